From an optimization exercise on the open Yosys and OpenROAD flow, aimed at a short achievable clock period and few clock cycles per item; shortcuts taken in it are not production practice. The RTL was checked by simulation tests, not by an equivalence proof against the original design. Order is by start time. A run may have started before the one above it ended, and the first run may already hold edits. The series may have gaps, and a smaller design here may also do less where the tests do not look. Power figures rest on the tool's default switching activity, not on a simulated workload.

--- flow/config.mk ---
export PLATFORM = sky130hd
export DESIGN_NAME = yay0_dec
export DESIGN_NICKNAME = yay0_dec
export VERILOG_FILES = /design/flow/design.v
export SDC_FILE = /design/flow/constraint.sdc
export NUM_CORES = 4
export LEC_CHECK = 0
export CAP_MARGIN = 20
export CORE_MARGIN = 2
export CORE_UTILIZATION = 40
export SLEW_MARGIN = 20
--- flow/constraint.sdc ---
create_clock -name core_clock -period 8.0 [get_ports {clk}]
set_input_delay 1.6000 -clock core_clock [delete_from_list [all_inputs] [get_ports {clk}]]
set_output_delay 1.6000 -clock core_clock [all_outputs]
set_load 0.01 [all_outputs]
--- flow/design.v ---
module yay0_dec (
    input  wire        clk,
    input  wire        rst,         
    input  wire        start,       
    input  wire [31:0] base,        
    input  wire [31:0] in_len,      
    input  wire [31:0] out_cap,     
    output wire        busy,
    output wire        done,        
    output wire [3:0]  err,         
    output wire [31:0] size,        
    output reg         in_re,
    output reg  [31:0] in_addr,
    input  wire [7:0]  in_rdata,
    output reg         out_we,
    output reg  [31:0] out_waddr,
    output reg  [7:0]  out_wdata,
    output reg         out_re,
    output reg  [31:0] out_raddr,
    input  wire [7:0]  out_rdata
);
    localparam [3:0] E_NONE   = 4'd0,
                     E_MAGIC  = 4'd1,
                     E_BOUNDS = 4'd4,
                     E_TRUNC  = 4'd5,
                     E_BADREF = 4'd8;
    localparam [2:0] P_IDLE = 3'd0,
                     P_INIT = 3'd1,
                     P_HDR  = 3'd2,
                     P_EV1  = 3'd3,
                     P_EV2  = 3'd4,
                     P_RUN  = 3'd5,
                     P_FIN  = 3'd6;
    localparam KD = 8;      
    localparam PD = 4;      
    localparam CD = 2;      
    localparam [1:0] T_C = 2'd0, T_P = 2'd1, T_K = 2'd2;
    localparam [1:0] R_CWT = 2'd0, R_LIT = 2'd1, R_CPY = 2'd2;
    localparam [1:0] O_LIT = 2'd0, O_CPY = 2'd1, O_END = 2'd2;
    localparam [1:0] K_LIT = 2'd0, K_D1 = 2'd1, K_D2 = 2'd2, K_MEM = 2'd3;
    reg        busy_r, done_r;
    reg [3:0]  err_r;
    reg [2:0]  ph;
    reg [31:0] c_base, c_len, c_cap;
    reg [31:0] h_size;
    assign busy = busy_r;
    assign done = done_r;
    assign err  = err_r;
    assign size = h_size;
    wire start_acc = start && !busy_r;
    reg [31:0] ca, pa, ka;           
    reg [33:0] cl, pl, kl;           
    reg        ce, pe, ke;           
    reg [3:0]  c_res, p_res, k_res;  
    reg [1:0]  i_tag;
    reg        i_ok;
    reg        r_v;                  
    reg [1:0]  r_tag;
    reg        r_ok;
    reg [23:0] c_asm;
    reg [1:0]  c_asm_n;
    reg [33*CD-1:0] cq;              
    reg [1:0]  cq_n;
    reg [7:0]  p_hi;
    reg        p_half;
    reg [17*PD-1:0] pq;              
    reg [2:0]  pq_n;
    reg [9*KD-1:0] kq;               
    reg [3:0]  kq_n;
    wire [32:0] cq0 = cq[32:0];
    wire [16:0] pq0 = pq[16:0];
    wire [8:0]  kq0 = kq[8:0];
    reg [1:0]  h_n;
    reg [31:0] h_magic, h_po, h_ko;
    reg        h_t0, h_t3;
    reg [33:0] pa34, ka34;
    reg [31:0] cw;
    reg        cw_t;
    reg [5:0]  cb;
    reg        r1_v;
    reg [1:0]  r1_t;
    reg [15:0] r1_pair;
    reg [7:0]  r1_byte;
    reg        r1_pt, r1_kt;
    reg [8:0]  r1_n;
    reg [31:0] rem;
    reg        rem_z;
    reg [31:0] opc;
    reg [12:0] op_sat;
    reg        dq_v;
    reg [1:0]  dq_t;
    reg [7:0]  dq_byte;
    reg [8:0]  dq_n;
    reg [31:0] dq_src;
    reg [1:0]  dq_kind;
    reg [3:0]  dq_err;
    reg        cv;
    reg [1:0]  ct;
    reg [7:0]  cbyte;
    reg [8:0]  ccnt;
    reg [31:0] csrc;
    reg [1:0]  ckind;
    reg [3:0]  cerr;
    reg        clast;
    reg [31:0] wp;
    reg        rv, rend;
    reg [3:0]  rerr;
    reg [1:0]  rkind;
    reg [7:0]  rbyte;
    reg [31:0] rpos;
    reg        mv, mend;
    reg [3:0]  merr;
    reg [1:0]  mkind;
    reg [7:0]  mbyte;
    reg [31:0] mpos;
    reg [7:0]  prevw;
    wire w_take = dq_v && (!cv || clast);
    wire e_can  = (ph == P_RUN) && (!dq_v || w_take);
    wire e_take = e_can && !rem_z && r1_v;
    wire [8:0]  e_n    = (r1_t == R_LIT) ? 9'd1 : r1_n;
    wire [32:0] e_diff = {1'b0, rem} - {24'd0, e_n};
    wire [11:0] r1_d   = r1_pair[11:0];
    wire        e_bad  = {1'b0, r1_d} >= op_sat;
    wire [31:0] e_src  = opc + {20'hFFFFF, ~r1_d};    
    wire [13:0] e_sat  = {1'b0, op_sat} + {5'd0, e_n};
    wire d_space  = !r1_v || e_take;
    wire d_on     = (ph == P_RUN) && (cb != 6'd0) && d_space;
    wire pf0      = (pq0[15:12] == 4'd0);
    wire d_cwt    = d_on && cw_t;
    wire d_lit    = d_on && !cw_t && cw[31] && (kq_n != 4'd0);
    wire d_cpy    = d_on && !cw_t && !cw[31] && (pq_n != 3'd0) && (!pf0 || (kq_n != 4'd0));
    wire d_fire   = d_cwt || d_lit || d_cpy;
    wire d_load   = (ph == P_RUN) && (cq_n != 2'd0) && ((cb == 6'd0) || ((cb == 6'd1) && d_fire));
    wire h_take   = (ph == P_HDR) && (cq_n != 2'd0);
    wire pop_c = d_load || h_take;
    wire pop_p = d_cpy;
    wire pop_k = d_lit || (d_cpy && pf0);
    wire want_c = ce && (c_res < 4'd8);
    wire want_p = pe && (p_res < 2 * PD);
    wire want_k = ke && (k_res < KD);
    wire iss_c  = want_c;
    wire iss_k  = !want_c && want_k && (!want_p || (k_res <= p_res));
    wire iss_p  = !want_c && !iss_k && want_p;
    wire push_c = r_v && (r_tag == T_C) && (c_asm_n == 2'd3);
    wire push_p = r_v && (r_tag == T_P) && p_half;
    wire push_k = r_v && (r_tag == T_K);
    integer i;
    always @(posedge clk) begin
        if (rst) begin
            ph     <= P_IDLE;
            busy_r <= 1'b0;
            done_r <= 1'b0;
            err_r  <= E_NONE;
            in_re  <= 1'b0;
            out_we <= 1'b0;
            out_re <= 1'b0;
            ce <= 1'b0; pe <= 1'b0; ke <= 1'b0;
            r_v  <= 1'b0;
            r1_v <= 1'b0;
            dq_v <= 1'b0;
            cv   <= 1'b0;
            rv   <= 1'b0;
            mv   <= 1'b0;
        end else begin
            in_re <= iss_c || iss_k || iss_p;
            if (iss_c) begin
                in_addr <= ca; i_tag <= T_C; i_ok <= (cl != 34'd0);
                ca <= ca + 32'd1;
                if (cl != 34'd0) cl <= cl - 34'd1;
            end else if (iss_k) begin
                in_addr <= ka; i_tag <= T_K; i_ok <= (kl != 34'd0);
                ka <= ka + 32'd1;
                if (kl != 34'd0) kl <= kl - 34'd1;
            end else if (iss_p) begin
                in_addr <= pa; i_tag <= T_P; i_ok <= (pl != 34'd0);
                pa <= pa + 32'd1;
                if (pl != 34'd0) pl <= pl - 34'd1;
            end
            r_v   <= in_re;
            r_tag <= i_tag;
            r_ok  <= i_ok;
            c_res <= c_res + {3'd0, iss_c} - (pop_c ? 4'd4 : 4'd0);
            p_res <= p_res + {3'd0, iss_p} - (pop_p ? 4'd2 : 4'd0);
            k_res <= k_res + {3'd0, iss_k} - {3'd0, pop_k};
            if (r_v && r_tag == T_C) begin
                c_asm   <= {c_asm[15:0], in_rdata};
                c_asm_n <= c_asm_n + 2'd1;
            end
            if (r_v && r_tag == T_P) begin
                p_hi   <= in_rdata;
                p_half <= !p_half;
            end
            for (i = 0; i < CD; i = i + 1) begin
                if (pop_c) begin
                    if (push_c && i == cq_n - 1)
                        cq[33*i +: 33] <= {!r_ok, c_asm, in_rdata};
                    else if (i < CD - 1)
                        cq[33*i +: 33] <= cq[33*(i+1) +: 33];
                end else if (push_c && i == cq_n)
                    cq[33*i +: 33] <= {!r_ok, c_asm, in_rdata};
            end
            cq_n <= cq_n + {1'b0, push_c} - {1'b0, pop_c};
            for (i = 0; i < PD; i = i + 1) begin
                if (pop_p) begin
                    if (push_p && i == pq_n - 1)
                        pq[17*i +: 17] <= {!r_ok, p_hi, in_rdata};
                    else if (i < PD - 1)
                        pq[17*i +: 17] <= pq[17*(i+1) +: 17];
                end else if (push_p && i == pq_n)
                    pq[17*i +: 17] <= {!r_ok, p_hi, in_rdata};
            end
            pq_n <= pq_n + {2'd0, push_p} - {2'd0, pop_p};
            for (i = 0; i < KD; i = i + 1) begin
                if (pop_k) begin
                    if (push_k && i == kq_n - 1)
                        kq[9*i +: 9] <= {!r_ok, in_rdata};
                    else if (i < KD - 1)
                        kq[9*i +: 9] <= kq[9*(i+1) +: 9];
                end else if (push_k && i == kq_n)
                    kq[9*i +: 9] <= {!r_ok, in_rdata};
            end
            kq_n <= kq_n + {3'd0, push_k} - {3'd0, pop_k};
            case (ph)
                P_INIT: begin
                    ca <= c_base;
                    cl <= (c_len >= c_base) ? {2'b00, c_len - c_base} : 34'd0;
                    ce <= 1'b1;
                    ph <= P_HDR;
                end
                P_HDR: begin
                    if (h_take) begin
                        h_n <= h_n + 2'd1;
                        case (h_n)
                            2'd0: begin h_magic <= cq0[31:0]; h_t0 <= cq0[32]; end
                            2'd1: h_size <= cq0[31:0];
                            2'd2: h_po   <= cq0[31:0];
                            default: begin h_ko <= cq0[31:0]; h_t3 <= cq0[32]; ph <= P_EV1; end
                        endcase
                    end
                end
                P_EV1: begin
                    pa34   <= {2'b00, c_base} + {2'b00, h_po};
                    ka34   <= {2'b00, c_base} + {2'b00, h_ko};
                    rem    <= h_size;
                    rem_z  <= (h_size == 32'd0);
                    opc    <= 32'd0;
                    op_sat <= 13'd0;
                    cb     <= 6'd0;
                    cw_t   <= 1'b0;
                    if (h_t0 || h_magic != 32'h59617930 || h_t3 || h_size > c_cap) begin
                        dq_v   <= 1'b1;
                        dq_t   <= O_END;
                        dq_err <= h_t0 ? E_TRUNC :
                                  (h_magic != 32'h59617930) ? E_MAGIC :
                                  h_t3 ? E_TRUNC : E_BOUNDS;
                        ce <= 1'b0;
                        ph <= P_FIN;
                    end else begin
                        ph <= P_EV2;
                    end
                end
                P_EV2: begin
                    pa <= pa34[31:0];
                    ka <= ka34[31:0];
                    pl <= ({2'b00, c_len} > pa34) ? {2'b00, c_len} - pa34 : 34'd0;
                    kl <= ({2'b00, c_len} > ka34) ? {2'b00, c_len} - ka34 : 34'd0;
                    pe <= 1'b1;
                    ke <= 1'b1;
                    ph <= P_RUN;
                end
                default: ;
            endcase
            if (d_load) begin
                cw   <= cq0[31:0];
                cw_t <= cq0[32];
                cb   <= 6'd32;
            end else if (d_fire) begin
                cw <= {cw[30:0], 1'b0};
                cb <= cb - 6'd1;
            end
            if (d_fire) begin
                r1_v    <= 1'b1;
                r1_t    <= d_cwt ? R_CWT : d_lit ? R_LIT : R_CPY;
                r1_pair <= pq0[15:0];
                r1_pt   <= pq0[16];
                r1_byte <= kq0[7:0];
                r1_kt   <= kq0[8];
                r1_n    <= pf0 ? {1'b0, kq0[7:0]} + 9'd18 : {5'd0, pq0[15:12]} + 9'd2;
            end else if (e_take) begin
                r1_v <= 1'b0;
            end
            if (w_take) dq_v <= 1'b0;
            if (e_can) begin
                if (rem_z) begin
                    dq_v   <= 1'b1;
                    dq_t   <= O_END;
                    dq_err <= E_NONE;
                    ph     <= P_FIN;
                end else if (r1_v) begin
                    dq_v    <= 1'b1;
                    dq_byte <= r1_byte;
                    dq_n    <= r1_n;
                    dq_src  <= e_src;
                    dq_kind <= (r1_d == 12'd0) ? K_D1 : (r1_d == 12'd1) ? K_D2 : K_MEM;
                    rem     <= e_diff[31:0];
                    rem_z   <= (e_diff[31:0] == 32'd0);
                    opc     <= opc + {23'd0, e_n};
                    op_sat  <= e_sat[13:12] != 2'd0 ? 13'd4096 : e_sat[12:0];
                    if (r1_t == R_CWT) begin
                        dq_t <= O_END; dq_err <= E_TRUNC; ph <= P_FIN;
                    end else if (r1_t == R_LIT) begin
                        if (r1_kt) begin
                            dq_t <= O_END; dq_err <= E_TRUNC; ph <= P_FIN;
                        end else
                            dq_t <= O_LIT;
                    end else begin
                        if (r1_pt || (r1_pair[15:12] == 4'd0 && r1_kt)) begin
                            dq_t <= O_END; dq_err <= E_TRUNC; ph <= P_FIN;
                        end else if (e_bad) begin
                            dq_t <= O_END; dq_err <= E_BADREF; ph <= P_FIN;
                        end else if (e_diff[32]) begin
                            dq_t <= O_END; dq_err <= E_BOUNDS; ph <= P_FIN;
                        end else
                            dq_t <= O_CPY;
                    end
                end
            end
            if (w_take) begin
                cv    <= 1'b1;
                ct    <= dq_t;
                cbyte <= dq_byte;
                ccnt  <= dq_n;
                csrc  <= dq_src;
                ckind <= dq_kind;
                cerr  <= dq_err;
                clast <= (dq_t != O_CPY);
            end else if (cv) begin
                if (clast) cv <= 1'b0;
                ccnt  <= ccnt - 9'd1;
                csrc  <= csrc + 32'd1;
                clast <= (ccnt == 9'd2);
            end
            rv        <= cv;
            rend      <= (ct == O_END);
            rerr      <= cerr;
            rkind     <= (ct == O_LIT) ? K_LIT : ckind;
            rbyte     <= cbyte;
            rpos      <= wp;
            out_re    <= cv && (ct == O_CPY) && (ckind == K_MEM);
            out_raddr <= csrc;
            if (cv && ct != O_END) wp <= wp + 32'd1;
            mv    <= rv;
            mend  <= rend;
            merr  <= rerr;
            mkind <= rkind;
            mbyte <= rbyte;
            mpos  <= rpos;
            out_we    <= mv && !mend;
            out_waddr <= mpos;
            if (mv && !mend) begin
                prevw <= out_wdata;
                case (mkind)
                    K_LIT:   out_wdata <= mbyte;
                    K_D1:    out_wdata <= out_wdata;
                    K_D2:    out_wdata <= prevw;
                    default: out_wdata <= out_rdata;
                endcase
            end
            done_r <= mv && mend;
            if (mv && mend) begin
                err_r  <= merr;
                busy_r <= 1'b0;
            end
            if (start_acc) begin
                c_base <= base;
                c_len  <= in_len;
                c_cap  <= out_cap;
                busy_r <= 1'b1;
                ph     <= P_INIT;
                in_re  <= 1'b0;
                r_v    <= 1'b0;
                ce <= 1'b0; pe <= 1'b0; ke <= 1'b0;
                c_res <= 4'd0; p_res <= 4'd0; k_res <= 4'd0;
                c_asm_n <= 2'd0;
                p_half  <= 1'b0;
                cq_n <= 2'd0; pq_n <= 3'd0; kq_n <= 4'd0;
                h_n  <= 2'd0;
                cb   <= 6'd0;
                r1_v <= 1'b0;
                dq_v <= 1'b0;
                cv   <= 1'b0;
                rv   <= 1'b0;
                mv   <= 1'b0;
                wp   <= 32'd0;
            end
        end
    end
endmodule
--- flow/run.sh ---
#!/bin/bash
# synth_recipe.tcl (not shown) runs the flow's synth.tcl, then flattens the netlist and writes it again
# the make line also repeats each setting of config.mk as NAME=value (left out here)
make -C /OpenROAD-flow-scripts/flow DESIGN_CONFIG=/design/flow/config.mk WORK_HOME=/design/flow/orfs CLKGATE_MAP_FILE= SYNTH_SCRIPT=/design/flow/synth_recipe.tcl finish
==> metrics.yaml, run 1 <==
layout:
  design_area_sq_um: 74770
  area_growth_pct: 16.13
  drive_gt1_share_pct: 9.156
  nets: 6068
floorplanning:
  rows: 147
  io_pins: 260
  chipWidth_um: 405.2
  core_sq_um: 160200
  die_h_um: 405.2
  dieArea_sq_um: 164200
  initial_utilization_pct: 40.19
timing:
  max_freq_mhz: 219.0
  fin_crit_sh_pct: 57.07
  setup_viol: 0
  period_needed_ns: 4.566
  rsz0062_at_grt: "no"
  holdWs_ns: 0.4022
  maxSlewViolCount: 0
  setup_tns_ns: 0
  hold_viol: 0
  clock_skew_ns: 0.05171
  worstMarginPinSlew_ns: 1.149
  maxSlewHeadroom_pct: 22.42
cts:
  post-cts-setup-buffers: 0
  cts_inserted_buffers: 142
  cts_tree: "built"
  cts.sinks: 1287
  insertion_delay_ns: 0.80
  clk_pin_slew_worst_paths_ns: 0.06
  cts.path.max_buffers: 3
  cts_resized: 0
  cts_root_buffer: "clkbuf_16"
  h-tree-depth: 4
  holdBufCountCts: 0
logic_synthesis:
  synth_comb_area_leader: "simple AND/OR/NAND/NOR gates"
  syn_inst: 5338
  synthTopCellsByCount: "edfxtp_1, nand2_1, nor2_1, a21oi_1, inv_1"
  ys_warn_count: 1
  synth_seq_cells: 1287
  synth_top_area_share_pct: 59.09
  synth.distinct_cells: 86
  ys_async_sr_fraction_pct: 0
  synth-edff-count: 1267
  yosys.area_share.simple_pct: 11.31
  synth_xor_area_share_pct: 6.201
  syn-num-nets: 5760
  synth.area.top_cells: "edfxtp_1, ha_1, xnor2_1, mux2_2, xor2_1"
  yosysSeqAreaShare_pct: 59.71
  synth_mux_area_share_pct: 3.432
  yosysTopAreaCell: "edfxtp_1"
  synth_area_per_cell_sq_um: 12.06
  synth-adder-area-share_pct: 6.106
  yosysMostFrequentCell: "edfxtp_1"
  netlist_area_sq_um: 64390
  synthFlopType: "edfxtp_1"
  synth_compound_area_share_pct: 10.57
route:
  wl_per_cell_um: 21.61
  drtAntennaViolNets: 0
  drt-initial-drc-count: 4145
  vias: 43570
  drc: 0
  firstDrtPassIters: 5
  viasPerCell: 5.494
  wl_um: 171400
run:
  maxCapViolCount: 0
setup_path:
  cp.arrival_ns: 5.06
  startpoint_type: "flop"
  worstPathCellList: "nand2b_1, nand2b_1, ha_1, fa_1, nor4bb_1, nand4_1, and4b_1, nand4_1, a2111oi_0, nand4b_1, o41ai_2"
  max_stage_delay_ns: 0.74
  crit_type: "reg -> reg"
  slowest_stage: "o41ai_2"
  worstPathRequired_ns: 8.49
  end_kind: "flop"
  crit_fanout: 10
global_routing:
  grt_pass1_vias: 41610
  grt-ovfl-total: 0
  grt_start_max_net_pins: 181
  gr-usage-all-layers_pct: 20.56
  grt_pass1_wl_um: 256200
  antenna_found_initial: 4
power_and_ir_drop:
  p_leak_nw: 26.27
  power_density_nw_per_um2: 207.3
  worst_ir_drop_vdd_uv: 216.1
worst_hold_path:
  hold_class: "reg -> reg"
placement:
  place_area_sq_um: 69780
  place.gp.congestion: 0.9000
  dp_hpwl_um: 124200
  portBuffers: 259
run_status:
  status: "timing/DRC/antenna clean"
## worst max-delay path, delay by kind of cell, from the launching register on
| family | cells | cell delay (ns) |
|---|---|---|
| AOI/OAI and AO/OA | 2 | 1.38 |
| adders and majority gates | 2 | 0.85 |
| DFF | 1 | 0.36 |
| and+or+nand+nor | 7 | 1.68 |
## routing by layer
metal	GRT usage [%]	share of wire [%]	vias to the layer above
li1	-	-	20480
met1	30.49	47	21430
met2	31.11	44	1434
met3	3.131	6.8	221
met4	5.865	2.6	0
met5	0	0	-
## cell usage in the layout, fill, tap and decap left out, drive strengths merged, types with 16 or more instances in the layout
| master | n |
|---|---|
| a21oi | 325 |
| nand3 | 139 |
| o22ai | 82 |
| edfxtp | 1267 |
| nor2 | 392 |
| xor2 | 212 |
| mux2i | 25 |
| and2 | 36 |
| nor3 | 90 |
| buf | 61 |
| clkinv | 70 |
| inv | 306 |
| or3 | 39 |
| a22oi | 33 |
| o31ai | 20 |
| clkdlybuf4s50 | 258 |
| mux2 | 174 |
| nand4 | 72 |
| a31oi | 41 |
| or4 | 25 |
| nor2b | 38 |
| ha | 295 |
| a21o | 73 |
| o211ai | 22 |
| nand2 | 488 |
| dfxtp | 20 |
| o21bai | 23 |
| and3 | 59 |
| clkbuf | 169 |
| o21a | 45 |
| xnor2 | 243 |
| o21ai | 284 |
| nor4 | 51 |
| nand2b | 32 |
| a211oi | 29 |
| nand3b | 16 |
## power breakdown
| part | internal, W | switching, W | total (W) |
|---|---|---|---|
| registers | 0.00757 | 0.000158 | 0.00772 |
| logic | 0.000428 | 0.000591 | 0.00102 |
| clock network | 0.00389 | 0.00286 | 0.00676 |
| total | 0.0119 | 0.00361 | 0.0155 |
## kinds of logic after synthesis
family	count (synthesis)
xor gates and xnor gates	455
adders and majority gates	307
buffers and inverters	457
muxes	199
AOI/OAI and AO/OA	1102
and+or+nand+nor	1531
DFF	1287
## sequential cells by signal (all words and copies together) (netlist names), 33 cells and up
| signal | count |
|---|---|
| pq | 68 |
| pa34 | 33 |
| ka34 | 33 |
| cl | 34 |
| pl | 34 |
| kl | 34 |
| kq | 72 |
| cq | 66 |
## path summary, 6_finish.rpt
check	to	depth (start not counted)	start	slack, ns
worst max-delay path	rem_z$_DFFE_PN_	11	r1_t[1]$_SDFFCE_PP0P_	3.43
worst min-delay path	out_waddr[15]$_DFFE_PN_	0	mpos[15]$_DFFE_PN_	0.40
worst max register to register	rem_z$_DFFE_PN_	11	r1_t[1]$_SDFFCE_PP0P_	3.43
worst min register to register	out_waddr[15]$_DFFE_PN_	0	mpos[15]$_DFFE_PN_	0.40
## cell type report
| type | instances | area (sq um) |
|---|---|---|
| well taps | 2160 | 2703 |
| flip-flops and latches | 1287 | 38450 |
| clock buffers | 169 | 3737 |
| inverters | 302 | 1137 |
| fillers | 14280 | 85430 |
| clock inverters | 96 | 1146 |
| diodes | 2 | 5.005 |
| repair buffers | 319 | 3120 |
| multi-input cells | 3594 | 24480 |
## stage by stage
stage	total power, W	setup slack (ns)	util, %	std cells
floorplan	0.008479	0.8488	-	5338
detailed placement	0.008869	3.063	43.56	7659
global route	0.01603	3.135	46.67	7927
finish	0.01550	3.434	46.67	7929
CTS	0.01565	3.011	46.60	7924
global placement	0.008853	3.152	43.53	7657
Testbench counts, summed over its fixed seeds: cycles 237,183, bytes 233,110.
==> run 2, diff against run 1 <==
==> flow/design.v (replaced) <==
module yay0_dec (
    input  wire        clk,
    input  wire        rst,         
    input  wire        start,       
    input  wire [31:0] base,        
    input  wire [31:0] in_len,      
    input  wire [31:0] out_cap,     
    output wire        busy,
    output wire        done,        
    output wire [3:0]  err,         
    output wire [31:0] size,        
    output reg         in_re,
    output reg  [31:0] in_addr,
    input  wire [7:0]  in_rdata,
    output reg         out_we,
    output reg  [31:0] out_waddr,
    output reg  [7:0]  out_wdata,
    output reg         out_re,
    output reg  [31:0] out_raddr,
    input  wire [7:0]  out_rdata
);
    localparam [3:0] E_NONE   = 4'd0,
                     E_MAGIC  = 4'd1,
                     E_BOUNDS = 4'd4,
                     E_TRUNC  = 4'd5,
                     E_BADREF = 4'd8;
    localparam [2:0] P_IDLE = 3'd0,
                     P_HDR  = 3'd2,
                     P_EV1  = 3'd3,
                     P_RUN  = 3'd5,
                     P_FIN  = 3'd6;
    localparam KD = 8;      
    localparam PD = 4;      
    localparam CD = 2;      
    localparam [1:0] T_C = 2'd0, T_P = 2'd1, T_K = 2'd2;
    localparam [1:0] R_CWT = 2'd0, R_LIT = 2'd1, R_CPY = 2'd2;
    localparam [1:0] O_LIT = 2'd0, O_CPY = 2'd1, O_END = 2'd2;
    localparam [1:0] K_LIT = 2'd0, K_D1 = 2'd1, K_D2 = 2'd2, K_MEM = 2'd3;
    reg        busy_r, done_r;
    reg [3:0]  err_r;
    reg [2:0]  ph;
    reg        start_q;
    reg [31:0] c_base, c_len, c_cap;
    reg [31:0] h_size;
    reg [31:0] size_o;
    reg        size_gt;              
    assign busy = busy_r;
    assign done = done_r;
    assign err  = err_r;
    assign size = size_o;
    reg [32:0] ca;                   
    reg [33:0] pa, ka;               
    reg        ce, pe, ke;           
    reg [3:0]  c_res, p_res, k_res;  
    reg [1:0]  i_tag;
    reg        i_ok;
    reg        r_v;                  
    reg [1:0]  r_tag;
    reg        r_ok;
    reg [23:0] c_asm;
    reg [1:0]  c_asm_n;
    reg [33*CD-1:0] cq;              
    reg [1:0]  cq_n;
    reg [7:0]  p_hi;
    reg        p_half;
    reg [17*PD-1:0] pq;              
    reg [2:0]  pq_n;
    reg [9*KD-1:0] kq;               
    reg [3:0]  kq_n;
    wire [32:0] cq0 = cq[32:0];
    wire [16:0] pq0 = pq[16:0];
    wire [8:0]  kq0 = kq[8:0];
    reg [1:0]  h_n;
    reg        h_magic_ok, h_t0, h_t3;
    reg [31:0] cw;
    reg        cw_t;
    reg [5:0]  cb;
    reg        cb_nz, cb_1;          
    reg [31:0] cw2;                  
    reg        cw2_t, cw2_v;
    reg        cq_ne, pq_ne, kq_ne;  
    localparam RW = 2 + 16 + 8 + 1 + 1 + 9;
    reg [2*RW-1:0] rq;
    reg [1:0]  rq_n;
    reg [22:0] rh;                   
    reg [22:0] rhm1;                 
    reg        rh_z, rh_1;           
    reg [8:0]  rl;                   
    reg        rem_z;                
    reg [11:0] ol;                   
    reg        obig;                 
    localparam QW = 2 + 8 + 9 + 12 + 4;
    reg [2*QW-1:0] dq;
    reg [1:0]  dq_n;
    reg        cv;
    reg [1:0]  ct;
    reg [7:0]  cbyte;
    reg [8:0]  ccnt;
    reg [11:0] cd;                   
    reg [1:0]  ckind;
    reg [3:0]  cerr;
    reg        clast;
    reg [31:0] wp;                   
    reg        rv, rend;
    reg [3:0]  rerr;
    reg [1:0]  rkind;
    reg [7:0]  rbyte;
    reg        mv, mend;
    reg [3:0]  merr;
    reg [1:0]  mkind;
    reg [7:0]  mbyte;
    reg [7:0]  l1, l2;               
    wire [QW-1:0] dq0 = dq[QW-1:0];
    wire [1:0]  dq0_t    = dq0[34:33];
    wire [7:0]  dq0_byte = dq0[32:25];
    wire [8:0]  dq0_n    = dq0[24:16];
    wire [11:0] dq0_d    = dq0[15:4];
    wire [3:0]  dq0_err  = dq0[3:0];
    wire w_take = (dq_n != 2'd0) && (!cv || clast);
    wire [RW-1:0] rq0 = rq[RW-1:0];
    wire [1:0]  r0_t    = rq0[36:35];
    wire [15:0] r0_pair = rq0[34:19];
    wire [7:0]  r0_byte = rq0[18:11];
    wire        r0_pt   = rq0[10];
    wire        r0_kt   = rq0[9];
    wire [8:0]  r0_n    = rq0[8:0];
    wire [11:0] r0_d    = r0_pair[11:0];
    wire h_fail = (ph == P_EV1) && (h_t0 || !h_magic_ok || h_t3 || size_gt);
    wire [3:0] h_code = h_t0 ? E_TRUNC : !h_magic_ok ? E_MAGIC : h_t3 ? E_TRUNC : E_BOUNDS;
    wire e_can  = (ph == P_RUN) && (dq_n != 2'd2);
    wire e_end0 = e_can && rem_z;
    wire e_take = e_can && !rem_z && (rq_n != 2'd0);
    wire [8:0]  e_n    = (r0_t == R_LIT) ? 9'd1 : r0_n;
    wire [9:0]  e_dlo  = {1'b0, rl} - {1'b0, e_n};
    wire        e_b    = e_dlo[9];
    wire        e_bnd  = rh_z && e_b;
    wire        e_bad  = !obig && (r0_d >= ol);
    wire [12:0] e_osum = {1'b0, ol} + {4'd0, e_n};
    wire        e_trunc = (r0_t == R_CWT) ||
                          ((r0_t == R_LIT) && r0_kt) ||
                          ((r0_t == R_CPY) && (r0_pt || (r0_pair[15:12] == 4'd0 && r0_kt)));
    wire        e_err  = e_trunc || ((r0_t == R_CPY) && (e_bad || e_bnd));
    wire [3:0]  e_code = e_trunc ? E_TRUNC : e_bad ? E_BADREF : E_BOUNDS;
    wire [1:0]  e_t    = (h_fail || e_end0 || e_err) ? O_END : (r0_t == R_LIT) ? O_LIT : O_CPY;
    wire [3:0]  e_ec   = h_fail ? h_code : e_end0 ? E_NONE : e_code;
    wire e_push = e_end0 || e_take || h_fail;
    wire [QW-1:0] q_ent = {e_t, r0_byte, r0_n, r0_d, e_ec};
    wire d_space  = (rq_n != 2'd2);
    wire d_on     = (ph == P_RUN) && cb_nz && d_space;
    wire pf0      = (pq0[15:12] == 4'd0);
    wire d_cwt    = d_on && cw_t;
    wire d_lit    = d_on && !cw_t && cw[31] && kq_ne;
    wire d_cpy    = d_on && !cw_t && !cw[31] && pq_ne && (!pf0 || kq_ne);
    wire d_fire   = d_cwt || d_lit || d_cpy;
    wire c_mv     = (ph == P_RUN) && cq_ne && !cw2_v;
    wire d_load   = (ph == P_RUN) && cw2_v && (!cb_nz || (cb_1 && d_fire));
    wire h_take   = (ph == P_HDR) && cq_ne;
    wire [8:0] d_n = pf0 ? {1'b0, kq0[7:0]} + 9'd18 : {5'd0, pq0[15:12]} + 9'd2;
    wire [RW-1:0] d_ent = {d_cwt ? R_CWT : d_lit ? R_LIT : R_CPY,
                           pq0[15:0], kq0[7:0], pq0[16], kq0[8], d_n};
    wire pop_c = c_mv || h_take;
    wire pop_p = d_cpy;
    wire pop_k = d_lit || (d_cpy && pf0);
    wire want_c = ce && (c_res < 4'd8);
    wire want_p = pe && (p_res < 2 * PD);
    wire want_k = ke && (k_res < KD);
    wire urg_c  = want_c && (!ke || (c_res < 4'd4));
    wire iss_c  = urg_c || (want_c && !want_k && !want_p);
    wire iss_k  = !urg_c && want_k && (!want_p || (k_res <= p_res));
    wire iss_p  = !urg_c && !iss_k && want_p;
    wire c_ok   = ({1'b0, ca} < {2'b00, c_len});
    wire p_ok   = (pa < {2'b00, c_len});
    wire k_ok   = (ka < {2'b00, c_len});
    wire push_c = r_v && (r_tag == T_C) && (c_asm_n == 2'd3);
    wire push_p = r_v && (r_tag == T_P) && p_half;
    wire push_k = r_v && (r_tag == T_K);
    wire       w_en  = mv && !mend;
    wire [7:0] w_val = (mkind == K_LIT) ? mbyte :
                       (mkind == K_D1)  ? l1 :
                       (mkind == K_D2)  ? l2 : out_rdata;
    integer i;
    always @(posedge clk) begin
        if (!busy_r) begin
            c_base <= base;
            c_len  <= in_len;
            c_cap  <= out_cap;
            ca     <= {1'b0, base} + 33'd1;
        end
        in_re <= iss_c || iss_k || iss_p;
        in_addr <= iss_k ? ka[31:0] : iss_p ? pa[31:0] : ca[31:0];
        i_tag   <= iss_k ? T_K : iss_p ? T_P : T_C;
        i_ok    <= iss_k ? k_ok : iss_p ? p_ok : c_ok;
        if (iss_c) ca <= ca + 33'd1;
        if (iss_k) ka <= ka + 34'd1;
        if (iss_p) pa <= pa + 34'd1;
        r_v   <= in_re;
        r_tag <= i_tag;
        r_ok  <= i_ok;
        c_res <= c_res + {3'd0, iss_c} - (pop_c ? 4'd4 : 4'd0);
        p_res <= p_res + {3'd0, iss_p} - (pop_p ? 4'd2 : 4'd0);
        k_res <= k_res + {3'd0, iss_k} - {3'd0, pop_k};
        if (r_v && r_tag == T_C) begin
            c_asm   <= {c_asm[15:0], in_rdata};
            c_asm_n <= c_asm_n + 2'd1;
        end
        if (r_v && r_tag == T_P) begin
            p_hi   <= in_rdata;
            p_half <= !p_half;
        end
        for (i = 0; i < CD; i = i + 1) begin
            if (pop_c) begin
                if (push_c && i == cq_n - 1)
                    cq[33*i +: 33] <= {!r_ok, c_asm, in_rdata};
                else if (i < CD - 1)
                    cq[33*i +: 33] <= cq[33*(i+1) +: 33];
            end else if (push_c && i == cq_n)
                cq[33*i +: 33] <= {!r_ok, c_asm, in_rdata};
        end
        cq_n <= cq_n + {1'b0, push_c} - {1'b0, pop_c};
        cq_ne <= push_c || (cq_n == 2'd2) || (cq_n == 2'd1 && !pop_c);
        for (i = 0; i < PD; i = i + 1) begin
            if (pop_p) begin
                if (push_p && i == pq_n - 1)
                    pq[17*i +: 17] <= {!r_ok, p_hi, in_rdata};
                else if (i < PD - 1)
                    pq[17*i +: 17] <= pq[17*(i+1) +: 17];
            end else if (push_p && i == pq_n)
                pq[17*i +: 17] <= {!r_ok, p_hi, in_rdata};
        end
        pq_n <= pq_n + {2'd0, push_p} - {2'd0, pop_p};
        pq_ne <= push_p || (pq_n > 3'd1) || (pq_n == 3'd1 && !pop_p);
        for (i = 0; i < KD; i = i + 1) begin
            if (pop_k) begin
                if (push_k && i == kq_n - 1)
                    kq[9*i +: 9] <= {!r_ok, in_rdata};
                else if (i < KD - 1)
                    kq[9*i +: 9] <= kq[9*(i+1) +: 9];
            end else if (push_k && i == kq_n)
                kq[9*i +: 9] <= {!r_ok, in_rdata};
        end
        kq_n <= kq_n + {3'd0, push_k} - {3'd0, pop_k};
        kq_ne <= push_k || (kq_n > 4'd1) || (kq_n == 4'd1 && !pop_k);
        case (ph)
            P_HDR: begin
                if (h_take) begin
                    h_n <= h_n + 2'd1;
                    case (h_n)
                        2'd0: begin h_magic_ok <= (cq0[31:0] == 32'h59617930); h_t0 <= cq0[32]; end
                        2'd1: begin h_size <= cq0[31:0]; size_gt <= (cq0[31:0] > c_cap); end
                        2'd2: begin pa <= {2'b00, c_base} + {2'b00, cq0[31:0]}; pe <= 1'b1; end
                        default: begin
                            ka <= {2'b00, c_base} + {2'b00, cq0[31:0]};
                            ke <= 1'b1;
                            h_t3 <= cq0[32];
                            ph   <= P_EV1;
                        end
                    endcase
                end
            end
            P_EV1: begin
                {rh, rl} <= h_size;
                rhm1  <= h_size[31:9] - 23'd1;
                rh_z  <= (h_size[31:9] == 23'd0);
                rh_1  <= (h_size[31:9] == 23'd1);
                rem_z <= (h_size == 32'd0);
                ol    <= 12'd0;
                obig  <= 1'b0;
                cb    <= 6'd0;
                cb_nz <= 1'b0;
                cb_1  <= 1'b0;
                cw_t  <= 1'b0;
                cw2_v <= 1'b0;
                if (h_fail) begin
                    ce <= 1'b0; pe <= 1'b0; ke <= 1'b0;
                    ph <= P_FIN;
                end else begin
                    ph <= P_RUN;
                end
            end
            default: ;
        endcase
        if (c_mv) begin
            cw2   <= cq0[31:0];
            cw2_t <= cq0[32];
            cw2_v <= 1'b1;
        end else if (d_load) begin
            cw2_v <= 1'b0;
        end
        if (d_load) begin
            cw   <= cw2;
            cw_t <= cw2_t;
            cb   <= 6'd32;
            cb_nz <= 1'b1;
            cb_1  <= 1'b0;
        end else if (d_fire) begin
            cw <= {cw[30:0], 1'b0};
            cb <= cb - 6'd1;
            cb_nz <= !cb_1;
            cb_1  <= (cb == 6'd2);
        end
        if (e_take) begin
            if (d_fire && rq_n == 2'd1) rq[0 +: RW] <= d_ent;
            else rq[0 +: RW] <= rq[RW +: RW];
        end else if (d_fire) begin
            if (rq_n == 2'd0) rq[0 +: RW] <= d_ent;
            else rq[RW +: RW] <= d_ent;
        end
        rq_n <= rq_n + {1'b0, d_fire} - {1'b0, e_take};
        if (e_take) begin
            rl    <= e_dlo[8:0];
            if (e_b) begin
                rh   <= rhm1;
                rhm1 <= rhm1 - 23'd1;
                rh_z <= rh_1;
                rh_1 <= (rhm1 == 23'd1);
            end
            rem_z <= (e_dlo[8:0] == 9'd0) && (e_b ? rh_1 : rh_z);
            ol    <= e_osum[11:0];
            obig  <= obig || e_osum[12];
        end
        if (e_push && (e_end0 || e_err)) begin
            ph <= P_FIN;
            ce <= 1'b0; pe <= 1'b0; ke <= 1'b0;
        end
        if (w_take) begin
            if (e_push && dq_n == 2'd1) dq[0 +: QW] <= q_ent;
            else dq[0 +: QW] <= dq[QW +: QW];
        end else if (e_push) begin
            if (dq_n == 2'd0) dq[0 +: QW] <= q_ent;
            else dq[QW +: QW] <= q_ent;
        end
        dq_n <= dq_n + {1'b0, e_push} - {1'b0, w_take};
        if (w_take) begin
            cv    <= 1'b1;
            ct    <= dq0_t;
            cbyte <= dq0_byte;
            ccnt  <= dq0_n;
            cd    <= dq0_d;
            ckind <= (dq0_d == 12'd0) ? K_D1 : (dq0_d == 12'd1) ? K_D2 : K_MEM;
            cerr  <= dq0_err;
            clast <= (dq0_t != O_CPY);
        end else if (cv) begin
            if (clast) cv <= 1'b0;
            ccnt  <= ccnt - 9'd1;
            clast <= (ccnt == 9'd2);
        end
        rv        <= cv;
        rend      <= (ct == O_END);
        rerr      <= cerr;
        rkind     <= (ct == O_LIT) ? K_LIT : ckind;
        rbyte     <= cbyte;
        out_re    <= cv && (ct == O_CPY) && (ckind == K_MEM);
        out_raddr <= wp + {20'hFFFFF, ~cd};      
        if (cv && ct != O_END) wp <= wp + 32'd1;
        mv    <= rv;
        mend  <= rend;
        merr  <= rerr;
        mkind <= rkind;
        mbyte <= rbyte;
        out_we    <= w_en;
        out_waddr <= out_waddr + {31'd0, w_en};
        out_wdata <= w_val;
        if (w_en) begin
            l1 <= w_val;
            l2 <= l1;
        end
        size_o <= h_size;
        err_r  <= merr;
        done_r <= mv && mend;
        if (mv && mend)
            busy_r <= 1'b0;
        start_q <= start && !busy_r;
        if (start && !busy_r) begin
            in_re   <= 1'b1;
            in_addr <= base;
            i_tag   <= T_C;
            i_ok    <= 1'b1;
            busy_r  <= 1'b1;
            ph      <= P_HDR;
            ce      <= 1'b1;
            c_res   <= 4'd1;
            c_asm_n <= 2'd0;
            cq_n    <= 2'd0;
            cq_ne   <= 1'b0;
            h_n     <= 2'd0;
        end
        if (start_q) begin
            p_res <= 4'd0; k_res <= 4'd0;
            p_half  <= 1'b0;
            pq_n <= 3'd0; kq_n <= 4'd0;
            pq_ne <= 1'b0; kq_ne <= 1'b0;
            rq_n <= 2'd0;
            dq_n <= 2'd0;
            wp   <= 32'd0;
            out_waddr <= 32'hFFFFFFFF;
        end
        if (rst) begin
            ph      <= P_IDLE;
            start_q <= 1'b0;
            busy_r  <= 1'b0;
            done_r  <= 1'b0;
            in_re   <= 1'b0;
            out_we  <= 1'b0;
            out_re  <= 1'b0;
            ce <= 1'b0; pe <= 1'b0; ke <= 1'b0;
            r_v  <= 1'b0;
            rq_n <= 2'd0;
            dq_n <= 2'd0;
            cv   <= 1'b0;
            rv   <= 1'b0;
            mv   <= 1'b0;
        end
    end
endmodule
--- a/flow/config.mk
+++ b/flow/config.mk
@@ -8,4 +8,7 @@
 export CAP_MARGIN = 20
 export CORE_MARGIN = 2
-export CORE_UTILIZATION = 40
+export CORE_UTILIZATION = 60
+export CTS_CLUSTER_DIAMETER = 100
+export CTS_CLUSTER_SIZE = 20
+export SETUP_SLACK_MARGIN = 5
 export SLEW_MARGIN = 20
==> run 2 against run 1 <==
Compared with the run above: largest power group unchanged; hold slack lost 0.072 ns; critical path type unchanged; clock skew fell by 0.025 ns; register-to-register slack better by 1.4 ns; synthesized cell count decreased by 25%; worst setup slack improved by 1.4 ns; global-route usage grew 7.3 points; largest cell class unchanged; sequential cell count shrank 244; sequential power down 14%; die area shrank 50%; fmax increased by 46%; non-clock buffer count rose by 110.
==> metrics.yaml, run 2 <==
layout:
  mostFrequentLayoutCells: "edfxtp_1, nand2_1, dfxtp_1, nor2_1, ha_1"  # was edfxtp_1, nand2_1, nor2_1, a21oi_1, inv_1
  area_growth_pct: 16.33  # was 16.13%
  largest_reg_flops: 74  # was 72
  drive_gt1_share_pct: 15.83  # was 9.156%
  regMostFlops: "rq"  # was kq
  nets: 4758  # was 6068
  largestRegisters: "rq: 74 flops, kq: 72 flops"  # was kq: 72 flops, pq: 68 flops, cq: 66 flops
  antenna_cells: 0  # was 2
  final_core_util_pct: 70.19  # was 46.67%
  layout_commonest_cell: "edfxtp_1"  # unchanged
timing:
  fin_crit_sh_pct: 39.01  # was 57.07%
  maxSlewHeadroom_pct: 17.37  # was 22.42%
  rsz0062_at_grt: "yes"  # was no
  hold_viol: 0  # unchanged
  holdWs_ns: 0.3301  # was 0.4022 ns
  worstMarginPinSlew_ns: 1.226  # was 1.149 ns
  period_needed_ns: 3.120  # was 4.566 ns
  maxSlewViolCount: 0  # unchanged
  setup_tns_ns: 0  # unchanged
  clock_skew_ns: 0.02666  # was 0.05171 ns
  setup_viol: 0  # unchanged
  max_freq_mhz: 320.5  # was 219.0 MHz
floorplanning:
  io_pins: 260  # unchanged
  initial_utilization_pct: 60.34  # was 40.19%
  dieArea_sq_um: 81320  # was 164200 sq um
  chipWidth_um: 285.2  # was 405.2 um
  core_sq_um: 78610  # was 160200 sq um
  die_h_um: 285.2  # was 405.2 um
  rows: 103  # was 147
placement:
  place.gp.congestion: 0.9060  # was 0.9000
  portBuffers: 258  # was 259
  dp_hpwl_um: 79360  # was 124200 um
logic_synthesis:
  syn_inst: 4010  # was 5338
  netlist_area_sq_um: 47430  # was 64390 sq um
  synth_xor_area_share_pct: 5.078  # was 6.201%
  ys_warn_count: 1  # unchanged
  yosysMostFrequentCell: "edfxtp_1"  # unchanged
  synth_area_per_cell_sq_um: 11.83  # was 12.06 sq um
  syn-num-nets: 4389  # was 5760
  synth.area.top_cells: "edfxtp_1, dfxtp_1, ha_1, mux2_2, nand2_1"  # was edfxtp_1, ha_1, xnor2_1, mux2_2, xor2_1
  synth_comb_area_leader: "simple AND/OR/NAND/NOR gates"  # unchanged
  synthTopCellsByCount: "edfxtp_1, nand2_1, dfxtp_1, ha_1, nor2_1"  # was edfxtp_1, nand2_1, nor2_1, a21oi_1, inv_1
  yosysTopAreaCell: "edfxtp_1"  # unchanged
  synth_top_area_share_pct: 43.49  # was 59.09%
  yosysSeqAreaShare_pct: 58.52  # was 59.71%
  synth.distinct_cells: 88  # was 86
  synthFlopType: "edfxtp_1"  # unchanged
  synth_seq_cells: 1043  # was 1287
  synth_mux_area_share_pct: 6.152  # was 3.432%
  yosys.area_share.simple_pct: 12.97  # was 11.31%
  synth-adder-area-share_pct: 7.075  # was 6.106%
  ys_async_sr_fraction_pct: 0  # unchanged
  synth_compound_area_share_pct: 7.610  # was 10.57%
  synth-edff-count: 687  # was 1267
route:
  drtAntennaViolNets: 0  # unchanged
  vias: 31640  # was 43570
  wl_per_cell_um: 21.29  # was 21.61 um
  wl_um: 116500  # was 171400 um
  drc: 0  # unchanged
  firstDrtPassIters: 6  # was 5
  drt-initial-drc-count: 2775  # was 4145
  viasPerCell: 5.781  # was 5.494
setup_path:
  startpoint: "rq[36]$_DFFE_PP_"  # was r1_t[1]$_SDFFCE_PP0P_
  crit_type: "reg -> reg"  # unchanged
  worstPathRequired_ns: 8.50  # was 8.49 ns
  r2r-end: "ol[4]$_SDFFCE_PN0P_"  # was rem_z$_DFFE_PN_
  reg2reg_slack_ns: 4.88  # was 3.43 ns
  r2r-start: "rq[36]$_DFFE_PP_"  # was r1_t[1]$_SDFFCE_PP0P_
  crit_fanout: 5  # was 10
  end_kind: "flop"  # unchanged
  reg2reg_depth: 18  # was 11
  cp.arrival_ns: 3.62  # was 5.06 ns
  startpoint_type: "flop"  # unchanged
  endpoint: "ol[4]$_SDFFCE_PN0P_"  # was rem_z$_DFFE_PN_
global_routing:
  grt_pass1_wl_um: 175900  # was 256200 um
  grt-ovfl-total: 0  # unchanged
  antenna_found_initial: 2  # was 4
  grt_start_max_net_pins: 65  # was 181
  grt_pass1_vias: 29580  # was 41610
  gr-usage-all-layers_pct: 27.88  # was 20.56%
cts:
  holdBufCountCts: 0  # unchanged
  cts.sinks: 1043  # was 1287
  clk_pin_slew_worst_paths_ns: 0.09  # was 0.06 ns
  cts_tree: "built"  # unchanged
  cts.path.max_buffers: 3  # unchanged
  h-tree-depth: 2  # was 4
  cts_inserted_buffers: 58  # was 142
  insertion_delay_ns: 0.67  # was 0.80 ns
  cts_root_buffer: "clkbuf_16"  # unchanged
power_and_ir_drop:
  worst_ir_drop_vdd_uv: 180.4  # was 216.1 uV
  p_leak_nw: 21.45  # was 26.27 nW
  power_density_nw_per_um2: 213.1  # was 207.3 nW/um^2
worst_hold_path:
  hold_class: "reg -> reg"  # unchanged
run:
  maxCapViolCount: 0  # unchanged
run_status:
  status: "timing/DRC/antenna clean"  # unchanged
==> run 2: cell count changes in the layout (fill, tap and decap cells not counted), sizes merged, moves of 81 or more <==
cell and delta:
edfxtp -580, dfxtp +336, clkdlybuf4s50 -164, a21oi -160, dlygate4sd2 +148, nor2 -138, o21ai -116, inv -115
buf +108, xnor2 -99, xor2 -81
==> run 2: final cells by class <==
cell class,instances,area [sq um]
sequential,1043,27790
fill,5708,23430
multi-input combinational,2657,19750
timing repair buffer,429,3913
clock buffer,98,1602
tap,1050,1314
inverter,190,728.2
clock inverter,6,82.58
==> run 2: kinds of logic (layout without fill, tap and decap cells) <==
logic type               Yosys count  in the layout
adder cells (fa/ha/maj)          264            264
multiplexers                     256            256
other                              1              1
AND/OR/NAND/NOR                 1290           1294
XOR/XNOR                         275            275
flip-flops                      1043           1043
buffers and inverters            315            723
AO/OA/AOI/OAI                    566            567
==> run 2: worst min path at each step <==
stage / cells after the start / endpoint / slack (ns) / startpoint
floorplan: 0 / err_r[0]$_DFF_P_ / 0.31 / merr[0]$_DFF_P_
global placement: 0 / merr[2]$_DFF_P_ / 0.31 / rerr[2]$_DFF_P_
detailed placement: 0 / r_tag[0]$_DFF_P_ / 0.31 / i_tag[0]$_SDFF_PP0_
CTS: 0 / mbyte[4]$_DFF_P_ / 0.33 / rbyte[4]$_DFF_P_
global route: 0 / mbyte[4]$_DFF_P_ / 0.34 / rbyte[4]$_DFF_P_
finish: 0 / err_r[2]$_DFF_P_ / 0.33 / merr[2]$_DFF_P_
==> run 2: what timing repair did <==
item,in CTS,in global routing
setup buffers,82,44
hold endpoints to repair,0,0
gates cloned,7,4
pin swaps,38,64
resized for setup,286,168
endpoints found under the setup margin,505,312
==> run 2: power breakdown <==
| part | internal, W | switching (W) |
|---|---|---|
| Combinational | 0.000929 | 0.00106 |
| Sequential | 0.00630 | 0.000351 |
| Clock | 0.00138 | 0.00174 |
| Total | 0.00861 | 0.00315 |
==> run 2: metrics by stage <==
step	instance area [sq um]	setup slack, ns	std cells	power (W)
6_report	55180	4.880	5473	0.01176
4_1_cts	54090	4.961	5425	0.01177
5_1_grt	55180	4.779	5473	0.01225
3_5_place_dp	51350	3.596	5232	0.008701
3_3_place_gp	51340	3.642	5232	0.008663
2_1_floorplan	47610	4.612	4010	0.007877
==> run 2: metal layers <==
layer | share of wire, % | up-vias | global-route usage [%]
li1 | - | 15120 | -
met1 | 44 | 15370 | 40.96
met2 | 47 | 1009 | 44.54
met3 | 7.1 | 139 | 3.544
met4 | 2.2 | 0 | 6.283
met5 | 0 | - | 0
==> run 2: critical path: stages (launching register included) <==
cell and delay, ns:
edfxtp_1 0.40, nand2b_4 0.21, nand2_1 0.15, inv_1 0.07, ha_1 0.31, nor2b_2 0.19
o21ai_2 0.16, a21boi_1 0.11, buf_4 0.14, buf_4 0.12, buf_4 0.12, buf_4 0.12
buf_4 0.12, buf_4 0.12, buf_4 0.12, buf_4 0.12, buf_4 0.12, buf_4 0.12
nor3_1 0.15
Testbench counts for the RTL of run 2, summed over its fixed seeds: cycles 236,650, bytes 233,110.
==> run 3, diff against run 2 <==
--- a/flow/design.v
+++ b/flow/design.v
@@ -38,4 +38,5 @@
     localparam [1:0] K_LIT = 2'd0, K_D1 = 2'd1, K_D2 = 2'd2, K_MEM = 2'd3;
     reg        busy_r, done_r;
+    reg        idle_r;               
     reg [3:0]  err_r;
     reg [2:0]  ph;
@@ -73,4 +74,6 @@
     reg [1:0]  h_n;
     reg        h_magic_ok, h_t0, h_t3;
+    reg [33:0] h_sum;                
+    reg        ld_p, ld_k;
     reg [31:0] cw;
     reg        cw_t;
@@ -83,6 +86,6 @@
     reg [2*RW-1:0] rq;
     reg [1:0]  rq_n;
-    reg [22:0] rh;                   
-    reg [22:0] rhm1;                 
+    reg [22:0] rhm1;
+    reg        pb;
     reg        rh_z, rh_1;           
     reg [8:0]  rl;                   
@@ -102,4 +105,5 @@
     reg        clast;
     reg [31:0] wp;                   
+    reg [19:0] wph_m1;               
     reg        rv, rend;
     reg [3:0]  rerr;
@@ -131,5 +135,5 @@
     wire e_end0 = e_can && rem_z;
     wire e_take = e_can && !rem_z && (rq_n != 2'd0);
-    wire [8:0]  e_n    = (r0_t == R_LIT) ? 9'd1 : r0_n;
+    wire [8:0]  e_n    = r0_n;          
     wire [9:0]  e_dlo  = {1'b0, rl} - {1'b0, e_n};
     wire        e_b    = e_dlo[9];
@@ -156,5 +160,5 @@
     wire d_load   = (ph == P_RUN) && cw2_v && (!cb_nz || (cb_1 && d_fire));
     wire h_take   = (ph == P_HDR) && cq_ne;
-    wire [8:0] d_n = pf0 ? {1'b0, kq0[7:0]} + 9'd18 : {5'd0, pq0[15:12]} + 9'd2;
+    wire [8:0] d_n = cw[31] ? 9'd1 : pf0 ? {1'b0, kq0[7:0]} + 9'd18 : {5'd0, pq0[15:12]} + 9'd2;
     wire [RW-1:0] d_ent = {d_cwt ? R_CWT : d_lit ? R_LIT : R_CPY,
                            pq0[15:0], kq0[7:0], pq0[16], kq0[8], d_n};
@@ -179,11 +183,15 @@
                        (mkind == K_D1)  ? l1 :
                        (mkind == K_D2)  ? l2 : out_rdata;
+    wire [12:0] src_lo = {1'b0, wp[11:0]} + {1'b1, ~cd};    
+    wire        src_b  = src_lo[12];
+    wire [32:0] ca_inc = ca + 33'd1;
+    wire [33:0] ka_inc = ka + 34'd1;
+    wire [33:0] pa_inc = pa + 34'd1;
     integer i;
     always @(posedge clk) begin
-        if (!busy_r) begin
+        if (idle_r) begin
             c_base <= base;
             c_len  <= in_len;
             c_cap  <= out_cap;
-            ca     <= {1'b0, base} + 33'd1;
         end
         in_re <= iss_c || iss_k || iss_p;
@@ -191,13 +199,14 @@
         i_tag   <= iss_k ? T_K : iss_p ? T_P : T_C;
         i_ok    <= iss_k ? k_ok : iss_p ? p_ok : c_ok;
-        if (iss_c) ca <= ca + 33'd1;
-        if (iss_k) ka <= ka + 34'd1;
-        if (iss_p) pa <= pa + 34'd1;
+        ca <= (ca_inc & {33{iss_c}}) | (ca & {33{!iss_c}});
+        ka <= (ka_inc & {34{iss_k}}) | (ka & {34{!iss_k}});
+        pa <= (pa_inc & {34{iss_p}}) | (pa & {34{!iss_p}});
+        if (idle_r) ca <= {1'b0, base} + 33'd1;
         r_v   <= in_re;
         r_tag <= i_tag;
         r_ok  <= i_ok;
-        c_res <= c_res + {3'd0, iss_c} - (pop_c ? 4'd4 : 4'd0);
-        p_res <= p_res + {3'd0, iss_p} - (pop_p ? 4'd2 : 4'd0);
-        k_res <= k_res + {3'd0, iss_k} - {3'd0, pop_k};
+        c_res <= pop_c ? (iss_c ? c_res - 4'd3 : c_res - 4'd4) : (iss_c ? c_res + 4'd1 : c_res);
+        p_res <= pop_p ? (iss_p ? p_res - 4'd1 : p_res - 4'd2) : (iss_p ? p_res + 4'd1 : p_res);
+        k_res <= (pop_k == iss_k) ? k_res : pop_k ? k_res - 4'd1 : k_res + 4'd1;
         if (r_v && r_tag == T_C) begin
             c_asm   <= {c_asm[15:0], in_rdata};
@@ -217,5 +226,5 @@
                 cq[33*i +: 33] <= {!r_ok, c_asm, in_rdata};
         end
-        cq_n <= cq_n + {1'b0, push_c} - {1'b0, pop_c};
+        cq_n <= (pop_c == push_c) ? cq_n : pop_c ? cq_n - 2'd1 : cq_n + 2'd1;
         cq_ne <= push_c || (cq_n == 2'd2) || (cq_n == 2'd1 && !pop_c);
         for (i = 0; i < PD; i = i + 1) begin
@@ -228,5 +237,5 @@
                 pq[17*i +: 17] <= {!r_ok, p_hi, in_rdata};
         end
-        pq_n <= pq_n + {2'd0, push_p} - {2'd0, pop_p};
+        pq_n <= (pop_p == push_p) ? pq_n : pop_p ? pq_n - 3'd1 : pq_n + 3'd1;
         pq_ne <= push_p || (pq_n > 3'd1) || (pq_n == 3'd1 && !pop_p);
         for (i = 0; i < KD; i = i + 1) begin
@@ -239,6 +248,19 @@
                 kq[9*i +: 9] <= {!r_ok, in_rdata};
         end
-        kq_n <= kq_n + {3'd0, push_k} - {3'd0, pop_k};
+        kq_n <= (pop_k == push_k) ? kq_n : pop_k ? kq_n - 4'd1 : kq_n + 4'd1;
         kq_ne <= push_k || (kq_n > 4'd1) || (kq_n == 4'd1 && !pop_k);
+        pb   <= e_take && e_b;
+        rhm1 <= rhm1 - {22'd0, pb};
+        h_sum <= {2'b00, c_base} + {2'b00, cq0[31:0]};
+        if (ld_p) begin
+            pa   <= h_sum;
+            pe   <= 1'b1;
+            ld_p <= 1'b0;
+        end
+        if (ld_k) begin
+            ka   <= h_sum;
+            ke   <= 1'b1;
+            ld_k <= 1'b0;
+        end
         case (ph)
             P_HDR: begin
@@ -248,8 +270,7 @@
                         2'd0: begin h_magic_ok <= (cq0[31:0] == 32'h59617930); h_t0 <= cq0[32]; end
                         2'd1: begin h_size <= cq0[31:0]; size_gt <= (cq0[31:0] > c_cap); end
-                        2'd2: begin pa <= {2'b00, c_base} + {2'b00, cq0[31:0]}; pe <= 1'b1; end
+                        2'd2: ld_p <= 1'b1;
                         default: begin
-                            ka <= {2'b00, c_base} + {2'b00, cq0[31:0]};
-                            ke <= 1'b1;
+                            ld_k <= 1'b1;
                             h_t3 <= cq0[32];
                             ph   <= P_EV1;
@@ -259,5 +280,6 @@
             end
             P_EV1: begin
-                {rh, rl} <= h_size;
+                rl    <= h_size[8:0];
+                pb    <= 1'b0;
                 rhm1  <= h_size[31:9] - 23'd1;
                 rh_z  <= (h_size[31:9] == 23'd0);
@@ -310,8 +332,6 @@
             rl    <= e_dlo[8:0];
             if (e_b) begin
-                rh   <= rhm1;
-                rhm1 <= rhm1 - 23'd1;
                 rh_z <= rh_1;
-                rh_1 <= (rhm1 == 23'd1);
+                rh_1 <= pb ? (rhm1 == 23'd2) : (rhm1 == 23'd1);
             end
             rem_z <= (e_dlo[8:0] == 9'd0) && (e_b ? rh_1 : rh_z);
@@ -351,6 +371,9 @@
         rbyte     <= cbyte;
         out_re    <= cv && (ct == O_CPY) && (ckind == K_MEM);
-        out_raddr <= wp + {20'hFFFFF, ~cd};      
-        if (cv && ct != O_END) wp <= wp + 32'd1;
+        out_raddr <= {src_b ? wph_m1 : wp[31:12], src_lo[11:0]};
+        if (cv && ct != O_END) begin
+            wp <= wp + 32'd1;
+            if (wp[11:0] == 12'hFFF) wph_m1 <= wp[31:12];
+        end
         mv    <= rv;
         mend  <= rend;
@@ -368,8 +391,11 @@
         err_r  <= merr;
         done_r <= mv && mend;
-        if (mv && mend)
+        if (mv && mend) begin
             busy_r <= 1'b0;
-        start_q <= start && !busy_r;
-        if (start && !busy_r) begin
+            idle_r <= 1'b1;
+        end
+        start_q <= start && idle_r;
+        if (start && idle_r) begin
+            idle_r  <= 1'b0;
             in_re   <= 1'b1;
             in_addr <= base;
@@ -384,4 +410,6 @@
             cq_ne   <= 1'b0;
             h_n     <= 2'd0;
+            ld_p    <= 1'b0;
+            ld_k    <= 1'b0;
         end
         if (start_q) begin
@@ -393,4 +421,5 @@
             dq_n <= 2'd0;
             wp   <= 32'd0;
+            wph_m1 <= 20'hFFFFF;
             out_waddr <= 32'hFFFFFFFF;
         end
@@ -399,4 +428,5 @@
             start_q <= 1'b0;
             busy_r  <= 1'b0;
+            idle_r  <= 1'b1;
             done_r  <= 1'b0;
             in_re   <= 1'b0;
==> run 3 against run 2 <==
Compared with the run above: synthesized cell count decreased by 0.40%; clock power increased by 5%; still clean; sequential share of layout area increased by 2.5 points; sequential cell count increased by 57; design area increased by 1.3%; worst setup slack improved by 0.15 ns; via count about the same; critical path depth decreased by 17; synthesized area increased by 4.4%; critical path type is now reg -> out.
==> metrics.yaml, run 3 <==
setup_path:
  r2r-end: "h_sum[31]$_DFF_P_"  # was ol[4]$_SDFFCE_PN0P_
  path_buf_inv: 1  # was 11
  crit_fanout: 1  # was 5
  r2r-start: "cq[5]$_DFFE_PP_"  # was rq[36]$_DFFE_PP_
  cp.arrival_ns: 1.37  # was 3.62 ns
  crit_type: "reg -> out"  # was reg -> reg
  worstPathCellList: "dlygate4sd2_1"  # was nand2b_4, nand2_1, inv_1, ha_1, nor2b_2, o21ai_2, a21boi_1, buf_4, buf_4, buf_4, buf_4, buf_4, buf_4, buf_4, buf_4, buf_4, buf_4, nor3_1
  end_kind: "primary output"  # was flop
  max_stage_delay_ns: 0.40  # about the same
  worstPathRequired_ns: 6.40  # was 8.50 ns
  reg2reg_slack_ns: 5.07  # was 4.88 ns
  critPathTopFamily: "flip-flops"  # was buffers and inverters
  startpoint_type: "flop"  # unchanged
  slowest_stage: "dfxtp_1"  # was edfxtp_1
  reg2reg_depth: 10  # was 18
worst_hold_path:
  holdPathEnd: "mbyte[0]$_DFF_P_"  # was err_r[2]$_DFF_P_
  hp-start: "rbyte[0]$_DFF_P_"  # was merr[2]$_DFF_P_
  hold_depth: 0  # unchanged
  hold_class: "reg -> reg"  # unchanged
floorplanning:
  dieArea_sq_um: 84860  # was 81320 sq um
  initial_utilization_pct: 60.51  # was 60.34%
  core_sq_um: 81850  # was 78610 sq um
  io_pins: 260  # unchanged
  die_h_um: 291.3  # was 285.2 um
  chipWidth_um: 291.3  # was 285.2 um
  rows: 105  # was 103
global_routing:
  grt_start_max_net_pins: 74  # was 65
  gr-usage-all-layers_pct: 26.83  # was 27.88%
  grt-ovfl-total: 0  # unchanged
  antenna_found_initial: 9  # was 2
  grt_pass1_vias: 30020  # was 29580
  grt_pass1_wl_um: 177600  # was 175900 um
layout:
  largestRegisters: "rq: 74 flops, kq: 72 flops"  # unchanged
  nets: 4653  # was 4758
  mostFrequentLayoutCells: "edfxtp_1, nand2_1, dfxtp_1, ha_1, nor2_1"  # was edfxtp_1, nand2_1, dfxtp_1, nor2_1, ha_1
  antenna_cells: 0  # unchanged
  layout_commonest_cell: "edfxtp_1"  # unchanged
  largest_reg_flops: 74  # unchanged
  area_growth_pct: 12.81  # was 16.33%
  regMostFlops: "rq"  # unchanged
  drive_gt1_share_pct: 12.76  # was 15.83%
cts:
  holdBufCountCts: 0  # unchanged
  cts.path.max_buffers: 3  # unchanged
  cts_root_buffer: "clkbuf_16"  # unchanged
  cts_inserted_buffers: 60  # was 58
  clk_pin_slew_worst_paths_ns: 0.08  # was 0.09 ns
  cts_tree: "built"  # unchanged
  cts.sinks: 1100  # was 1043
  h-tree-depth: 2  # unchanged
  insertion_delay_ns: 0.68  # was 0.67 ns
placement:
  place.gp.congestion: 0.8600  # was 0.9060
  dp_hpwl_um: 78970  # was 79360 um
  portBuffers: 258  # unchanged
timing:
  setup_tns_ns: 0  # unchanged
  hold_viol: 0  # unchanged
  setup_viol: 0  # unchanged
  clock_skew_ns: 0.02131  # was 0.02666 ns
  rsz0062_at_grt: "yes"  # unchanged
  max_freq_mhz: 336.9  # was 320.5 MHz
  fin_crit_sh_pct: 37.10  # was 39.01%
  period_needed_ns: 2.968  # was 3.120 ns
  maxSlewViolCount: 0  # unchanged
  maxSlewHeadroom_pct: 29.64  # was 17.37%
  worstMarginPinSlew_ns: 1.055  # was 1.226 ns
logic_synthesis:
  synth_mux_area_share_pct: 6.321  # was 6.152%
  synth_top_area_share_pct: 45.47  # was 43.49%
  synth.area.top_cells: "edfxtp_1, dfxtp_1, ha_1, mux2_2, nand2_1"  # unchanged
  synth_xor_area_share_pct: 5.234  # was 5.078%
  yosysSeqAreaShare_pct: 59.62  # was 58.52%
  synth-edff-count: 750  # was 687
  synth.distinct_cells: 88  # unchanged
  synth_comb_area_leader: "simple AND/OR/NAND/NOR gates"  # unchanged
  yosysMostFrequentCell: "edfxtp_1"  # unchanged
  ys_async_sr_fraction_pct: 0  # unchanged
  ys_warn_count: 1  # unchanged
  yosysTopAreaCell: "edfxtp_1"  # unchanged
  yosys.area_share.simple_pct: 11.21  # was 12.97%
  synth_seq_cells: 1100  # was 1043
  synth_compound_area_share_pct: 8.582  # was 7.610%
  synthFlopType: "edfxtp_1"  # unchanged
  synth-adder-area-share_pct: 6.690  # was 7.075%
  netlist_area_sq_um: 49530  # was 47430 sq um
  syn_inst: 3994  # was 4010
  syn-num-nets: 4370  # was 4389
  synth_area_per_cell_sq_um: 12.40  # was 11.83 sq um
  synthTopCellsByCount: "edfxtp_1, dfxtp_1, nand2_1, ha_1, nor2_1"  # was edfxtp_1, nand2_1, dfxtp_1, ha_1, nor2_1
route:
  vias: 31660  # was 31640
  viasPerCell: 5.867  # was 5.781
  wl_um: 114400  # was 116500 um
  firstDrtPassIters: 5  # was 6
  drt-initial-drc-count: 2594  # was 2775
  drc: 0  # unchanged
  drtAntennaViolNets: 0  # unchanged
  wl_per_cell_um: 21.20  # was 21.29 um
run:
  maxCapViolCount: 0  # unchanged
power_and_ir_drop:
  worst_ir_drop_vdd_uv: 243.6  # was 180.4 uV
  p_switching_w: 0.003303  # was 0.003152 W
  power_density_nw_per_um2: 220.3  # was 213.1 nW/um^2
  p_leak_nw: 20.71  # was 21.45 nW
  seq_power_share_pct: 57.5  # was 56.5%
  p_clk_share_pct: 26.7  # was 26.5%
  finalPower_w: 0.01231  # was 0.01176 W
  p_comb_share_pct: 15.9  # was 16.9%
  p_sw_share_pct: 26.84  # was 26.81%
  intPower_w: 0.009005  # was 0.008606 W
run_status:
  status: "timing/DRC/antenna clean"  # unchanged
-- run 3: per-layer routing --
metal / GRT usage (%) / share of wire [%] / vias up
met5: 0 / 0.0079 / -
met4: 7.128 / 2.7 / 2
met3: 3.077 / 5.4 / 153
met2: 41.27 / 45 / 822
met1: 40.60 / 47 / 15500
li1: - / - / 15190
-- run 3: cell type report --
type | instances | area [sq um]
Sequential cell | 1100 | 29560
Fill cell | 6211 | 25970
Multi-Input combinational cell | 2601 | 19350
Timing Repair Buffer | 347 | 3238
Clock buffer | 110 | 1710
Tap cell | 1070 | 1339
Inverter | 167 | 635.6
Clock inverter | 2 | 40.04
-- run 3: worst max-delay path by stage --
stage / cells after the start / endpoint / start / slack, ns
finish: 1 / size[19] / size_o[19]$_DFF_P_ / 5.03
global route: 11 / out_waddr[22]$_SDFF_PP1_ / mv$_SDFF_PP0_ / 4.92
CTS: 6 / pq[60]$_DFFE_PP_ / pq[13]$_DFFE_PP_ / 4.97
detailed placement: 7 / flop / base[4] / 3.88
global placement: 7 / flop / base[4] / 3.92
floorplan: 8 / rq[37]$_DFFE_PP_ / ph[0]$_SDFFE_PP0P_ / 4.49
-- run 3: cells by family (layout without fill, tap and decap cells) --
family	count (synthesis)	count (layout)
other cells	1	1
mux	270	270
flops	1100	1100
xor+xnor	296	296
fa+ha+maj	262	262
compound gates	638	639
buf+inv	295	626
simple gates	1132	1133
-- run 3: through the flow --
stage | setup slack (ns) | hold WS (ns) | cell area (sq um) | instances | util [%]
final | 5.032 | 0.3304 | 55870 | 5397 | 68.26
after global routing | 4.924 | 0.3353 | 55870 | 5397 | 68.26
after detailed placement | 3.882 | 0.3128 | 53420 | 5235 | 65.27
after CTS | 4.974 | 0.3321 | 55480 | 5382 | 67.79
after floorplan | 4.487 | 0.3096 | 49630 | 3994 | -
after global placement | 3.921 | 0.3114 | 53390 | 5234 | 65.23
-- run 3: power by group through the flow --
stage | sequential (W) | combinational [W] | clock, W
finish | 0.00707 | 0.00195 | 0.00328
global route | 0.00714 | 0.00216 | 0.00355
CTS | 0.00708 | 0.00192 | 0.00336
detailed placement | 0.00721 | 0.00196 | 0
global placement | 0.00721 | 0.00192 | 0
floorplan | 0.00713 | 0.00117 | 0
-- run 3: worst register-to-register path, delay by kind of cell, from the launching register on --
family	cells	cell delay, ns
xor gates and xnor gates	1	0.17
AOI/OAI and AO/OA	4	1.16
buffers and inverters	1	0.22
adders and majority gates	1	0.36
DFF	1	0.37
and+or+nand+nor	3	0.59
-- run 3: timing repair --
action | 4_1_cts | 5_1_grt
pin swaps | 10 | 8
gates cloned | 2 | 0
endpoints found under the setup margin | 744 | 537
resized for setup | 233 | 77
endpoints found under the hold margin | 0 | 0
setup buffers | 33 | 14
Testbench counts for the RTL of run 3, summed over its fixed seeds: cycles 236,650, bytes 233,110.
==> run 4, diff against run 3 <==
==> flow/flow/run.sh (new file) <==
#!/bin/bash
# The standard layout (standard.sh: the standard synthesis, floorplan,
# placement, CTS and routing, unchanged), with two repair settings changed:
#  - the I/O port buffers are inserted as buf_4 cells rather than the
#    resizer's default pick, a slow delay cell;
set -euo pipefail
export BUFFER_PORTS_ARGS="-buffer_cell sky130_fd_sc_hd__buf_4"
export SETUP_SLACK_MARGIN=5.4
bash standard.sh > standard.log 2>&1
==> flow/standard.sh (new file) <==
#!/bin/bash
# synth_recipe.tcl (not shown) runs the flow's synth.tcl, then flattens the netlist and writes it again
# the make line also repeats each setting of config.mk as NAME=value (left out here)
make -C /OpenROAD-flow-scripts/flow DESIGN_CONFIG=/design/flow/config.mk WORK_HOME=/design/flow/orfs CLKGATE_MAP_FILE= SYNTH_SCRIPT=/design/flow/synth_recipe.tcl "${@:-finish}"
--- a/flow/config.mk
+++ b/flow/config.mk
@@ -11,4 +11,3 @@
 export CTS_CLUSTER_DIAMETER = 100
 export CTS_CLUSTER_SIZE = 20
-export SETUP_SLACK_MARGIN = 5
 export SLEW_MARGIN = 20
removed: flow/run.sh
==> run 4 against run 3 <==
Compared with the run above: sequential share of layout area fell by 3.4 points; register-to-register slack improved by 0.19 ns; combinational power is 28% higher; clock skew increased by 0.013 ns; sequential cell count did not move; design area increased by 7.7%; first-iteration DRC count grew 36%; routed wire length is 12% higher; sequential power hardly changed; fmax is 7.2% higher; synthesized cell count unchanged; worst setup slack improved by 0.20 ns.
==> metrics.yaml, run 4 <==
run_status:
  status: "timing/DRC/antenna clean"  # unchanged
route:
  drc: 0  # unchanged
  viasPerCell: 6.006  # was 5.867
  drtAntennaViolNets: 0  # unchanged
  vias: 33540  # was 31660
  wl_um: 128100  # was 114400 um
  firstDrtPassIters: 6  # was 5
  wl_per_cell_um: 22.93  # was 21.20 um
  drt-initial-drc-count: 3523  # was 2594
placement:
  dp_hpwl_um: 79550  # was 78970 um
  place.gp.congestion: 0.8699  # was 0.8600
  portBuffers: 258  # unchanged
  dpl.cell_count: 5228  # was 5235
  dp_slack_ns: 4.208  # was 3.882 ns
layout:
  area_growth_pct: 21.44  # was 12.81%
  regMostFlops: "rq"  # unchanged
  largest_reg_flops: 74  # unchanged
  drive_gt1_share_pct: 29.18  # was 12.76%
  nets: 4841  # was 4653
  largestRegisters: "rq: 74 flops, kq: 72 flops"  # unchanged
  num-fill-cells: 5533  # was 6211
  mostFrequentLayoutCells: "edfxtp_1, nand2_1, buf_4, ha_1, nor2_1"  # was edfxtp_1, nand2_1, dfxtp_1, ha_1, nor2_1
  layout_commonest_cell: "edfxtp_1"  # unchanged
  fin_cells: 5585  # was 5397
logic_synthesis:
  synth_area_per_cell_sq_um: 12.40  # unchanged
  syn-num-nets: 4370  # unchanged
  ys_warn_count: 1  # unchanged
  synth.distinct_cells: 88  # unchanged
  synthFlopType: "edfxtp_1"  # unchanged
  ys_async_sr_fraction_pct: 0  # unchanged
  synthTopCellsByCount: "edfxtp_1, dfxtp_1, nand2_1, ha_1, nor2_1"  # unchanged
  synth-edff-count: 750  # unchanged
  yosysTopAreaCell: "edfxtp_1"  # unchanged
  yosysSeqAreaShare_pct: 59.62  # unchanged
  syn_inst: 3994  # unchanged
  yosysMostFrequentCell: "edfxtp_1"  # unchanged
  synth_seq_cells: 1100  # unchanged
  synth_top_area_share_pct: 45.47  # unchanged
  netlist_area_sq_um: 49530  # unchanged
  synth.area.top_cells: "edfxtp_1, dfxtp_1, ha_1, mux2_2, nand2_1"  # unchanged
power_and_ir_drop:
  worst_ir_drop_vdd_uv: 205.8  # was 243.6 uV
  power_density_nw_per_um2: 214.7  # was 220.3 nW/um^2
  finalPower_w: 0.01291  # was 0.01231 W
  p_leak_nw: 22.52  # was 20.71 nW
timing:
  holdWs_ns: 0.3262  # was 0.3304 ns
  rsz0062_at_grt: "yes"  # unchanged
  max_freq_mhz: 361.1  # was 336.9 MHz
  clock_skew_ns: 0.03429  # was 0.02131 ns
  fin_crit_sh_pct: 34.62  # was 37.10%
  maxSlewHeadroom_pct: 30.34  # was 29.64%
  setup_ws_ns: 5.231  # was 5.032 ns
  period_needed_ns: 2.769  # was 2.968 ns
  maxSlewViolCount: 0  # unchanged
  setup_viol: 0  # unchanged
  setup_tns_ns: 0  # unchanged
  hold_viol: 0  # unchanged
  worstMarginPinSlew_ns: 1.045  # was 1.055 ns
cts:
  cts_root_buffer: "clkbuf_16"  # unchanged
  h-tree-depth: 2  # unchanged
  cts_inserted_buffers: 61  # was 60
  cts.path.max_buffers: 3  # unchanged
  insertion_delay_ns: 0.69  # was 0.68 ns
  cts.sinks: 1100  # unchanged
  clk_pin_slew_worst_paths_ns: 0.09  # was 0.08 ns
  cts_tree: "built"  # unchanged
  holdBufCountCts: 0  # unchanged
floorplanning:
  io_pins: 260  # unchanged
  chipWidth_um: 291.3  # unchanged
  dieArea_sq_um: 84860  # unchanged
  core_sq_um: 81850  # unchanged
  die_h_um: 291.3  # unchanged
  rows: 105  # unchanged
  initial_utilization_pct: 60.51  # unchanged
setup_path:
  end_kind: "primary output"  # unchanged
  startpoint_type: "flop"  # unchanged
  cp.arrival_ns: 1.17  # was 1.37 ns
  critPathTopFamily: "flip-flops"  # unchanged
  crit_type: "reg -> out"  # unchanged
  worstPathRequired_ns: 6.40  # about the same
  crit_fanout: 1  # unchanged
  path_buf_inv: 1  # unchanged
  worstPathCellList: "buf_6"  # was dlygate4sd2_1
  slowest_stage: "dfxtp_4"  # was dfxtp_1
  max_stage_delay_ns: 0.37  # was 0.40 ns
global_routing:
  antenna_found_initial: 8  # was 9
  grt_pass1_vias: 31300  # was 30020
  use_met2_pct: 44.29  # was 41.27%
  grt_busiest_layer: "met2"  # unchanged
  grt-ovfl-total: 0  # unchanged
  grt_pass1_wl_um: 186400  # was 177600 um
  use_met3_pct: 3.260  # was 3.077%
  use_met1_pct: 42.23  # was 40.60%
  gr-usage-all-layers_pct: 28.33  # was 26.83%
  grt_start_max_net_pins: 87  # was 74
worst_hold_path:
  hold_class: "reg -> reg"  # unchanged
run:
  maxCapViolCount: 0  # unchanged
[run 4: cell types whose count changed in the layout (fill, tap and decap cells not counted), sizes merged, moves of 5 or more]
cell,before,now
buf,89,508
clkbuf,112,125
clkdlybuf4s15,17,0
clkdlybuf4s50,99,0
dlygate4sd2,135,0
dlymetal6s2s,5,0
[run 4: routing by layer]
metal	share of wire, %	routed length, um	up-vias
met1	44	56290	16460
met3	7.9	10110	185
met5	0.067	86	-
met4	2.7	3484	4
li1	-	-	15600
met2	45	58090	1293
[run 4: repair_timing]
item / CTS / global route
cloned: 18 / 22
pin swaps: 65 / 86
gates resized for setup: 487 / 247
setup buffers: 129 / 75
endpoints found under the setup margin: 1093 / 814
[run 4: power by group]
| group | internal [W] | total [W] | switching (W) |
|---|---|---|---|
| Combinational | 0.00121 | 0.00249 | 0.00128 |
| Clock | 0.00149 | 0.00333 | 0.00184 |
| Sequential | 0.00671 | 0.00710 | 0.000386 |
[run 4: logic make-up after synthesis]
kind of cell / count (synthesis) / share of synthesized area (%)
muxes: 270 / 6.321
AOI/OAI and AO/OA: 638 / 8.582
other: 1 / 0.007572
and+or+nand+nor: 1132 / 11.21
xor gates and xnor gates: 296 / 5.234
buffers and inverters: 295 / 2.334
DFF: 1100 / 59.62
adders and majority gates: 262 / 6.690
[run 4: through the flow]
| stage | utilization (%) | cell area, sq um |
|---|---|---|
| global route | 73.48 | 60150 |
| finish | 73.49 | 60150 |
| CTS | 70.89 | 58020 |
| detailed placement | 64.75 | 53000 |
| global placement | 64.74 | 52990 |
| floorplan | - | 50000 |
[run 4: path summary, 6_finish.rpt]
kind	startpoint	endpoint	slack, ns	depth (start not counted)
max	size_o[15]$_DFF_P_	size[15]	5.23	1
min	rbyte[0]$_DFF_P_	mbyte[0]$_DFF_P_	0.33	0
max reg2reg	pq[12]$_DFFE_PP_	rq[17]$_DFFE_PP_	5.26	12
min reg2reg	rbyte[0]$_DFF_P_	mbyte[0]$_DFF_P_	0.33	0
[run 4: layout make-up]
cell class	instances	area, sq um	share of cell area [%]
diodes	1	2.502	0.004160
clock buffers	109	1749	2.908
clock inverters	3	52.55	0.08737
inverters	167	651.9	1.084
multi-input cells	2611	21230	35.29
flip-flops and latches	1100	29760	49.48
well taps	1070	1339	2.226
repair buffers	524	5361	8.914
==> run 5, diff against run 4 <==
--- a/flow/design.v
+++ b/flow/design.v
@@ -405,4 +405,6 @@
             ph      <= P_HDR;
             ce      <= 1'b1;
+            pe      <= 1'b0;
+            ke      <= 1'b0;
             c_res   <= 4'd1;
             c_asm_n <= 2'd0;
@@ -434,4 +436,5 @@
             out_re  <= 1'b0;
             ce <= 1'b0; pe <= 1'b0; ke <= 1'b0;
+            ld_p <= 1'b0; ld_k <= 1'b0;
             r_v  <= 1'b0;
             rq_n <= 2'd0;
==> run 5 against run 4 <==
Compared with the run above: global-route usage decreased by 0.059 points; still clean; count of clock-buffer cells in the layout is the same; design area is 1.1% lower; cell count rose by 1.5%; routed wire length shrank 1.1%; critical endpoint is now h_sum[31]$_DFF_P_; highest routed layer is now met4; first-iteration DRC count fell by 10%; worst setup slack worse by 0.24 ns; clock skew increased by 0.0026 ns; non-clock buffer count shrank 5.
==> metrics.yaml, run 5 <==
logic_synthesis:
  syn-num-nets: 4447  # was 4370
  synth.distinct_cells: 89  # was 88
  yosysMostFrequentCell: "edfxtp_1"  # unchanged
  synth_seq_cells: 1100  # unchanged
  synthFlopType: "edfxtp_1"  # unchanged
  yosysTopAreaCell: "edfxtp_1"  # unchanged
  synthTopCellsByCount: "edfxtp_1, nand2_1, dfxtp_1, ha_1, nor2_1"  # was edfxtp_1, dfxtp_1, nand2_1, ha_1, nor2_1
  netlist_area_sq_um: 49590  # was 49530 sq um
  ys_async_sr_fraction_pct: 0  # unchanged
  syn_inst: 4071  # was 3994
  synth_top_area_share_pct: 45.42  # was 45.47%
  synth-edff-count: 750  # unchanged
  ys_warn_count: 1  # unchanged
  yosysSeqAreaShare_pct: 59.55  # was 59.62%
  synth.area.top_cells: "edfxtp_1, dfxtp_1, ha_1, mux2_2, nand2_1"  # unchanged
  synth_area_per_cell_sq_um: 12.18  # was 12.40 sq um
layout:
  largest_reg_flops: 74  # unchanged
  mostFrequentLayoutCells: "edfxtp_1, nand2_1, buf_4, ha_1, dfxtp_1"  # was edfxtp_1, nand2_1, buf_4, ha_1, nor2_1
  multiInputGateArea_sq_um: 20760  # was 21230 sq um
  area_growth_pct: 19.97  # was 21.44%
  final_core_util_pct: 72.56  # was 73.49%
  largestRegisters: "rq: 74 flops, kq: 72 flops"  # unchanged
  num-fill-cells: 5620  # was 5533
  ff_latch_area_sq_um: 29750  # was 29760 sq um
  regMostFlops: "rq"  # unchanged
  design_area_sq_um: 59490  # was 60150 sq um
  layout_commonest_cell: "edfxtp_1"  # unchanged
  drive_gt1_share_pct: 26.43  # was 29.18%
  fin_cells: 5667  # was 5585
  antenna_cells: 0  # was 1
  nets: 4922  # was 4841
floorplanning:
  dieArea_sq_um: 84960  # was 84860 sq um
  initial_utilization_pct: 60.49  # was 60.51%
  io_pins: 260  # unchanged
  chipWidth_um: 291.5  # was 291.3 um
  die_h_um: 291.5  # was 291.3 um
  rows: 105  # unchanged
  core_sq_um: 81980  # was 81850 sq um
run_status:
  status: "timing/DRC/antenna clean"  # unchanged
placement:
  dpl.cell_count: 5292  # was 5228
  dp_hpwl_um: 81490  # was 79550 um
  portBuffers: 258  # unchanged
  place.gp.congestion: 0.8909  # was 0.8699
  place_area_sq_um: 52950  # was 53000 sq um
power_and_ir_drop:
  p_comb_share_pct: 19.8  # was 19.3%
  intPower_w: 0.009496  # was 0.009410 W
  p_switching_w: 0.003593  # was 0.003501 W
  power_density_nw_per_um2: 220.0  # was 214.7 nW/um^2
  p_leak_nw: 22.78  # was 22.52 nW
  p_clk_share_pct: 25.2  # was 25.8%
  seq_power_share_pct: 54.9  # was 55.0%
  p_sw_share_pct: 27.45  # was 27.12%
  worst_ir_drop_vdd_uv: 256.9  # was 205.8 uV
setup_path:
  cp.arrival_ns: 3.63  # was 1.17 ns
  crit_fanout: 3  # was 1
  worstPathRequired_ns: 8.62  # was 6.40 ns
  end_kind: "flop"  # was primary output
  crit_type: "reg -> reg"  # was reg -> out
  max_stage_delay_ns: 0.53  # was 0.37 ns
  path_buf_inv: 0  # was 1
  worstPathCellList: "ha_1, a21oi_2, nand4b_1, a2111o_1, a211oi_4, a211oi_2, o31a_1, o41ai_2, xor2_1"  # was buf_6
  startpoint_type: "flop"  # unchanged
  slowest_stage: "edfxtp_1"  # was dfxtp_4
  critPathTopFamily: "compound AO/OA/AOI/OAI gates"  # was flip-flops
route:
  drt-initial-drc-count: 3168  # was 3523
  wl_per_cell_um: 22.35  # was 22.93 um
  firstDrtPassIters: 5  # was 6
  vias: 33550  # was 33540
  wl_um: 126700  # was 128100 um
  drtAntennaViolNets: 0  # unchanged
  viasPerCell: 5.921  # was 6.006
  drc: 0  # unchanged
cts:
  h-tree-depth: 2  # unchanged
  cts_root_buffer: "clkbuf_16"  # unchanged
  cts.sinks: 1100  # unchanged
  insertion_delay_ns: 0.69  # about the same
  cts_inserted_buffers: 61  # unchanged
  clk_pin_slew_worst_paths_ns: 0.09  # about the same
  cts_tree: "built"  # unchanged
  cts.path.max_buffers: 3  # unchanged
global_routing:
  gr-usage-all-layers_pct: 28.27  # was 28.33%
  grt_start_max_net_pins: 107  # was 87
  antenna_found_initial: 0  # was 8
  grt_pass1_vias: 31390  # was 31300
  grt_pass1_wl_um: 186100  # was 186400 um
  grt-ovfl-total: 0  # unchanged
timing:
  worstMarginPinSlew_ns: 0.9493  # was 1.045 ns
  maxSlewHeadroom_pct: 36.71  # was 30.34%
  setup_tns_ns: 0  # unchanged
  rsz0062_at_grt: "yes"  # unchanged
  hold_viol: 0  # unchanged
  fin_crit_sh_pct: 37.63  # was 34.62%
  period_needed_ns: 3.011  # was 2.769 ns
  max_freq_mhz: 332.2  # was 361.1 MHz
  maxSlewViolCount: 0  # unchanged
  holdWs_ns: 0.3283  # was 0.3262 ns
  setup_viol: 0  # unchanged
  clock_skew_ns: 0.03694  # was 0.03429 ns
worst_hold_path:
  hold_class: "reg -> reg"  # unchanged
run:
  maxCapViolCount: 0  # unchanged
## run 5: area by class of cell
class / count / area share, %
clock buffer: 109 / 2.869
sequential: 1100 / 50.02
inverter: 162 / 1.079
clock inverter: 5 / 0.1620
timing repair inverter: 1 / 0.008413
multi-input combinational: 2701 / 34.90
timing repair buffer: 519 / 8.714
tap: 1070 / 2.251
## run 5: worst register-to-register path, stage by stage, from the launching register on
cell      delay [ns]
edfxtp_1        0.53
ha_1            0.36
a21oi_2         0.06
nand4b_1        0.23
a2111o_1        0.47
a211oi_4        0.32
a211oi_2        0.13
o31a_1          0.36
o41ai_2         0.28
xor2_1          0.19
## run 5: cells by family (layout without fill, tap and decap cells)
logic type | after synthesis | count (layout) | share of synthesized area [%]
buf+inv | 295 | 796 | 2.352
compound gates | 595 | 610 | 7.661
other cells | 1 | 1 | 0.007563
flops | 1100 | 1100 | 59.55
fa+ha+maj | 262 | 262 | 6.682
xor+xnor | 308 | 308 | 5.455
mux | 268 | 268 | 6.190
simple gates | 1242 | 1252 | 12.10
## run 5: metal layers
layer	track usage, %	vias to the layer above	wire length [um]
li1	-	15740	-
met1	41.68	16380	54920
met2	44.92	1268	59020
met3	3.833	163	9841
met4	6.236	0	2867
met5	0	-	0
## run 5: metrics by stage
step | worst slack, ns | power, W
after floorplan | 4.935 | 0.008406
after global placement | 4.258 | 0.009159
after detailed placement | 4.263 | 0.009205
after CTS | 4.938 | 0.01293
after global routing | 4.864 | 0.01362
final | 4.989 | 0.01309
## run 5: final timing paths
check / from / end / slack (ns) / cells past startpoint
setup / recovery: cq[1]$_DFFE_PP_ / h_sum[31]$_DFF_P_ / 4.99 / 9
hold / removal: merr[2]$_DFF_P_ / err_r[2]$_DFF_P_ / 0.33 / 0
setup reg to reg: cq[1]$_DFFE_PP_ / h_sum[31]$_DFF_P_ / 4.99 / 9
hold reg to reg: merr[2]$_DFF_P_ / err_r[2]$_DFF_P_ / 0.33 / 0
## run 5: power groups by stage
| stage | registers (W) | clock network, W | logic, W |
|---|---|---|---|
| floorplan | 0.00718 | 0 | 0.00123 |
| global placement | 0.00730 | 0 | 0.00186 |
| global route | 0.00725 | 0.00355 | 0.00282 |
| finish | 0.00719 | 0.00330 | 0.00259 |
| CTS | 0.00718 | 0.00336 | 0.00239 |
| detailed placement | 0.00731 | 0 | 0.00190 |
## run 5: what timing repair did
| action | CTS | global route |
|---|---|---|
| setup buffers | 124 | 93 |
| hold buffers | 0 | 0 |
| resized for setup | 438 | 215 |
| cloned | 18 | 25 |
| pin swaps | 57 | 77 |
| endpoints found under the setup margin | 1108 | 785 |
Testbench counts for the RTL of run 5, summed over its fixed seeds: cycles 236,650, bytes 233,110.
==> run 6, diff against run 5 <==
==> flow/run.sh (new file) <==
#!/bin/bash
# synth_recipe.tcl (not shown) runs the flow's synth.tcl, then flattens the netlist and writes it again
# the make line also repeats each setting of config.mk as NAME=value (left out here)
make -C /OpenROAD-flow-scripts/flow DESIGN_CONFIG=/design/flow/config.mk WORK_HOME=/design/flow/orfs CLKGATE_MAP_FILE= SYNTH_SCRIPT=/design/flow/synth_recipe.tcl finish
--- a/flow/config.mk
+++ b/flow/config.mk
@@ -11,3 +11,4 @@
 export CTS_CLUSTER_DIAMETER = 100
 export CTS_CLUSTER_SIZE = 20
+export SETUP_SLACK_MARGIN = 5
 export SLEW_MARGIN = 20
removed: flow/flow/run.sh
removed: flow/standard.sh
==> run 6 against run 5 <==
Compared with the run above: utilization fell by 4.2 points; first-iteration DRC count decreased by 17%; die area is the same; sequential power decreased by 0.7%; routed wire length decreased by 6.2%; global-route usage down 0.44 points; clock skew shrank 0.018 ns; clock power about the same.
==> metrics.yaml, run 6 <==
route:
  drt-initial-drc-count: 2645  # was 3168
  drtAntennaViolNets: 0  # unchanged
  viasPerCell: 5.856  # was 5.921
  vias: 32070  # was 33550
  wl_um: 118800  # was 126700 um
  wl_per_cell_um: 21.70  # was 22.35 um
  drc: 0  # unchanged
  firstDrtPassIters: 6  # was 5
cts:
  h-tree-depth: 2  # unchanged
  cts_inserted_buffers: 61  # unchanged
  insertion_delay_ns: 0.68  # was 0.69 ns
  holdBufCountCts: 0  # unchanged
  cts_root_buffer: "clkbuf_16"  # unchanged
  cts.path.max_buffers: 3  # unchanged
  cts.sinks: 1100  # unchanged
  cts_tree: "built"  # unchanged
  clk_pin_slew_worst_paths_ns: 0.08  # was 0.09 ns
global_routing:
  grt_pass1_wl_um: 182400  # was 186100 um
  grt_start_max_net_pins: 107  # unchanged
  antenna_found_initial: 5  # was 0
  grt-ovfl-total: 0  # unchanged
  gr-usage-all-layers_pct: 27.83  # was 28.27%
  grt_pass1_vias: 30410  # was 31390
logic_synthesis:
  synth.distinct_cells: 89  # unchanged
  yosysSeqAreaShare_pct: 59.55  # unchanged
  synthTopCellsByCount: "edfxtp_1, nand2_1, dfxtp_1, ha_1, nor2_1"  # unchanged
  yosysMostFrequentCell: "edfxtp_1"  # unchanged
  synth_top_area_share_pct: 45.42  # unchanged
  synth_area_per_cell_sq_um: 12.18  # unchanged
  synthFlopType: "edfxtp_1"  # unchanged
  netlist_area_sq_um: 49590  # unchanged
  synth-edff-count: 750  # unchanged
  ys_async_sr_fraction_pct: 0  # unchanged
  ys_warn_count: 1  # unchanged
  syn_inst: 4071  # unchanged
  syn-num-nets: 4447  # unchanged
  synth.area.top_cells: "edfxtp_1, dfxtp_1, ha_1, mux2_2, nand2_1"  # unchanged
  yosysTopAreaCell: "edfxtp_1"  # unchanged
  synth_seq_cells: 1100  # unchanged
power_and_ir_drop:
  worst_ir_drop_vdd_uv: 235.2  # was 256.9 uV
  p_leak_nw: 21.09  # was 22.78 nW
  power_density_nw_per_um2: 222.0  # was 220.0 nW/um^2
timing:
  fin_crit_sh_pct: 36.88  # was 37.63%
  setup_viol: 0  # unchanged
  rsz0062_at_grt: "yes"  # unchanged
  clock_skew_ns: 0.01901  # was 0.03694 ns
  max_freq_mhz: 338.9  # was 332.2 MHz
  setup_tns_ns: 0  # unchanged
  hold_viol: 0  # unchanged
  worstMarginPinSlew_ns: 1.074  # was 0.9493 ns
  maxSlewHeadroom_pct: 28.23  # was 36.71%
  period_needed_ns: 2.950  # was 3.011 ns
  maxSlewViolCount: 0  # unchanged
setup_path:
  worstPathRequired_ns: 6.40  # was 8.62 ns
  end_kind: "primary output"  # was flop
  cp.arrival_ns: 1.35  # was 3.63 ns
  path_buf_inv: 1  # was 0
  startpoint_type: "flop"  # unchanged
  slowest_stage: "dfxtp_2"  # was edfxtp_1
  crit_fanout: 1  # was 3
  crit_type: "reg -> out"  # was reg -> reg
  critPathTopFamily: "flip-flops"  # was compound AO/OA/AOI/OAI gates
  max_stage_delay_ns: 0.39  # was 0.53 ns
  worstPathCellList: "dlygate4sd2_1"  # was ha_1, a21oi_2, nand4b_1, a2111o_1, a211oi_4, a211oi_2, o31a_1, o41ai_2, xor2_1
run_status:
  status: "timing/DRC/antenna clean"  # unchanged
layout:
  drive_gt1_share_pct: 11.13  # was 26.43%
  mostFrequentLayoutCells: "edfxtp_1, nand2_1, dfxtp_1, ha_1, nor2_1"  # was edfxtp_1, nand2_1, buf_4, ha_1, dfxtp_1
  final_core_util_pct: 68.35  # was 72.56%
  largest_reg_flops: 74  # unchanged
  layout_commonest_cell: "edfxtp_1"  # unchanged
  area_growth_pct: 13.01  # was 19.97%
  nets: 4729  # was 4922
  design_area_sq_um: 56030  # was 59490 sq um
  largestRegisters: "rq: 74 flops, kq: 72 flops"  # unchanged
  regMostFlops: "rq"  # unchanged
floorplanning:
  chipWidth_um: 291.5  # unchanged
  die_h_um: 291.5  # unchanged
  dieArea_sq_um: 84960  # unchanged
  core_sq_um: 81980  # unchanged
  rows: 105  # unchanged
  io_pins: 260  # unchanged
  initial_utilization_pct: 60.49  # unchanged
placement:
  place.gp.congestion: 0.8931  # was 0.8909
  dp_hpwl_um: 82470  # was 81490 um
  place_area_sq_um: 53400  # was 52950 sq um
  portBuffers: 258  # unchanged
worst_hold_path:
  hold_class: "reg -> reg"  # unchanged
run:
  maxCapViolCount: 0  # unchanged
run 6: cell types whose count changed in the layout (fill, tap and decap cells not counted), moves of 14 or more:
| cell | previous run | this run |
|---|---|---|
| buf_4 | 303 | 71 |
| buf_6 | 173 | 6 |
| dlygate4sd2_1 | 0 | 146 |
| dfxtp_1 | 203 | 321 |
| dfxtp_2 | 131 | 27 |
| clkdlybuf4s50_1 | 0 | 94 |
| mux2_4 | 57 | 0 |
| mux2_1 | 0 | 48 |
| o21ai_0 | 143 | 173 |
| o21ai_1 | 31 | 12 |
| ha_1 | 236 | 252 |
| dfxtp_4 | 16 | 2 |
run 6: cell type report:
class                           count  area [sq um]
Sequential cell                  1100         29570
Clock buffer                      110          1720
Timing Repair Buffer              346          3221
Fill cell                        6139         25940
Tap cell                         1070          1339
Inverter                          162         619.3
Clock inverter                      4         88.84
Multi-Input combinational cell   2682         19470
Antenna cell                        2         5.005
run 6: worst reg2reg max path, cell delays in order, from the launching register on:
cell      delay, ns
edfxtp_1       0.51
nand4_1        0.22
nor3_2         0.52
nand3_1        0.29
nor2_1         0.43
nand3_1        0.24
nor2_1         0.16
xor2_1         0.08
a22o_1         0.20
run 6: final timing paths:
path,startpoint,end,slack (ns),cells past startpoint
max,size_o[11]$_DFF_P_,size[11],5.05,1
min,rbyte[0]$_DFF_P_,mbyte[0]$_DFF_P_,0.33,0
max reg2reg,flop,flop,5.10,8
min reg2reg,rbyte[0]$_DFF_P_,mbyte[0]$_DFF_P_,0.33,0
run 6: layer usage:
metal  GRT usage, %  routed length [um]
met1          40.70               53680
met2          44.60               54750
met3          3.344                7512
met4          6.814                2890
met5              0                  13
run 6: kinds of logic (layout without fill, tap and decap cells):
group / Yosys count / count (layout) / synth area share, %
muxes: 268 / 268 / 6.190
AOI/OAI and AO/OA: 595 / 598 / 7.661
DFF: 1100 / 1100 / 59.55
adders and majority gates: 262 / 262 / 6.682
other: 1 / 3 / 0.007563
buffers and inverters: 295 / 622 / 2.352
xor gates and xnor gates: 308 / 308 / 5.455
and+or+nand+nor: 1242 / 1245 / 12.10
run 6: power by group:
group / internal [W] / switching, W
clock: 0.00147 / 0.00182
sequential: 0.00673 / 0.000412
combinational: 0.000869 / 0.00114
total: 0.00907 / 0.00337
run 6: stage by stage:
step | worst slack [ns] | hold WS [ns] | instances | power (W)
floorplan | 4.931 | 0.3096 | 4071 | 0.008392
global placement | 3.621 | 0.3112 | 5302 | 0.009223
detailed placement | 3.633 | 0.3121 | 5303 | 0.009265
CTS | 5.006 | 0.3312 | 5452 | 0.01249
global route | 4.936 | 0.3352 | 5474 | 0.01299
finish | 5.050 | 0.3305 | 5476 | 0.01244
run 6: timing repair:
action / in CTS / in global routing
gates resized for setup: 238 / 57
setup endpoints to repair: 653 / 282
pin swaps: 13 / 13
cloned: 5 / 1
setup buffers: 30 / 19
==> run 7, diff against run 6 <==
--- a/flow/design.v
+++ b/flow/design.v
@@ -74,6 +74,8 @@
     reg [1:0]  h_n;
     reg        h_magic_ok, h_t0, h_t3;
+    reg [31:0] h_w;                  
     reg [33:0] h_sum;                
-    reg        ld_p, ld_k;
+    reg        ld_p1, ld_k1, ld_s;   
+    reg        ld_p, ld_k;           
     reg [31:0] cw;
     reg        cw_t;
@@ -252,14 +254,19 @@
         pb   <= e_take && e_b;
         rhm1 <= rhm1 - {22'd0, pb};
-        h_sum <= {2'b00, c_base} + {2'b00, cq0[31:0]};
+        h_w   <= cq0[31:0];
+        h_sum <= {2'b00, c_base} + {2'b00, h_w};
+        ld_p  <= ld_p1;
+        ld_k  <= ld_k1;
+        ld_p1 <= 1'b0;
+        ld_k1 <= 1'b0;
+        ld_s  <= 1'b0;
+        if (ld_s) size_gt <= (h_w > c_cap);
         if (ld_p) begin
             pa   <= h_sum;
             pe   <= 1'b1;
-            ld_p <= 1'b0;
         end
-        if (ld_k) begin
+        if (ld_k && ph != P_FIN) begin
             ka   <= h_sum;
             ke   <= 1'b1;
-            ld_k <= 1'b0;
         end
         case (ph)
@@ -269,8 +276,8 @@
                     case (h_n)
                         2'd0: begin h_magic_ok <= (cq0[31:0] == 32'h59617930); h_t0 <= cq0[32]; end
-                        2'd1: begin h_size <= cq0[31:0]; size_gt <= (cq0[31:0] > c_cap); end
-                        2'd2: ld_p <= 1'b1;
+                        2'd1: begin h_size <= cq0[31:0]; ld_s <= 1'b1; end
+                        2'd2: ld_p1 <= 1'b1;
                         default: begin
-                            ld_k <= 1'b1;
+                            ld_k1 <= 1'b1;
                             h_t3 <= cq0[32];
                             ph   <= P_EV1;
@@ -414,4 +421,6 @@
             ld_p    <= 1'b0;
             ld_k    <= 1'b0;
+            ld_p1   <= 1'b0;
+            ld_k1   <= 1'b0;
         end
         if (start_q) begin
@@ -436,5 +445,5 @@
             out_re  <= 1'b0;
             ce <= 1'b0; pe <= 1'b0; ke <= 1'b0;
-            ld_p <= 1'b0; ld_k <= 1'b0;
+            ld_p <= 1'b0; ld_k <= 1'b0; ld_p1 <= 1'b0; ld_k1 <= 1'b0;
             r_v  <= 1'b0;
             rq_n <= 2'd0;
==> flow/flow/run.sh (new file) <==
#!/bin/bash
# The standard layout (standard.sh: the standard synthesis, floorplan,
# placement, CTS and routing, unchanged), with two repair settings changed:
#  - the I/O port buffers are inserted as buf_4 cells rather than the
#    resizer's default pick, a slow delay cell;
set -euo pipefail
export BUFFER_PORTS_ARGS="-buffer_cell sky130_fd_sc_hd__buf_4"
export SETUP_SLACK_MARGIN=5.4
bash standard.sh > standard.log 2>&1
==> flow/standard.sh (new file) <==
#!/bin/bash
# synth_recipe.tcl (not shown) runs the flow's synth.tcl, then flattens the netlist and writes it again
# the make line also repeats each setting of config.mk as NAME=value (left out here)
make -C /OpenROAD-flow-scripts/flow DESIGN_CONFIG=/design/flow/config.mk WORK_HOME=/design/flow/orfs CLKGATE_MAP_FILE= SYNTH_SCRIPT=/design/flow/synth_recipe.tcl "${@:-finish}"
--- a/flow/config.mk
+++ b/flow/config.mk
@@ -11,4 +11,3 @@
 export CTS_CLUSTER_DIAMETER = 100
 export CTS_CLUSTER_SIZE = 20
-export SETUP_SLACK_MARGIN = 5
 export SLEW_MARGIN = 20
removed: flow/run.sh
==> run 7 against run 6 <==
Compared with the run above: still clean; routed wire length up 8.3%; critical path depth up 12; power up 6.9%; global-route usage up 0.85 points; sequential share of layout area down 2.2 points; clock power up 9.1%; utilization up 3.8 points; synthesized cell count up 1.7%; fmax up 6.5%; via count up 5.2%; count of clock-buffer cells in the layout up 3; critical path type is now reg -> reg; highest routed layer is now met4.
==> metrics.yaml, run 7 <==
layout:
  largestRegisters: "rq: 74 flops, kq: 72 flops"  # unchanged
  nets: 4955  # was 4729
  num-fill-cells: 5842  # was 6139
  area_growth_pct: 19.05  # was 13.01%
  mostFrequentLayoutCells: "edfxtp_1, nand2_1, buf_4, ha_1, dfxtp_1"  # was edfxtp_1, nand2_1, dfxtp_1, ha_1, nor2_1
  largest_reg_flops: 74  # unchanged
  multiInputGateArea_sq_um: 20970  # was 19470 sq um
  regMostFlops: "rq"  # unchanged
  layout_commonest_cell: "edfxtp_1"  # unchanged
  ff_latch_area_sq_um: 30480  # was 29570 sq um
  fin_cells: 5712  # was 5476
  design_area_sq_um: 60280  # was 56030 sq um
  drive_gt1_share_pct: 26.39  # was 11.13%
logic_synthesis:
  yosysMostFrequentCell: "edfxtp_1"  # unchanged
  yosysTopAreaCell: "edfxtp_1"  # unchanged
  synthTopCellsByCount: "edfxtp_1, nand2_1, dfxtp_1, ha_1, nor2_1"  # unchanged
  syn-num-nets: 4516  # was 4447
  synth_seq_cells: 1135  # was 1100
  yosysSeqAreaShare_pct: 59.70  # was 59.55%
  synth.area.top_cells: "edfxtp_1, dfxtp_1, ha_1, mux2_2, nand2_1"  # unchanged
  synth_area_per_cell_sq_um: 12.23  # was 12.18 sq um
  netlist_area_sq_um: 50640  # was 49590 sq um
  synth-edff-count: 750  # unchanged
  synthFlopType: "edfxtp_1"  # unchanged
  ys_async_sr_fraction_pct: 0  # unchanged
  ys_warn_count: 1  # unchanged
  syn_inst: 4140  # was 4071
  synth_top_area_share_pct: 44.48  # was 45.42%
  synth.distinct_cells: 92  # was 89
timing:
  hold_viol: 0  # unchanged
  rsz0062_at_grt: "yes"  # unchanged
  worstMarginPinSlew_ns: 1.124  # was 1.074 ns
  maxSlewHeadroom_pct: 25.03  # was 28.23%
  period_needed_ns: 2.769  # was 2.950 ns
  setup_viol: 0  # unchanged
  setup_tns_ns: 0  # unchanged
  maxSlewViolCount: 0  # unchanged
  max_freq_mhz: 361.1  # was 338.9 MHz
  clock_skew_ns: 0.02445  # was 0.01901 ns
  fin_crit_sh_pct: 34.62  # was 36.88%
placement:
  place_area_sq_um: 54010  # was 53400 sq um
  portBuffers: 258  # unchanged
  dp_hpwl_um: 84370  # was 82470 um
  dpl.cell_count: 5368  # was 5303
  place.gp.congestion: 0.8986  # was 0.8931
worst_hold_path:
  hp-start: "merr[3]$_DFF_P_"  # was rbyte[0]$_DFF_P_
  hold_depth: 0  # unchanged
  hold_class: "reg -> reg"  # unchanged
global_routing:
  grt_start_max_net_pins: 85  # was 107
  use_met2_pct: 47.66  # was 44.60%
  grt_pass1_vias: 32090  # was 30410
  grt_pass1_wl_um: 190800  # was 182400 um
  use_met1_pct: 40.23  # was 40.70%
  gr-usage-all-layers_pct: 28.68  # was 27.83%
  grt-ovfl-total: 0  # unchanged
  antenna_found_initial: 3  # was 5
  use_met3_pct: 3.303  # was 3.344%
  grt_busiest_layer: "met2"  # unchanged
cts:
  cts_inserted_buffers: 66  # was 61
  h-tree-depth: 3  # was 2
  cts.path.max_buffers: 3  # unchanged
  cts_tree: "built"  # unchanged
  clk_pin_slew_worst_paths_ns: 0.08  # about the same
  cts.sinks: 1135  # was 1100
  cts_root_buffer: "clkbuf_16"  # unchanged
  insertion_delay_ns: 0.66  # was 0.68 ns
run_status:
  status: "timing/DRC/antenna clean"  # unchanged
setup_path:
  worstPathRequired_ns: 8.53  # was 6.40 ns
  max_stage_delay_ns: 0.34  # was 0.39 ns
  path_buf_inv: 3  # was 1
  cp.arrival_ns: 3.30  # was 1.35 ns
  crit_cells: 13  # was 1
  crit_fanout: 5  # was 1
  reg2reg_slack_ns: 5.23  # was 5.10 ns
  startpoint: "cd[0]$_DFFE_PP_"  # was size_o[11]$_DFF_P_
  critPathTopFamily: "compound AO/OA/AOI/OAI gates"  # was flip-flops
  worstPathCellList: "inv_1, ha_2, fa_2, a21o_1, a21oi_2, nor2b_1, o21a_1, o311a_4, nor2_4, a21oi_4, buf_12, buf_16, mux2_4"  # was dlygate4sd2_1
  reg2reg_depth: 13  # was 8
  startpoint_type: "flop"  # unchanged
  r2r-start: "cd[0]$_DFFE_PP_"
  crit_type: "reg -> reg"  # was reg -> out
  slowest_stage: "fa_2"  # was dfxtp_2
  end_kind: "flop"  # was primary output
route:
  drt-initial-drc-count: 2853  # was 2645
  drtAntennaViolNets: 0  # unchanged
  viasPerCell: 5.906  # was 5.856
  wl_per_cell_um: 22.54  # was 21.70 um
  vias: 33740  # was 32070
  drc: 0  # unchanged
  firstDrtPassIters: 8  # was 6
  wl_um: 128700  # was 118800 um
run:
  maxCapViolCount: 0  # unchanged
power_and_ir_drop:
  power_density_nw_per_um2: 220.5  # was 222.0 nW/um^2
  p_leak_nw: 23.32  # was 21.09 nW
  worst_ir_drop_vdd_uv: 235.3  # was 235.2 uV
floorplanning:
  chipWidth_um: 294.5  # was 291.5 um
  die_h_um: 294.5  # was 291.5 um
  rows: 106  # was 105
  initial_utilization_pct: 60.60  # was 60.49%
  dieArea_sq_um: 86730  # was 84960 sq um
  core_sq_um: 83560  # was 81980 sq um
  io_pins: 260  # unchanged
run 7: routing by layer:
| layer | vias up | wire, um |
|---|---|---|
| met4 | 0 | 3728 |
| met1 | 16600 | 55440 |
| met3 | 202 | 7235 |
| met2 | 1024 | 62340 |
| li1 | 15920 | - |
| met5 | - | 0 |
run 7: worst reg2reg max path: stages, from the launching register on:
cell and delay (ns):
edfxtp_1 0.32, inv_1 0.04, ha_2 0.19, fa_2 0.34
a21o_1 0.18, a21oi_2 0.14, nor2b_1 0.07, o21a_1 0.20
o311a_4 0.34, nor2_4 0.12, a21oi_4 0.12, buf_12 0.17
buf_16 0.13, mux2_4 0.29
run 7: worst paths after layout:
| check | end |
|---|---|
| max reg2reg | out_raddr[22]$_DFF_P_ |
| min reg2reg | err_r[3]$_DFF_P_ |
| max | out_raddr[22]$_DFF_P_ |
| min | err_r[3]$_DFF_P_ |
run 7: area by class of cell:
cell class              count  share of cell area (%)
diodes                      1                0.004151
well taps                1080                   2.242
clock buffers             113                   3.070
multi-input cells        2706                   34.79
repair inverters            1                0.008303
flip-flops and latches   1135                   50.56
inverters                 186                   1.198
clock inverters             7                  0.2864
repair buffers            483                   7.840
run 7: logic make-up after synthesis:
kind of cell | count (synthesis) | synth area share [%]
multiplexers | 266 | 6.014
buffers and inverters | 322 | 2.550
XOR/XNOR | 296 | 5.120
AO/OA/AOI/OAI | 646 | 8.337
AND/OR/NAND/NOR | 1212 | 11.73
flip-flops | 1135 | 59.70
adder cells (fa/ha/maj) | 262 | 6.543
other | 1 | 0.007406
run 7: timing repair:
item,4_1_cts,5_1_grt
setup buffers,116,69
cloned,20,18
endpoints found under the hold margin,0,0
resized for setup,450,192
pin swaps,63,78
endpoints found under the setup margin,1028,800
hold buffers,0,0
run 7: per-stage QoR:
| step | hold slack [ns] | util (%) | total power [W] | worst slack [ns] |
|---|---|---|---|---|
| finish | 0.3230 | 72.14 | 0.01329 | 5.231 |
| global route | 0.3363 | 72.14 | 0.01384 | 5.128 |
| CTS | 0.3293 | 70.30 | 0.01323 | 5.209 |
| detailed placement | 0.3121 | 64.64 | 0.009312 | 4.102 |
| global placement | 0.3104 | 64.64 | 0.009273 | 4.213 |
| floorplan | 0.3096 | - | 0.008528 | 4.813 |
run 7: power breakdown:
group / internal [W] / switching, W / total, W / leakage (nW)
logic: 0.00116 / 0.00123 / 0.00239 / 12.3
clock network: 0.00163 / 0.00196 / 0.00359 / 0.952
registers: 0.00690 / 0.000423 / 0.00732 / 10.1
Testbench counts for the RTL of run 7, summed over its fixed seeds: cycles 236,658, bytes 233,110.
==> run 8, diff against run 7 <==
--- a/flow/flow/run.sh
+++ b/flow/flow/run.sh
@@ -6,4 +6,4 @@
 set -euo pipefail
 export BUFFER_PORTS_ARGS="-buffer_cell sky130_fd_sc_hd__buf_4"
-export SETUP_SLACK_MARGIN=5.4
+export SETUP_SLACK_MARGIN=5.6
 bash standard.sh > standard.log 2>&1
==> run 8 against run 7 <==
Compared with the run above: via count rose by 4.3%; largest cell class unchanged; hold slack improved by 0.0037 ns; worst setup slack improved by 0.0096 ns; combinational power rose by 8%; register-to-register slack improved by 0.099 ns; non-clock buffer count rose by 128; count of clock-buffer cells in the layout fell by 1; critical path depth fell by 12; utilization rose by 3.9 points; critical path type is now reg -> out; synthesized cell count did not move; synthesized area did not move.
==> metrics.yaml, run 8 <==
logic_synthesis:
  yosysTopAreaCell: "edfxtp_1"  # unchanged
  yosysSeqAreaShare_pct: 59.70  # unchanged
  yosysMostFrequentCell: "edfxtp_1"  # unchanged
  synth-edff-count: 750  # unchanged
  netlist_area_sq_um: 50640  # unchanged
  syn-num-nets: 4516  # unchanged
  ys_async_sr_fraction_pct: 0  # unchanged
  synth_seq_cells: 1135  # unchanged
  syn_inst: 4140  # unchanged
  synth_top_area_share_pct: 44.48  # unchanged
  synth_area_per_cell_sq_um: 12.23  # unchanged
  synthFlopType: "edfxtp_1"  # unchanged
  ys_warn_count: 1  # unchanged
  synthTopCellsByCount: "edfxtp_1, nand2_1, dfxtp_1, ha_1, nor2_1"  # unchanged
  synth.distinct_cells: 92  # unchanged
  synth.area.top_cells: "edfxtp_1, dfxtp_1, ha_1, mux2_2, nand2_1"  # unchanged
global_routing:
  grt_start_max_net_pins: 87  # was 85
  gr-usage-all-layers_pct: 29.85  # was 28.68%
  grt_pass1_wl_um: 197900  # was 190800 um
  grt_pass1_vias: 32920  # was 32090
  antenna_found_initial: 2  # was 3
  grt-ovfl-total: 0  # unchanged
cts:
  cts.sinks: 1135  # unchanged
  cts_tree: "built"  # unchanged
  clk_pin_slew_worst_paths_ns: 0.09  # was 0.08 ns
  holdBufCountCts: 0  # unchanged
  cts.path.max_buffers: 3  # unchanged
  insertion_delay_ns: 0.66  # about the same
  cts_inserted_buffers: 66  # unchanged
  h-tree-depth: 3  # unchanged
  cts_root_buffer: "clkbuf_16"  # unchanged
setup_path:
  worstPathCellList: "buf_6"  # was inv_1, ha_2, fa_2, a21o_1, a21oi_2, nor2b_1, o21a_1, o311a_4, nor2_4, a21oi_4, buf_12, buf_16, mux2_4
  crit_fanout: 1  # was 5
  end_kind: "primary output"  # was flop
  path_buf_inv: 1  # was 3
  reg2reg_depth: 11  # was 13
  max_stage_delay_ns: 0.39  # was 0.34 ns
  startpoint: "in_addr[1]$_DFF_P_"  # was cd[0]$_DFFE_PP_
  r2r-start: "pq[15]$_DFFE_PP_"  # was cd[0]$_DFFE_PP_
  crit_cells: 1  # was 13
  critPathTopFamily: "flip-flops"  # was compound AO/OA/AOI/OAI gates
  startpoint_type: "flop"  # unchanged
  cp.arrival_ns: 1.16  # was 3.30 ns
  worstPathRequired_ns: 6.40  # was 8.53 ns
  crit_type: "reg -> out"  # was reg -> reg
  slowest_stage: "dfxtp_4"  # was fa_2
timing:
  rsz0062_at_grt: "yes"  # unchanged
  max_freq_mhz: 362.4  # was 361.1 MHz
  maxSlewViolCount: 0  # unchanged
  maxSlewHeadroom_pct: 27.57  # was 25.03%
  setup_ws_ns: 5.240  # was 5.231 ns
  setup_tns_ns: 0  # unchanged
  setup_viol: 0  # unchanged
  fin_crit_sh_pct: 34.50  # was 34.62%
  holdWs_ns: 0.3267  # was 0.3230 ns
  worstMarginPinSlew_ns: 1.084  # was 1.124 ns
  period_needed_ns: 2.760  # was 2.769 ns
  clock_skew_ns: 0.03151  # was 0.02445 ns
  hold_viol: 0  # unchanged
placement:
  portBuffers: 258  # unchanged
  dp_hpwl_um: 84630  # was 84370 um
  place.gp.congestion: 0.9110  # was 0.8986
  dpl.cell_count: 5364  # was 5368
  dp_slack_ns: 4.159  # was 4.102 ns
route:
  viasPerCell: 6.006  # was 5.906
  wl_um: 138000  # was 128700 um
  wl_per_cell_um: 23.55  # was 22.54 um
  firstDrtPassIters: 7  # was 8
  vias: 35200  # was 33740
  drt-initial-drc-count: 2951  # was 2853
  drtAntennaViolNets: 0  # unchanged
  drc: 0  # unchanged
layout:
  largest_reg_flops: 74  # unchanged
  multiInputGateArea_sq_um: 22800  # was 20970 sq um
  layout_commonest_cell: "edfxtp_1"  # unchanged
  ff_latch_area_sq_um: 30480  # about the same
  num-fill-cells: 5345  # was 5842
  nets: 5103  # was 4955
  area_growth_pct: 25.40  # was 19.05%
  regMostFlops: "rq"  # unchanged
  mostFrequentLayoutCells: "edfxtp_1, nand2_1, buf_4, dfxtp_1, ha_1"  # was edfxtp_1, nand2_1, buf_4, ha_1, dfxtp_1
  fin_cells: 5860  # was 5712
  largestRegisters: "rq: 74 flops, kq: 72 flops"  # unchanged
  drive_gt1_share_pct: 32.85  # was 26.39%
floorplanning:
  dieArea_sq_um: 86730  # unchanged
  die_h_um: 294.5  # unchanged
  core_sq_um: 83560  # unchanged
  initial_utilization_pct: 60.60  # unchanged
  chipWidth_um: 294.5  # unchanged
  rows: 106  # unchanged
  io_pins: 260  # unchanged
worst_hold_path:
  hp-start: "merr[3]$_DFF_P_"  # unchanged
  hold_depth: 0  # unchanged
  hold_class: "reg -> reg"  # unchanged
run:
  maxCapViolCount: 0  # unchanged
power_and_ir_drop:
  power_density_nw_per_um2: 212.1  # was 220.5 nW/um^2
  p_leak_nw: 24.64  # was 23.32 nW
  worst_ir_drop_vdd_uv: 236.2  # was 235.3 uV
run_status:
  status: "timing/DRC/antenna clean"  # unchanged
run 8: worst paths after layout:
check                          end  slack (ns)
max                     in_addr[1]        5.24
min               err_r[3]$_DFF_P_        0.33
max reg2reg  k_res[3]$_SDFFE_PP0P_        5.33
min reg2reg       err_r[3]$_DFF_P_        0.33
run 8: final cells by class:
cell class / instances / share of cell area (%)
flip-flops and latches: 1135 / 48.00
repair inverters: 1 / 0.007882
clock inverters: 8 / 0.1970
repair buffers: 611 / 9.736
well taps: 1080 / 2.128
clock buffers: 112 / 2.889
multi-input cells: 2726 / 35.90
inverters: 186 / 1.139
diodes: 1 / 0.003941
run 8: through the flow:
step	util [%]	instance area [sq um]	power (W)
2_1_floorplan	-	51640	0.008573
3_3_place_gp	65.03	54340	0.009320
3_5_place_dp	65.03	54340	0.009361
4_1_cts	72.23	60350	0.01329
5_1_grt	76.00	63500	0.01398
6_report	76.00	63500	0.01347
run 8: cells by family (layout without fill, tap and decap cells):
logic type	Yosys count	after routing	synth area share [%]
buf+inv	322	918	2.550
flops	1135	1135	59.70
fa+ha+maj	262	262	6.543
mux	266	266	6.014
compound gates	646	663	8.337
other cells	1	2	0.007406
xor+xnor	296	296	5.120
simple gates	1212	1238	11.73
run 8: layer usage:
metal | part of all wire [%] | vias up | global-route usage (%)
met5 | 0 | - | 0
met4 | 3.5 | 0 | 9.383
met1 | 41 | 17250 | 41.60
li1 | - | 16270 | -
met3 | 7.1 | 280 | 3.484
met2 | 48 | 1397 | 49.19
run 8: repair_timing:
action	4_1_cts	5_1_grt
pin swaps	139	196
setup buffers	190	120
resized for setup	576	445
setup endpoints to repair	1094	922
cloned	34	31
run 8: power by group:
group / total, W / internal, W / switching, W
Sequential: 0.00733 / 0.00689 / 0.000437
Combinational: 0.00258 / 0.00125 / 0.00132
Clock: 0.00356 / 0.00161 / 0.00196

[port drivers added, routing unchanged]
The results above use ideal ports. As a check the final layouts listed here were re-extracted and re-timed, cells and wires unchanged. Step 1 assumes that a clkbuf_16 drives the clock port and a buf_2 every other input. Step 2 adds t to the input delays and takes it off the output delays; t is the mean of the earliest and latest rising clock arrival at the registers after step 1. Input paths then give back, and output paths get back, about the clock's delay inside the block. Three values: ideal ports, drivers, drivers and shift; two values: the first two.
| run | t, ns | setup slack, ns | hold slack, ns | clock arrival spread, ns | worst register clock-pin slew, ns |
|---|---|---|---|---|---|
| run 1 | 0.859 | 3.434 / 3.434 / 3.434 | 0.402 / 0.402 / 0.402 | 0.053 / 0.052 | 0.07 / 0.07 |
| run 2 | 0.726 | 4.880 / 4.880 / 4.309 | 0.330 / 0.330 / 0.330 | 0.031 / 0.030 | 0.09 / 0.09 |
| run 3 | 0.742 | 5.032 / 4.962 / 4.358 | 0.330 / 0.330 / 0.330 | 0.022 / 0.023 | 0.10 / 0.10 |
| run 4 | 0.740 | 5.231 / 5.164 / 4.671 | 0.326 / 0.326 / 0.326 | 0.044 / 0.045 | 0.10 / 0.10 |
| run 5 | 0.743 | 4.989 / 4.989 / 4.646 | 0.328 / 0.328 / 0.328 | 0.038 / 0.038 | 0.09 / 0.09 |
| run 6 | 0.734 | 5.050 / 4.979 / 4.378 | 0.330 / 0.330 / 0.330 | 0.027 / 0.027 | 0.10 / 0.10 |
| run 7 | 0.716 | 5.231 / 5.163 / 4.535 | 0.323 / 0.323 / 0.323 | 0.028 / 0.029 | 0.10 / 0.10 |
| run 8 | 0.711 | 5.240 / 5.172 / 4.566 | 0.327 / 0.327 / 0.327 | 0.036 / 0.036 | 0.10 / 0.10 |
After both steps setup and hold are still met in every run listed. The setup slack of run 7, which loses most, moves by -0.068 ns with the drivers and by -0.696 ns with both steps.
